This is an optimization exercise on Yosys and OpenROAD, whose aim is small area, not a production implementation.
Only simulation tests tie the RTL to the original design; equivalence was not proved.
Runs are listed by start time; runs that overlapped did not see each other's results, and the first one shown may already differ from the original design.
Some runs may be left out. An edit can pass the tests and still lose a function that they never use.
Power figures rest on the tool's default switching activity, not on a simulated workload.

==> design.v <==
module elliott900 (
    input  wire        clk,
    input  wire        rst,           
    input  wire [17:0] start_addr,    
    input  wire [31:0] limit,         
    output wire        mem_req,
    output wire        mem_we,
    output wire [13:0] mem_addr,
    output wire [17:0] mem_wdata,
    input  wire        mem_ack,
    input  wire [17:0] mem_rdata,
    output wire        io_req,
    output wire [2:0]  io_dev,
    output wire [7:0]  io_out,
    input  wire        io_ack,
    input  wire [7:0]  io_in,
    input  wire [1:0]  io_status,
    output wire        halted,
    output wire [4:0]  exit_code,
    output wire [2:0]  fatal_cause,
    output wire [13:0] stop_addr,
    output wire [17:0] acc_a,
    output wire [17:0] acc_q
);
    localparam [4:0] S_INITL = 5'd0,  S_INITW = 5'd1,  S_INITS = 5'd2,  S_RSCR  = 5'd3,
                     S_INCS  = 5'd4,  S_WSCR  = 5'd5,  S_FETCH = 5'd6,  S_RB    = 5'd7,
                     S_EXEC  = 5'd8,  S_ROP   = 5'd9,  S_MSA   = 5'd10, S_MSTEP = 5'd11,
                     S_MFIN  = 5'd12, S_DZ    = 5'd13, S_DSTEP = 5'd14, S_DADJ  = 5'd15,
                     S_DMOV  = 5'd16, S_DFIN  = 5'd17, S_SHIFT = 5'd18, S_ROT   = 5'd19,
                     S_DAD2  = 5'd20, S_JMP   = 5'd21, S_STS1  = 5'd22, S_STS2  = 5'd23,
                     S_STORE = 5'd24, S_CHK   = 5'd25, S_W     = 5'd26, S_IOR   = 5'd27,
                     S_IOREQ = 5'd28, S_LT1   = 5'd29, S_DONE  = 5'd30, S_HALT  = 5'd31;
    localparam [3:0] H_STOP = 4'b1000, H_RDR = 4'b1001, H_TTY = 4'b1010,
                     H_LIM  = 4'b1011, H_OVF = 4'b1100;
    localparam [16*18-1:0] ROMV = {
        18'o217761, 18'o237766, 18'o100001, 18'o240001,
        18'o537764, 18'o364000, 18'o217767, 18'o237772,
        18'o364000, 18'o117775, 18'o017764, 18'o777775,
        18'o0, 18'o0, 18'o0, 18'o0};
    reg [4:0]  state;
    reg [5:0]  seq;
    reg        lvl;           
    reg [17:0] A, Q, T;
    reg [15:0] M;
    reg [3:0]  fn;
    reg        C, S, DS, SF;
    reg [3:0]  H;
    wire ack = mem_ack;
    wire [17:0] rd = mem_rdata;
    wire last    = seq == 6'd35;
    wire mbad    = M[15:14] != 2'b00;
    wire mzero   = M[12:0] == 13'd0;
    wire m_scr   = M == {13'd0, lvl, lvl, 1'b0};
    wire m_prot  = !lvl && M[13:4] == 10'b0111111111 && (M[3] | M[2]);
    wire [12:0] key = M[12:0];
    wire k_rdr   = key == 13'd2048;
    wire k_tty   = key == 13'd2052;
    wire k_plot  = key == 13'd4864;
    wire k_pun   = key == 13'd6144;
    wire k_tto   = key == 13'd6148;
    wire k_lt    = key == 13'd7168;
    wire k_read  = k_rdr | k_tty;
    wire is_jmp  = fn == 4'd7 || fn == 4'd8 || fn == 4'd9;
    wire fn_is_init = fn == 4'd15;
    reg xa, xa17, xm, xm13, xt, xtl, xtr, xinv, xb;
    reg ygl, yg13, yg14, ygh, yrom, ysa, yinv, cin;
    wire [17:0] t_l = {T[16:0], xb};         
    wire [17:0] t_r = {C, T[17:1]};          
    wire [17:0] xs  = ({xa17, {17{xa}}} & A)
                    | ({2'b00, {2{xm}}, xm | xm13, {13{xm}}} & {2'b00, M})
                    | ({18{xt}}  & T)
                    | ({18{xtl}} & t_l)
                    | ({18{xtr}} & t_r);
    wire [18:0] X = {(xtl & T[17]) | (xtr & C), xs} ^ {19{xinv}};
    wire [17:0] yg = ({{3{ygh}}, yg14, yg13, {13{ygl}}} & rd)
                   | ({18{yrom}} & ROMV[seq[3:0]*18 +: 18])
                   | ({18{ysa}} & start_addr);
    wire [18:0] Y = {yg[17], yg} ^ {19{yinv}};
    wire [6:0]   c1;
    wire [18:0]  Z;
    wire [11:6]  s2, h2, a2;
    wire [18:12] s3, h3, a3;
    assign c1[0] = cin;
    genvar gi;
    generate
        for (gi = 0; gi < 6; gi = gi + 1) begin : g_b1
            assign Z[gi]    = X[gi] ^ Y[gi] ^ c1[gi];
            assign c1[gi+1] = (X[gi] & Y[gi]) | (c1[gi] & (X[gi] ^ Y[gi]));
        end
    endgenerate
    assign s2[6] = X[6] ^ Y[6];
    assign h2[6] = X[6] & Y[6];
    assign a2[6] = 1'b1;
    generate
        for (gi = 7; gi < 12; gi = gi + 1) begin : g_b2
            assign s2[gi] = X[gi] ^ Y[gi] ^ h2[gi-1];
            assign h2[gi] = (X[gi] & Y[gi]) | (h2[gi-1] & (X[gi] ^ Y[gi]));
            assign a2[gi] = a2[gi-1] & s2[gi-1];
        end
    endgenerate
    assign Z[11:6] = s2 ^ ({6{c1[6]}} & a2);
    wire c12 = h2[11] | (c1[6] & a2[11] & s2[11]);
    assign s3[12] = X[12] ^ Y[12];
    assign h3[12] = X[12] & Y[12];
    assign a3[12] = 1'b1;
    generate
        for (gi = 13; gi < 19; gi = gi + 1) begin : g_b3
            assign s3[gi] = X[gi] ^ Y[gi] ^ h3[gi-1];
            assign h3[gi] = (X[gi] & Y[gi]) | (h3[gi-1] & (X[gi] ^ Y[gi]));
            assign a3[gi] = a3[gi-1] & s3[gi-1];
        end
    endgenerate
    assign Z[18:12] = s3 ^ ({7{c12}} & a3);
    wire zz = Z[17:0] == 18'd0;
    reg        mreq, mwe;
    reg [1:0]  asel;     
    always @(*) begin
        mreq = 1'b0; mwe = 1'b0; asel = 2'd0;
        case (state)
            S_INITW: begin mreq = 1'b1; mwe = 1'b1; asel = 2'd3; end
            S_RSCR:  begin mreq = 1'b1; asel = 2'd1; end
            S_WSCR:  begin mreq = 1'b1; mwe = 1'b1; asel = 2'd1; end
            S_FETCH: begin mreq = 1'b1; end
            S_RB:    begin mreq = 1'b1; asel = 2'd2; end
            S_ROP, S_MSTEP, S_DSTEP, S_DADJ: mreq = 1'b1;
            S_STS1, S_STS2, S_CHK, S_LT1: begin mreq = 1'b1; asel = 2'd1; end
            S_W: begin
                mreq = 1'b1; mwe = 1'b1;
                asel = (is_jmp | fn_is_init) ? 2'd1 : (fn == 4'd0) ? 2'd2 : 2'd0;
            end
            default: ;
        endcase
    end
    assign mem_req   = mreq;
    assign mem_we    = mwe;
    assign mem_addr  = (asel == 2'd0) ? M[13:0] :
                       (asel == 2'd3) ? {1'b0, 9'h1ff, seq[3:0]} :
                                        {11'd0, lvl, lvl, asel == 2'd2};
    assign mem_wdata = T;
    assign io_req = state == S_IOREQ;
    assign io_dev = k_rdr ? 3'd0 : k_tty ? 3'd1 : k_plot ? 3'd2 : k_pun ? 3'd3 : 3'd4;
    assign io_out = {A[7] & k_pun, A[6] & !k_plot, A[5:0]};
    assign halted      = state == S_HALT;
    assign exit_code   = H[3] ? {H[2], H == H_LIM, H == H_TTY, H == H_RDR, 1'b0} : 5'd1;
    assign fatal_cause = H[2:0];
    assign stop_addr   = M[13:0];
    assign acc_a       = A;
    assign acc_q       = Q;
    reg [31:0] cnt;
    reg [4:0]  ph;
    reg        cp, cy, ceq, cnz, cclr;
    wire cph0    = ph == 5'd0;
    wire ccy     = cph0 ? cp : cy;
    wire cnb     = ~cclr & (cnt[0] ^ ccy);
    wire cnt_ok  = cph0 & ~cp;
    wire cnt_hit = ceq & cnz;
    reg  cnt_inc;
    always @(posedge clk) begin
        if (rst) begin
            ph   <= 5'd0;
            cp   <= 1'b0;
            cclr <= 1'b1;
        end else begin
            ph <= ph + 5'd1;
            if (ph == 5'd31) cclr <= 1'b0;
            cp <= cnt_inc | (cp & ~cph0);
        end
        cnt <= {cnb, cnt[31:1]};
        cy  <= cnt[0] & ccy;
        ceq <= (cph0 | ceq) & (cnb == limit[ph]);
        cnz <= (~cph0 & cnz) | cnb;
    end
    localparam [2:0] AM_HOLD = 3'd0, AM_Z = 3'd1, AM_SHL = 3'd2, AM_SHR = 3'd3,
                     AM_IO = 3'd4, AM_SHL0 = 3'd5, AM_AND = 3'd6;
    localparam [1:0] QM_HOLD = 2'd0, QM_Z = 2'd1, QM_SHL = 2'd2, QM_SHR = 2'd3;
    reg [2:0] am;
    reg [1:0] qm;
    reg [1:0] qsin;      
    reg       qrz;       
    reg       dfin;
    reg       t_ld, m_ld, seq_inc;
    reg [4:0] nstate;
    reg       seq_set; reg [5:0] seq_v;
    reg       h_set;   reg [3:0] h_v;
    reg       c_set;   reg c_v;
    reg       s_set, ds_set, sf_set;
    reg       sf_v;
    reg       lvl_set, fn_ld;
    wire dsub = ~(T[17] ^ DS);
    wire qbit = ~Z[18];
    wire dneg = S ^ DS;
    always @(*) begin
        xa = 0; xa17 = 0; xm = 0; xm13 = 0; xt = 0; xtl = 0; xtr = 0; xinv = 0; xb = 0;
        ygl = 0; yg13 = 0; yg14 = 0; ygh = 0; yrom = 0; ysa = 0; yinv = 0; cin = 0;
        am = AM_HOLD; qm = QM_HOLD; qsin = 2'd0; qrz = 0; dfin = 0;
        t_ld = 0; m_ld = 0; seq_inc = 0; nstate = state;
        seq_set = 0; seq_v = 6'd0; h_set = 0; h_v = 4'd0;
        c_set = 0; c_v = 0; s_set = 0; ds_set = 0; sf_set = 0; sf_v = 0;
        lvl_set = 0; fn_ld = 0; cnt_inc = 0;
        case (state)
            S_INITL: begin
                yrom = 1; t_ld = 1; nstate = S_INITW;
            end
            S_INITW: begin
                am = AM_Z; qm = QM_Z;                        
                if (ack) begin
                    seq_inc = 1;
                    nstate = (seq[3:0] == 4'd15) ? S_INITS : S_INITL;
                end
            end
            S_INITS: begin
                ysa = 1; t_ld = 1; fn_ld = 1; nstate = S_W;
            end
            S_RSCR: begin
                ygl = 1; yg13 = 1; yg14 = 1; ygh = 1;
                sf_set = 1; sf_v = 0;
                if (ack) begin
                    if (rd[17:14] != 4'd0) begin
                        h_set = 1; h_v = 4'd1; nstate = S_HALT;
                    end else begin
                        m_ld = 1; nstate = S_INCS;
                    end
                end
            end
            S_INCS: begin xm = 1; cin = 1; t_ld = 1; nstate = S_WSCR; end
            S_WSCR: if (ack) nstate = S_FETCH;
            S_FETCH: begin
                xm13 = 1; ygl = 1;
                if (ack) begin
                    m_ld = 1; fn_ld = 1; cnt_inc = 1;
                    nstate = rd[17] ? S_RB : S_EXEC;
                end
            end
            S_RB: begin
                xm = 1; ygl = 1; yg13 = 1; yg14 = 1; ygh = 1;
                if (ack) begin m_ld = 1; nstate = S_EXEC; end
            end
            S_EXEC: begin
                case (fn)
                    4'd0, 4'd1, 4'd2, 4'd4, 4'd6, 4'd10, 4'd12, 4'd13: begin
                        t_ld = 1; c_set = 1; c_v = 0;
                        seq_set = 1; seq_v = (fn == 4'd12) ? 6'd18 : 6'd0;
                        nstate = S_ROP;
                    end
                    4'd3: begin seq_set = 1; seq_v = 6'd0; nstate = S_ROT; end
                    4'd5: begin xa = 1; xa17 = 1; t_ld = 1; nstate = S_STORE; end
                    4'd11: nstate = S_STS1;
                    4'd7: begin xa = 1; xa17 = 1; sf_set = 1; sf_v = zz; nstate = S_DZ; end
                    4'd8: nstate = S_JMP;
                    4'd9: nstate = A[17] ? S_JMP : S_DONE;
                    4'd14: begin
                        seq_set = 1; seq_v = 6'd0;
                        if (M[12] != M[11]) begin
                            h_set = 1; h_v = 4'd3; nstate = S_HALT;
                        end else nstate = S_SHIFT;
                    end
                    default: begin
                        seq_set = 1; seq_v = 6'd29;
                        xa = 1; xa17 = 1; t_ld = 1;                 
                        if (k_lt) nstate = lvl ? S_DONE : S_LT1;
                        else if (k_read) nstate = S_IOR;
                        else if (k_plot | k_pun | k_tto) nstate = S_IOREQ;
                        else begin h_set = 1; h_v = 4'd4; nstate = S_HALT; end
                    end
                endcase
                if (mbad && fn != 4'd7 && fn != 4'd8 && fn != 4'd9 && fn != 4'd11 &&
                    fn != 4'd14 && fn != 4'd15) begin
                    h_set = 1; h_v = 4'd2; nstate = S_HALT;
                end
            end
            S_ROP: begin
                ygl = 1; yg13 = 1; yg14 = 1; ygh = 1;
                case (fn)
                    4'd0:  if (ack) begin qm = QM_Z; t_ld = 1; nstate = S_W; end
                    4'd1:  begin xa = 1; xa17 = 1;
                                 if (ack) begin am = AM_Z; nstate = S_DONE; end end
                    4'd2:  begin xa = 1; xa17 = 1; xinv = 1; cin = 1;
                                 if (ack) begin am = AM_Z; nstate = S_DONE; end end
                    4'd4:  if (ack) begin am = AM_Z; nstate = S_DONE; end
                    4'd6:  if (ack) begin am = AM_AND; nstate = S_DONE; end
                    4'd10: begin cin = 1;
                                 if (ack) begin t_ld = 1; nstate = S_STORE; end end
                    4'd12: if (ack) nstate = S_MSA;
                    default: if (ack) begin    
                        s_set = 1; ds_set = 1;
                        sf_set = 1; sf_v = zz;
                        nstate = S_DZ;
                    end
                endcase
            end
            S_MSA: begin xa = 1; xa17 = 1; qm = QM_Z; nstate = S_MSTEP; end
            S_DZ: if (fn[3]) begin                        
                      if (SF) begin h_set = 1; h_v = 4'd5; nstate = S_HALT; end
                      else nstate = S_DSTEP;
                  end else nstate = SF ? S_JMP : S_DONE;      
            S_MSTEP: begin
                xtr = 1;
                ygl = Q[0]; yg13 = Q[0]; yg14 = Q[0]; ygh = Q[0];
                yinv = Q[0] & last; cin = Q[0] & last;
                if (ack) begin
                    t_ld = 1; c_set = 1; c_v = Z[18];
                    qm = QM_SHR; qrz = 1; seq_inc = 1;
                    if (last) nstate = S_MFIN;
                end
            end
            S_MFIN: begin
                xt = 1; am = AM_Z; qm = QM_SHL; qsin = 2'd2; nstate = S_DONE;
            end
            S_DSTEP: begin
                xtl = 1; xb = A[17] ^ S;
                ygl = 1; yg13 = 1; yg14 = 1; ygh = 1; yinv = dsub; cin = dsub;
                if (ack) begin
                    t_ld = 1; seq_inc = 1;
                    if (last) begin
                        c_set = 1; c_v = qbit; nstate = S_DADJ;
                    end else begin
                        am = AM_SHL; qm = QM_SHL; qsin = 2'd1;
                    end
                end
            end
            S_DADJ: begin
                xt = 1; xinv = 1;
                ygl = ~T[17]; yg13 = ~T[17]; yg14 = ~T[17]; ygh = ~T[17];
                yinv = DS & ~T[17]; cin = DS & ~T[17];
                if (ack) begin
                    sf_set = 1; sf_v = zz;
                    nstate = S_DAD2;
                end
            end
            S_DAD2: begin
                c_set = 1; c_v = (C ^ dneg) & ((S & SF) ^ dneg);
                s_set = 1; sf_set = 1; sf_v = 0;
                seq_set = 1; seq_v = 6'd18;
                nstate = S_DMOV;
            end
            S_DMOV: begin
                am = AM_SHL; qm = QM_SHL; qsin = 2'd0; seq_inc = 1;
                if (last) nstate = S_DFIN;
            end
            S_DFIN: begin
                xa = 1; xa17 = 1; xinv = S; cin = C;
                am = AM_Z; qm = QM_Z; dfin = 1; nstate = S_DONE;
            end
            S_SHIFT: begin
                xm = 1;
                if (M[12]) cin = 1; else yinv = 1;
                if (mzero) nstate = S_DONE;
                else begin
                    m_ld = 1; seq_inc = 1;
                    if (M[12]) begin am = AM_SHR; qm = QM_SHR; end
                    else       begin am = AM_SHL; qm = QM_SHL; qsin = 2'd0; end
                    if (last) nstate = S_DONE;
                end
            end
            S_ROT: begin
                xa = 1;
                am = AM_SHL; qm = QM_SHL; qsin = 2'd2; seq_inc = 1;
                if (seq == 6'd17) t_ld = 1;
                if (last) nstate = S_STORE;
            end
            S_JMP: begin xm = 1; t_ld = 1; nstate = S_CHK; end
            S_STS1: begin
                yg13 = 1; yg14 = 1;
                if (ack) begin qm = QM_Z; nstate = S_STS2; end
            end
            S_STS2: begin
                ygl = 1;
                if (ack) begin
                    t_ld = 1;
                    if (mbad) begin h_set = 1; h_v = 4'd2; nstate = S_HALT; end
                    else nstate = S_STORE;
                end
            end
            S_STORE: nstate = m_prot ? S_DONE : m_scr ? S_CHK : S_W;
            S_CHK: begin
                xt = 1; xinv = 1; cin = fn == 4'd15;
                ygl = 1; yg13 = 1; yg14 = 1; ygh = 1;
                if (ack) begin
                    sf_set = 1; sf_v = zz;
                    nstate = (fn == 4'd15) ? S_DONE : S_W;
                end
            end
            S_W: if (ack) nstate = fn_is_init ? S_RSCR : S_DONE;
            S_IOR: begin
                am = AM_SHL0; seq_inc = 1;
                if (last) nstate = S_IOREQ;
            end
            S_IOREQ: begin
                xt = 1;
                if (io_ack) begin
                case (io_status)
                    2'd0: begin
                        if (k_read) am = AM_IO;
                        nstate = S_DONE;
                    end
                    2'd1: begin h_set = 1; h_v = k_rdr ? H_RDR : H_TTY; end
                    2'd2: begin h_set = 1; h_v = H_OVF; end
                    default: begin h_set = 1; h_v = 4'd6; end
                endcase
                if (io_status != 2'd0) begin
                    if (k_read) am = AM_Z;      
                    nstate = S_HALT;
                end
                end
            end
            S_LT1: begin
                xinv = 1; ygl = 1; yg13 = 1; yg14 = 1; ygh = 1;
                if (ack) begin t_ld = 1; lvl_set = 1; nstate = S_CHK; end
            end
            S_DONE: begin
                xt = 1;
                if (cnt_ok) begin
                    if (cnt_hit) begin h_set = 1; h_v = H_LIM; nstate = S_HALT; end
                    else if (SF) begin
                        m_ld = 1; h_set = 1; h_v = H_STOP; nstate = S_HALT;
                    end
                    else nstate = S_RSCR;
                end
            end
            default: ;
        endcase
    end
    always @(posedge clk) begin
        if (rst) begin
            state  <= S_INITL;
            seq    <= 6'd4;
            lvl    <= 1'b0;
        end else begin
            state <= nstate;
            if (seq_set)      seq <= seq_v;
            else if (seq_inc) seq <= seq + 6'd1;
            if (lvl_set) lvl <= 1'b1;
        end
    end
    always @(posedge clk) begin
        if (t_ld) T <= Z[17:0];
        if (m_ld) M <= Z[15:0];
        if (fn_ld) fn <= (state == S_INITS) ? 4'd15 : rd[16:13];
        if (c_set) C <= c_v;
        if (s_set) S <= (state == S_DAD2) ? dneg : A[17];
        if (ds_set) DS <= rd[17];
        if (sf_set) SF <= sf_v;
        if (h_set) H <= h_v;
        case (am)
            AM_Z:    A <= {Z[17:1], Z[0] | dfin};
            AM_SHL:  A <= {A[16:0], Q[17]};
            AM_SHL0: A <= {A[16:0], 1'b0};
            AM_SHR:  A <= {A[17], A[17:1]};
            AM_IO:   A <= {A[17:8], A[7] | io_in[7], io_in[6:0]};
            AM_AND:  A <= A & rd;
            default: ;
        endcase
        case (qm)
            QM_Z:   Q <= {Z[17:1], Z[0] & ~dfin};
            QM_SHL: Q <= {Q[16:0], (qsin == 2'd1) ? qbit : (qsin == 2'd2) ? A[17] : 1'b0};
            QM_SHR: Q <= {qrz ? Z[0] : A[0], Q[17:1]};
            default: ;
        endcase
    end
endmodule
==> run.sh <==
#!/bin/bash
# synth_recipe.tcl (not shown) runs the flow's synth.tcl, then flattens the netlist and writes it again
# the make line also repeats each setting of config.mk as NAME=value (left out here)
make -C /OpenROAD-flow-scripts/flow DESIGN_CONFIG=/design/flow/config.mk WORK_HOME=/design/flow/orfs CLKGATE_MAP_FILE= SYNTH_SCRIPT=/design/flow/synth_recipe.tcl finish
==> config.mk <==
export PLATFORM = sky130hd
export DESIGN_NAME = elliott900
export DESIGN_NICKNAME = elliott900
export VERILOG_FILES = /design/flow/design.v
export SDC_FILE = /design/flow/constraint.sdc
export NUM_CORES = 4
export LEC_CHECK = 0
export CAP_MARGIN = 20
export CORE_MARGIN = 2
export CORE_UTILIZATION = 40
export PLACE_DENSITY = 0.6
export SLEW_MARGIN = 20
==> constraint.sdc <==
create_clock -name core_clock -period 7.0 [get_ports {clk}]
set_input_delay 1.4000 -clock core_clock [delete_from_list [all_inputs] [get_ports {clk}]]
set_output_delay 1.4000 -clock core_clock [all_outputs]
set_load 0.01 [all_outputs]
==> results.py, run 1 <==
metrics = {
    "outcome": {
        "status": "no timing/DRC/antenna violations",
    },
    "setup_path": {
        "crit_buf_inv": 3,
        "required_ns": 7.17,
        "critical_path_arrival_ns": 6.80,
        "start_kind": "flop",
        "max_stage_delay_ns": 0.70,
        "worstSetupEndpointType": "flop",
        "crit_fanout": 17,
        "cp_slowest_cell": "dfxtp_1",
        "crit_family": "adder cells",
        "critPathMostFrequentCell": "fa_1",
        "critPathKind": "flop to flop",
    },
    "timing": {
        "fin_hold_ws_ns": 0.319,
        "finalCriticalPeriod_ns": 6.63,
        "drv_slew": 0,
        "fin_tns_setup_ns": 0,
        "fin_crit_sh": 0.947,
        "tightest_slew_ns": 1.10,
        "fin_skew_ns": 0.0143,
        "finalSetupViolations": 0,
        "maxSlewHeadroom": 0.261,
        "hold_viol": 0,
        "max_freq_mhz": 151,
        "rsz0062_at_grt": "false",
    },
    "cells_and_area": {
        "diodes": 0,
        "postLayoutCoreUtil": 0.517,
        "layout-drive-gt1-share": 0.104,
        "nets": 1412,
        "area_growth_pct": 28.2,
        "fill_cells": 2323,
        "multi_input_area_mm2": 0.00585,
        "regArea_mm2": 0.00354,
    },
    "place": {
        "gp_congestion": 1.01,
        "numPortBuffers": 186,
        "hpwl_um": 32000,
    },
    "yosys": {
        "synth-edff-count": 82,
        "synth_cells": 1129,
        "syn-mean-instance-area_um2": 8.92,
        "ys.warnings.count": 1,
        "ys_types": 80,
        "syn-num-nets": 1252,
        "syn_area_mm2": 0.0101,
        "ys_ff_latch": 136,
        "ys.flop_type": "edfxtp_1",
        "synthArstFlopShare": 0,
        "seq_area_frac_synth": 0.352,
    },
    "cts": {
        "cts_tree": "built",
        "clk_path_buf_depth": 2,
        "clockRootBuffer": "clkbuf_16",
        "ctsHtreeMaxLevel": 4,
        "cts_buffers": 17,
        "clock_sinks": 136,
        "clk_pin_slew_ns": 0.08,
        "clkLatencyLatePin_ns": 0.44,
        "cts_setup_buffers": 0,
    },
    "job": {
        "drv_cap": 0,
    },
    "detailed_routing": {
        "avgViaCountPerCell": 6.30,
        "drt_pre_antenna_iters": 9,
        "drtIter0Drc": 1298,
        "avgRoutedWirePerCell_um": 25.6,
        "vias": 10287,
        "routed_wl_um": 41900,
        "drc": 0,
        "ant_nets": 0,
    },
    "global_route": {
        "grt_overflow": 0,
        "grt_first_pass_wirelength_um": 61700,
        "antenna_found_initial": 0,
        "grt.total_usage": 0.313,
        "grt_start_max_net_pins": 37,
        "grt_pass1_vias": 9819,
    },
    "floorplanning": {
        "dieArea_mm2": 0.0265,
        "initial_core_util": 0.404,
        "ios": 187,
        "core_area_mm2": 0.0250,
        "num_rows": 58,
        "die_y_um": 163,
        "die_w_um": 163,
    },
    "pwr": {
        "powerDensity_mw_per_mm2": 577,
        "power_w": 0.00745,
        "peakVddDrop_uv": 343,
        "p_leak_nw": 5.03,
    },
    "hold_path": {
        "hold_path.class": "flop to flop",
    },
}
[power by group]
part	internal (W)	leakage (nW)	switching [W]
sequential	0.00147	1.22	0.000368
clock	0.000517	0.293	0.000413
combinational	0.00192	3.52	0.00276
[cells in the mapped netlist, drive strengths merged (23+ instances only)]
cell type,count,area (um2)
a221oi,23,201
clkbuf,52,198
ha,25,313
nand2,122,460
nor2,92,367
a21o,23,173
inv,46,173
xnor2,32,280
nor3,40,221
dfxtp,54,1080
buf,55,332
a21oi,60,312
edfxtp,82,2460
o21ai,38,194
nand3,55,275
xor2,29,254
[cells in the final DEF (no fill, tap or decap), types with 17 or more instances in the layout]
cell               n
a21o_1            23
xor2_1            29
a221oi_1          23
clkdlybuf4s50_1  186
nand2_1          121
buf_4             60
nand3_1           55
and3_1            17
ha_1              25
dfxtp_1           54
a21oi_1           59
edfxtp_1          82
nor3_1            37
xnor2_1           32
o21ai_0           37
nor2_1            89
nand4_1           17
a222oi_1          21
clkbuf_16         17
inv_1             46
[worst paths after layout]
path / slack, ns / startpoint / to / cells past startpoint
worst min-delay path: 0.32 / cnt[2] / cnt[1] / 0
worst max-delay path: 0.37 / state[3] / C / 26
worst max register to register: 0.37 / state[3] / C / 26
worst min register to register: 0.32 / cnt[2] / cnt[1] / 0
[per-layer routing]
| layer | up-vias | GRT usage | wire length, um |
|---|---|---|---|
| li1 | 4548 | - | - |
| met1 | 4919 | 0.418 | 16900 |
| met2 | 703 | 0.485 | 18500 |
| met3 | 117 | 0.0652 | 4560 |
| met4 | 0 | 0.146 | 1950 |
| met5 | - | 0 | 0 |
[through the flow]
| stage | std cells | area, um2 | worst slack (ns) |
|---|---|---|---|
| floorplan | 1129 | 10100 | 0.910 |
| global placement | 1599 | 12300 | 0.328 |
| detailed placement | 1599 | 12300 | 0.245 |
| CTS | 1631 | 12900 | 0.445 |
| global route | 1632 | 12900 | 0.00246 |
| finish | 1632 | 12900 | 0.374 |
[cell families after synthesis]
logic type      after synthesis  share of synthesized area
simple gates                413                      0.202
compound gates              293                      0.215
buf+inv                     153                     0.0697
flops                       136                      0.352
xor+xnor                     61                     0.0530
fa+ha+maj                    41                     0.0628
mux                          32                     0.0455
[worst register-to-register path, delay by kind of cell (launching register included)]
kind	cells	cell delay [ns]
fa+ha+maj	7	2.50
simple gates	6	0.80
xor+xnor	4	0.76
buf+inv	3	0.74
flops	1	0.70
compound gates	5	0.68
mux	1	0.22
[registers in the layout (all words and copies together) (netlist names), 4 cells and up]
| signal | cells |
|---|---|
| Q | 18 |
| seq | 6 |
| state | 5 |
| cnt | 32 |
| T | 18 |
| ph | 5 |
| fn | 4 |
| H | 4 |
| A | 18 |
| M | 16 |
[final cells by class]
| class | count | area share |
|---|---|---|
| Sequential cell | 136 | 0.274 |
| Timing Repair Buffer | 248 | 0.181 |
| Inverter | 46 | 0.0134 |
| Multi-Input combinational cell | 840 | 0.453 |
| Clock buffer | 18 | 0.0340 |
| Clock inverter | 14 | 0.0122 |
| Tap cell | 330 | 0.0320 |
[timing repair]
action	4_1_cts	5_1_grt
setup endpoints to repair	0	2
hold buffers	0	0
gates resized for setup	0	1
==> run 2: changes to the inputs <==
--- a/design.v
+++ b/design.v
@@ -442,19 +442,25 @@
         if (sf_set) SF <= sf_v;
         if (h_set) H <= h_v;
-        case (am)
-            AM_Z:    A <= {Z[17:1], Z[0] | dfin};
-            AM_SHL:  A <= {A[16:0], Q[17]};
-            AM_SHL0: A <= {A[16:0], 1'b0};
-            AM_SHR:  A <= {A[17], A[17:1]};
-            AM_IO:   A <= {A[17:8], A[7] | io_in[7], io_in[6:0]};
-            AM_AND:  A <= A & rd;
-            default: ;
-        endcase
-        case (qm)
-            QM_Z:   Q <= {Z[17:1], Z[0] & ~dfin};
-            QM_SHL: Q <= {Q[16:0], (qsin == 2'd1) ? qbit : (qsin == 2'd2) ? A[17] : 1'b0};
-            QM_SHR: Q <= {qrz ? Z[0] : A[0], Q[17:1]};
-            default: ;
-        endcase
+    end
+    wire aZ = am == AM_Z,   aL = am == AM_SHL | am == AM_SHL0, aR = am == AM_SHR;
+    wire aN = am == AM_AND, aI = am == AM_IO,  aH = am == AM_HOLD;
+    wire qZ = qm == QM_Z,   qL = qm == QM_SHL, qR = qm == QM_SHR, qH = qm == QM_HOLD;
+    wire a_in0 = (am == AM_SHL) & Q[17];
+    wire q_in0 = (qsin == 2'd1) ? qbit : (qsin == 2'd2) ? A[17] : 1'b0;
+    wire q_in17 = qrz ? Z[0] : A[0];
+    wire [17:0] a_io = {A[17:8], A[7] | io_in[7], io_in[6:0]};
+    wire [17:0] a_d = ({18{aZ}} & {Z[17:1], Z[0] | dfin})
+                    | ({18{aL}} & {A[16:0], a_in0})
+                    | ({18{aR}} & {A[17], A[17:1]})
+                    | ({18{aN}} & A & rd)
+                    | ({18{aI}} & a_io)
+                    | ({18{aH}} & A);
+    wire [17:0] q_d = ({18{qZ}} & {Z[17:1], Z[0] & ~dfin})
+                    | ({18{qL}} & {Q[16:0], q_in0})
+                    | ({18{qR}} & {q_in17, Q[17:1]})
+                    | ({18{qH}} & Q);
+    always @(posedge clk) begin
+        A <= a_d;
+        Q <= q_d;
     end
 endmodule
==> flow/run.sh (new file) <==
#!/bin/bash
# The standard layout, with the port buffers made from the smallest buffer cell.
set -euo pipefail
export BUFFER_PORTS_ARGS="-buffer_cell sky130_fd_sc_hd__buf_1"
bash standard.sh > standard.log 2>&1
==> standard.sh (new file) <==
#!/bin/bash
# synth_recipe.tcl (not shown) runs the flow's synth.tcl, then flattens the netlist and writes it again
# the make line also repeats each setting of config.mk as NAME=value (left out here)
make -C /OpenROAD-flow-scripts/flow DESIGN_CONFIG=/design/flow/config.mk WORK_HOME=/design/flow/orfs CLKGATE_MAP_FILE= SYNTH_SCRIPT=/design/flow/synth_recipe.tcl "${@:-finish}"
removed: run.sh
==> results.py, run 2 <==
metrics = {
    "outcome": {
        "status": "no timing/DRC/antenna violations",
    },
    "detailed_routing": {
        "drc": 0,
        "ant_nets": 0,
        "avgViaCountPerCell": 6.21,
        "routed_wl_um": 39300,
        "drt_pre_antenna_iters": 8,
        "avgRoutedWirePerCell_um": 24.3,
        "vias": 10055,
        "drtIter0Drc": 1578,
    },
    "timing": {
        "fin_crit_sh": 0.952,
        "setup_slack_ns": 0.339,
        "maxSlewHeadroom": 0.249,
        "fin_skew_ns": 0.0163,
        "drv_slew": 0,
        "finalSetupViolations": 0,
        "hold_viol": 0,
        "finalCriticalPeriod_ns": 6.66,
        "max_freq_mhz": 150,
        "rsz0062_at_grt": "false",
        "fin_tns_setup_ns": 0,
        "tightest_slew_ns": 1.13,
    },
    "place": {
        "placement.cell_area_mm2": 0.0109,
        "gp_congestion": 1.02,
        "dp_slack_ns": 0.254,
        "dp.cells": 1585,
        "numPortBuffers": 186,
        "hpwl_um": 30200,
    },
    "yosys": {
        "synth.most_common_cell": "nand2_1",
        "syn_area_mm2": 0.00976,
        "synth_cells": 1103,
        "synth.top_cell.area_share": 0.185,
        "synthArstFlopShare": 0,
        "synth_area_leader_cell": "dfxtp_1",
        "ys.warnings.count": 1,
        "synthTopCellsByCount": "nand2_1 (125), dfxtp_1 (90), nor2_1 (90), a21oi_1 (64), o21ai_0 (48)",
        "ys_ff_latch": 136,
        "ys.flop_type": "dfxtp_1",
        "syn-mean-instance-area_um2": 8.85,
        "seq_area_frac_synth": 0.326,
        "ys_types": 89,
        "syn-num-nets": 1222,
        "synth-edff-count": 46,
        "post_synth_main_area_contributors": "dfxtp_1 (18%), edfxtp_1 (14%), mux4_2 (5.5%), nand2_1 (4.8%), a222oi_1 (4.1%)",
    },
    "cts": {
        "cts_setup_buffers": 0,
        "ctsHtreeMaxLevel": 4,
        "cts_tree": "built",
        "postCtsHoldBufs": 0,
        "clkLatencyLatePin_ns": 0.44,
        "clk_pin_slew_ns": 0.07,
        "cts_buffers": 17,
        "clock_sinks": 136,
        "cts_resized": 0,
        "clk_path_buf_depth": 2,
        "clockRootBuffer": "clkbuf_16",
    },
    "global_route": {
        "antenna_found_initial": 0,
        "grt_first_pass_wirelength_um": 58900,
        "grt_start_max_net_pins": 25,
        "grt.total_usage": 0.301,
        "grt_pass1_vias": 9460,
        "grt_overflow": 0,
    },
    "cells_and_area": {
        "area_growth_pct": 18.0,
        "final_common_cell": "buf_1",
        "largest_reg_flops": 32,
        "finalNonFillerCells": 1618,
        "nets": 1400,
        "final_cell_mix": "buf_1 (186), nand2_1 (125), dfxtp_1 (87), nor2_1 (87), buf_4 (72)",
        "stdcell_area_mm2": 0.0115,
        "layout-drive-gt1-share": 0.136,
        "diodes": 0,
        "top_register": "cnt",
        "fill_cells": 2391,
    },
    "floorplanning": {
        "initial_core_util": 0.405,
        "die_w_um": 160,
        "ios": 187,
        "die_y_um": 160,
        "dieArea_mm2": 0.0257,
        "num_rows": 57,
        "core_area_mm2": 0.0241,
    },
    "job": {
        "drv_cap": 0,
    },
    "pwr": {
        "peakVddDrop_uv": 304,
        "powerDensity_mw_per_mm2": 560,
        "p_leak_nw": 4.46,
        "power_w": 0.00645,
    },
    "setup_path": {
        "critPathKind": "flop to flop",
        "worstSetupEndpointType": "flop",
        "start_kind": "flop",
        "required_ns": 7.17,
        "critical_path_arrival_ns": 6.83,
        "crit_fanout": 18,
    },
    "hold_path": {
        "hold_path.class": "flop to flop",
    },
}
## run 2: changes by cell type in the layout (fill, tap and decap cells not counted), moves of 9 or more
| cell | previous run | this run |
|---|---|---|
| a221o_1 | 13 | 3 |
| a21o_1 | 23 | 13 |
| buf_4 | 60 | 72 |
| and2_1 | 2 | 11 |
| buf_1 | 0 | 186 |
| o21ai_0 | 37 | 48 |
| a221oi_1 | 23 | 13 |
| nor3_1 | 37 | 21 |
| dfxtp_1 | 54 | 87 |
| clkdlybuf4s50_1 | 186 | 0 |
| mux4_2 | 10 | 24 |
| a222oi_1 | 21 | 40 |
| edfxtp_1 | 82 | 46 |
## run 2: path summary, 6_finish.rpt
check	to	depth (start not counted)	slack (ns)	start
hold reg to reg	cnt[3]	0	0.32	cnt[4]
setup / recovery	C	25	0.34	state[3]
setup reg to reg	C	25	0.34	state[3]
hold / removal	cnt[3]	0	0.32	cnt[4]
## run 2: per-layer routing
layer  GRT usage  share of wire  wire [um]  up-vias
met5           0              0          0        -
met4       0.108          0.033       1280        0
met3      0.0668           0.11       4480       92
met2       0.441           0.43      16800      694
met1       0.436           0.43      16700     4843
li1            -              -          -     4426
## run 2: logic make-up (layout without fill, tap and decap cells)
group           count (synthesis)  in the layout  share of synthesized area
flops                         136            136                      0.326
xor+xnor                       63             63                     0.0579
mux                            35             35                     0.0718
fa+ha+maj                      37             37                     0.0597
compound gates                275            275                      0.200
simple gates                  413            413                      0.213
buf+inv                       144            335                     0.0711
## run 2: critical path: stages, from the launching register on
cell,delay (ns)
dfxtp_1,0.53
buf_12,0.27
or3_1,0.39
nor2_1,0.33
buf_4,0.25
a32o_1,0.25
a21oi_1,0.07
xnor2_1,0.18
fa_1,0.42
fa_1,0.39
fa_1,0.39
fa_1,0.39
fa_1,0.37
inv_1,0.09
nand3_1,0.14
nor2_2,0.16
and3_1,0.18
ha_1,0.16
o211ai_1,0.15
nor2_2,0.17
and2_1,0.21
nand3_1,0.11
xnor3_1,0.38
xor2_2,0.18
nand4_1,0.12
o211ai_1,0.09
## run 2: area by class of cell
type,count,area (um2),area share
clock inverter,15,154,0.0134
sequential,136,3190,0.277
tap,324,405,0.0352
inverter,43,161,0.0140
multi-input combinational,823,5920,0.514
timing repair buffer,260,1270,0.110
clock buffer,17,425,0.0369
## run 2: power by group
part           switching [W]  internal [W]
sequential          0.000313       0.00121
combinational        0.00251       0.00151
clock               0.000433      0.000475
total                0.00326       0.00320
## run 2: through the flow
stage / util / hold WS [ns]
after floorplan: - / 0.310
after global placement: 0.452 / 0.310
after detailed placement: 0.453 / 0.312
after CTS: 0.477 / 0.321
after global routing: 0.478 / 0.332
final: 0.478 / 0.320
==> run 3: changes to the inputs <==
--- a/design.v
+++ b/design.v
@@ -39,19 +39,19 @@
         18'o0, 18'o0, 18'o0, 18'o0};
     reg [4:0]  state;
-    reg [5:0]  seq;
+    reg [2:0]  sql, sqh;
     reg        lvl;           
     reg [17:0] A, Q, T;
-    reg [15:0] M;
+    reg [13:0] Ml;
+    reg [1:0]  Mh;
     reg [3:0]  fn;
     reg        C, S, DS, SF;
-    reg [3:0]  H;
     wire ack = mem_ack;
     wire [17:0] rd = mem_rdata;
-    wire last    = seq == 6'd35;
-    wire mbad    = M[15:14] != 2'b00;
-    wire mzero   = M[12:0] == 13'd0;
-    wire m_scr   = M == {13'd0, lvl, lvl, 1'b0};
-    wire m_prot  = !lvl && M[13:4] == 10'b0111111111 && (M[3] | M[2]);
-    wire [12:0] key = M[12:0];
+    wire last    = {sqh, sql} == 6'd35;
+    wire mbad    = Mh != 2'b00;
+    wire mzero   = Ml[12:0] == 13'd0;
+    wire m_scr   = {Mh, Ml} == {13'd0, lvl, lvl, 1'b0};
+    wire m_prot  = !lvl && Ml[13:4] == 10'b0111111111 && (Ml[3] | Ml[2]);
+    wire [12:0] key = Ml[12:0];
     wire k_rdr   = key == 13'd2048;
     wire k_tty   = key == 13'd2052;
@@ -64,15 +64,15 @@
     wire fn_is_init = fn == 4'd15;
     reg xa, xa17, xm, xm13, xt, xtl, xtr, xinv, xb;
-    reg ygl, yg13, yg14, ygh, yrom, ysa, yinv, cin;
+    reg ygl, yg13, ygh, yrom, ysa, yinv, cin;
     wire [17:0] t_l = {T[16:0], xb};         
     wire [17:0] t_r = {C, T[17:1]};          
     wire [17:0] xs  = ({xa17, {17{xa}}} & A)
-                    | ({2'b00, {2{xm}}, xm | xm13, {13{xm}}} & {2'b00, M})
+                    | ({2'b00, {2{xm}}, xm | xm13, {13{xm}}} & {2'b00, Mh, Ml})
                     | ({18{xt}}  & T)
                     | ({18{xtl}} & t_l)
                     | ({18{xtr}} & t_r);
     wire [18:0] X = {(xtl & T[17]) | (xtr & C), xs} ^ {19{xinv}};
-    wire [17:0] yg = ({{3{ygh}}, yg14, yg13, {13{ygl}}} & rd)
-                   | ({18{yrom}} & ROMV[seq[3:0]*18 +: 18])
+    wire [17:0] yg = ({{3{ygh}}, yg13, yg13, {13{ygl}}} & rd)
+                   | ({18{yrom}} & ROMV[{sqh[0], sql}*18 +: 18])
                    | ({18{ysa}} & start_addr);
     wire [18:0] Y = {yg[17], yg} ^ {19{yinv}};
@@ -134,6 +134,6 @@
     assign mem_req   = mreq;
     assign mem_we    = mwe;
-    assign mem_addr  = (asel == 2'd0) ? M[13:0] :
-                       (asel == 2'd3) ? {1'b0, 9'h1ff, seq[3:0]} :
+    assign mem_addr  = (asel == 2'd0) ? Ml[13:0] :
+                       (asel == 2'd3) ? {1'b0, 9'h1ff, {sqh[0], sql}} :
                                         {11'd0, lvl, lvl, asel == 2'd2};
     assign mem_wdata = T;
@@ -142,12 +142,13 @@
     assign io_out = {A[7] & k_pun, A[6] & !k_plot, A[5:0]};
     assign halted      = state == S_HALT;
-    assign exit_code   = H[3] ? {H[2], H == H_LIM, H == H_TTY, H == H_RDR, 1'b0} : 5'd1;
-    assign fatal_cause = H[2:0];
-    assign stop_addr   = M[13:0];
+    assign exit_code   = sqh[0] ? {sql[2], {sqh[0], sql} == H_LIM, {sqh[0], sql} == H_TTY, {sqh[0], sql} == H_RDR, 1'b0} : 5'd1;
+    assign fatal_cause = sql;
+    assign stop_addr   = Ml;
     assign acc_a       = A;
     assign acc_q       = Q;
     reg [31:0] cnt;
     reg [4:0]  ph;
-    reg        cp, cy, ceq, cnz, cclr;
+    reg        cp, cy, ceq, cnz;
+    wire       cclr = state == S_INITL || state == S_INITW;
     wire cph0    = ph == 5'd0;
     wire ccy     = cph0 ? cp : cy;
@@ -160,8 +161,6 @@
             ph   <= 5'd0;
             cp   <= 1'b0;
-            cclr <= 1'b1;
         end else begin
             ph <= ph + 5'd1;
-            if (ph == 5'd31) cclr <= 1'b0;
             cp <= cnt_inc | (cp & ~cph0);
         end
@@ -192,5 +191,5 @@
     always @(*) begin
         xa = 0; xa17 = 0; xm = 0; xm13 = 0; xt = 0; xtl = 0; xtr = 0; xinv = 0; xb = 0;
-        ygl = 0; yg13 = 0; yg14 = 0; ygh = 0; yrom = 0; ysa = 0; yinv = 0; cin = 0;
+        ygl = 0; yg13 = 0; ygh = 0; yrom = 0; ysa = 0; yinv = 0; cin = 0;
         am = AM_HOLD; qm = QM_HOLD; qsin = 2'd0; qrz = 0; dfin = 0;
         t_ld = 0; m_ld = 0; seq_inc = 0; nstate = state;
@@ -206,5 +205,5 @@
                 if (ack) begin
                     seq_inc = 1;
-                    nstate = (seq[3:0] == 4'd15) ? S_INITS : S_INITL;
+                    nstate = ({sqh[0], sql} == 4'd15) ? S_INITS : S_INITL;
                 end
             end
@@ -213,5 +212,5 @@
             end
             S_RSCR: begin
-                ygl = 1; yg13 = 1; yg14 = 1; ygh = 1;
+                ygl = 1; yg13 = 1;  ygh = 1;
                 sf_set = 1; sf_v = 0;
                 if (ack) begin
@@ -233,5 +232,5 @@
             end
             S_RB: begin
-                xm = 1; ygl = 1; yg13 = 1; yg14 = 1; ygh = 1;
+                xm = 1; ygl = 1; yg13 = 1;  ygh = 1;
                 if (ack) begin m_ld = 1; nstate = S_EXEC; end
             end
@@ -251,5 +250,5 @@
                     4'd14: begin
                         seq_set = 1; seq_v = 6'd0;
-                        if (M[12] != M[11]) begin
+                        if (Ml[12] != Ml[11]) begin
                             h_set = 1; h_v = 4'd3; nstate = S_HALT;
                         end else nstate = S_SHIFT;
@@ -270,5 +269,5 @@
             end
             S_ROP: begin
-                ygl = 1; yg13 = 1; yg14 = 1; ygh = 1;
+                ygl = 1; yg13 = 1;  ygh = 1;
                 case (fn)
                     4'd0:  if (ack) begin qm = QM_Z; t_ld = 1; nstate = S_W; end
@@ -296,5 +295,5 @@
             S_MSTEP: begin
                 xtr = 1;
-                ygl = Q[0]; yg13 = Q[0]; yg14 = Q[0]; ygh = Q[0];
+                ygl = Q[0]; yg13 = Q[0];  ygh = Q[0];
                 yinv = Q[0] & last; cin = Q[0] & last;
                 if (ack) begin
@@ -309,5 +308,5 @@
             S_DSTEP: begin
                 xtl = 1; xb = A[17] ^ S;
-                ygl = 1; yg13 = 1; yg14 = 1; ygh = 1; yinv = dsub; cin = dsub;
+                ygl = 1; yg13 = 1;  ygh = 1; yinv = dsub; cin = dsub;
                 if (ack) begin
                     t_ld = 1; seq_inc = 1;
@@ -321,5 +320,5 @@
             S_DADJ: begin
                 xt = 1; xinv = 1;
-                ygl = ~T[17]; yg13 = ~T[17]; yg14 = ~T[17]; ygh = ~T[17];
+                ygl = ~T[17]; yg13 = ~T[17];  ygh = ~T[17];
                 yinv = DS & ~T[17]; cin = DS & ~T[17];
                 if (ack) begin
@@ -344,9 +343,9 @@
             S_SHIFT: begin
                 xm = 1;
-                if (M[12]) cin = 1; else yinv = 1;
+                if (Ml[12]) cin = 1; else yinv = 1;
                 if (mzero) nstate = S_DONE;
                 else begin
                     m_ld = 1; seq_inc = 1;
-                    if (M[12]) begin am = AM_SHR; qm = QM_SHR; end
+                    if (Ml[12]) begin am = AM_SHR; qm = QM_SHR; end
                     else       begin am = AM_SHL; qm = QM_SHL; qsin = 2'd0; end
                     if (last) nstate = S_DONE;
@@ -356,10 +355,10 @@
                 xa = 1;
                 am = AM_SHL; qm = QM_SHL; qsin = 2'd2; seq_inc = 1;
-                if (seq == 6'd17) t_ld = 1;
+                if ({sqh, sql} == 6'd17) t_ld = 1;
                 if (last) nstate = S_STORE;
             end
             S_JMP: begin xm = 1; t_ld = 1; nstate = S_CHK; end
             S_STS1: begin
-                yg13 = 1; yg14 = 1;
+                yg13 = 1; 
                 if (ack) begin qm = QM_Z; nstate = S_STS2; end
             end
@@ -375,5 +374,5 @@
             S_CHK: begin
                 xt = 1; xinv = 1; cin = fn == 4'd15;
-                ygl = 1; yg13 = 1; yg14 = 1; ygh = 1;
+                ygl = 1; yg13 = 1;  ygh = 1;
                 if (ack) begin
                     sf_set = 1; sf_v = zz;
@@ -405,5 +404,5 @@
             end
             S_LT1: begin
-                xinv = 1; ygl = 1; yg13 = 1; yg14 = 1; ygh = 1;
+                xinv = 1; ygl = 1; yg13 = 1;  ygh = 1;
                 if (ack) begin t_ld = 1; lvl_set = 1; nstate = S_CHK; end
             end
@@ -424,10 +423,11 @@
         if (rst) begin
             state  <= S_INITL;
-            seq    <= 6'd4;
+            {sqh, sql} <= 6'd4;
             lvl    <= 1'b0;
         end else begin
             state <= nstate;
-            if (seq_set)      seq <= seq_v;
-            else if (seq_inc) seq <= seq + 6'd1;
+            if (h_set)        {sqh, sql} <= {2'b00, h_v};      
+            else if (seq_set) {sqh, sql} <= seq_v;
+            else if (seq_inc) {sqh, sql} <= {sqh, sql} + 6'd1;
             if (lvl_set) lvl <= 1'b1;
         end
@@ -435,5 +435,5 @@
     always @(posedge clk) begin
         if (t_ld) T <= Z[17:0];
-        if (m_ld) M <= Z[15:0];
+        if (m_ld) {Mh, Ml} <= Z[15:0];
         if (fn_ld) fn <= (state == S_INITS) ? 4'd15 : rd[16:13];
         if (c_set) C <= c_v;
@@ -441,5 +441,4 @@
         if (ds_set) DS <= rd[17];
         if (sf_set) SF <= sf_v;
-        if (h_set) H <= h_v;
     end
     wire aZ = am == AM_Z,   aL = am == AM_SHL | am == AM_SHL0, aR = am == AM_SHR;
==> results.py, run 3 <==
metrics = {
    "hold_path": {
        "hold_path.class": "flop to flop",
        "holdCritStartpoint": "cnt[2]",
        "hold_end": "cnt[1]",
        "holdPathStages": 0,
    },
    "timing": {
        "fin_skew_ns": 0.0147,
        "maxSlewHeadroom": 0.313,
        "hold_viol": 0,
        "fin_crit_sh": 0.935,
        "max_freq_mhz": 153,
        "drv_slew": 0,
        "tightest_slew_ns": 1.02,
        "rsz0062_at_grt": "false",
        "fin_tns_setup_ns": 0,
        "finalSetupViolations": 0,
        "finalCriticalPeriod_ns": 6.54,
    },
    "pwr": {
        "p_leak_nw": 4.37,
        "power_w": 0.00700,
        "peakVddDrop_uv": 266,
        "powerDensity_mw_per_mm2": 600,
    },
    "cts": {
        "cts_tree": "built",
        "clock_sinks": 131,
        "clk_path_buf_depth": 2,
        "clockRootBuffer": "clkbuf_16",
        "clk_pin_slew_ns": 0.07,
        "ctsHtreeMaxLevel": 4,
        "cts_buffers": 17,
        "clkLatencyLatePin_ns": 0.44,
    },
    "detailed_routing": {
        "drtIter0Drc": 1528,
        "ant_nets": 0,
        "avgViaCountPerCell": 6.19,
        "avgRoutedWirePerCell_um": 25.2,
        "drt_pre_antenna_iters": 10,
        "routed_wl_um": 41500,
        "drc": 0,
        "vias": 10170,
    },
    "setup_path": {
        "r2r_end": "C",
        "crit_fanout": 12,
        "critical_path_arrival_ns": 6.73,
        "r2r_cells": 26,
        "critPathKind": "flop to flop",
        "required_ns": 7.18,
        "start_kind": "flop",
        "reg2reg_slack_ns": 0.46,
        "rr_startpoint": "sql[1]",
        "worstSetupEndpointType": "flop",
    },
    "floorplanning": {
        "core_area_mm2": 0.0236,
        "initial_core_util": 0.410,
        "die_y_um": 160,
        "ios": 187,
        "dieArea_mm2": 0.0255,
        "num_rows": 56,
        "die_w_um": 160,
    },
    "global_route": {
        "antenna_found_initial": 2,
        "grt_pass1_vias": 9262,
        "grt_first_pass_wirelength_um": 60900,
        "grt_overflow": 0,
        "grt_start_max_net_pins": 27,
        "grt.total_usage": 0.319,
    },
    "yosys": {
        "ys.flop_type": "dfxtp_1",
        "ys_types": 92,
        "syn-num-nets": 1228,
        "post_synth_main_area_contributors": "dfxtp_1 (18%), edfxtp_1 (13%), mux4_2 (6.0%), nand2_1 (5.7%), xnor2_1 (4.0%)",
        "ys.warnings.count": 1,
        "ys_ff_latch": 131,
        "synth_cells": 1109,
        "synthTopCellsByCount": "nand2_1 (147), dfxtp_1 (89), nor2_1 (72), a21oi_1 (67), inv_1 (46)",
        "seq_area_frac_synth": 0.314,
        "synthArstFlopShare": 0,
        "synth-edff-count": 42,
        "synth.most_common_cell": "nand2_1",
        "synth.top_cell.area_share": 0.184,
        "syn-mean-instance-area_um2": 8.73,
        "syn_area_mm2": 0.00968,
        "synth_area_leader_cell": "dfxtp_1",
    },
    "job": {
        "drv_cap": 0,
    },
    "cells_and_area": {
        "largest_reg_flops": 32,
        "regArea_mm2": 0.00305,
        "finalNonFillerCells": 1643,
        "multi_input_area_mm2": 0.00607,
        "nets": 1429,
        "final_cell_mix": "buf_1 (186), nand2_1 (147), dfxtp_1 (83), buf_4 (83), nor2_1 (72)",
        "layout-drive-gt1-share": 0.152,
        "final_common_cell": "buf_1",
        "area_growth_pct": 20.6,
        "top_register": "cnt",
        "fill_cells": 2306,
    },
    "place": {
        "numPortBuffers": 186,
        "hpwl_um": 32300,
        "gp_congestion": 1.06,
        "dp.cells": 1605,
    },
    "outcome": {
        "status": "no timing/DRC/antenna violations",
    },
}
## run 3: per-stage QoR
| stage | area, um2 | hold WS [ns] | setup WS [ns] | util |
|---|---|---|---|---|
| 2_1_floorplan | 9680 | 0.310 | 0.462 | - |
| 3_3_place_gp | 11000 | 0.310 | 0.388 | 0.466 |
| 3_5_place_dp | 11000 | 0.312 | 0.319 | 0.466 |
| 4_1_cts | 11600 | 0.324 | 0.272 | 0.492 |
| 5_1_grt | 11700 | 0.324 | 0.00930 | 0.494 |
| 6_report | 11700 | 0.325 | 0.456 | 0.494 |
## run 3: worst max-delay path by stage
stage             start  to  cells past startpoint
2_1_floorplan  state[0]   C                     31
4_1_cts        state[0]   C                     27
6_report         sql[1]   C                     26
5_1_grt          sql[1]   C                     26
3_5_place_dp   state[0]   C                     27
3_3_place_gp   state[0]   C                     27
## run 3: metal layers
layer / vias up / wire length [um] / part of all wire / GRT usage
met5: - / 0 / 0 / 0
met4: 0 / 1060 / 0.026 / 0.0946
met3: 74 / 5280 / 0.13 / 0.0943
met2: 732 / 17200 / 0.41 / 0.446
met1: 4854 / 18000 / 0.43 / 0.470
li1: 4510 / - / - / -
## run 3: cells by family (layout without fill, tap and decap cells)
kind of cell / Yosys count / count (layout) / synth area share
AOI/OAI and AO/OA: 305 / 305 / 0.232
xor gates and xnor gates: 61 / 61 / 0.0552
adders and majority gates: 37 / 37 / 0.0602
buffers and inverters: 140 / 354 / 0.0642
DFF: 131 / 131 / 0.314
muxes: 36 / 36 / 0.0710
other: 0 / 1 / 0
and+or+nand+nor: 399 / 399 / 0.203
## run 3: area by class of cell
class,count,area share
Antenna cell,1,0.000214
Multi-Input combinational cell,838,0.520
Timing Repair Buffer,271,0.116
Clock inverter,15,0.0156
Sequential cell,131,0.261
Tap cell,319,0.0342
Inverter,51,0.0164
Clock buffer,17,0.0364
## run 3: worst max-delay path: stages, from the launching register on
cell	delay, ns
dfxtp_1	0.56
inv_1	0.14
ha_1	0.24
o211ai_1	0.31
a21oi_1	0.19
a221oi_1	0.33
xnor2_1	0.20
fa_1	0.20
inv_1	0.05
fa_1	0.38
fa_1	0.42
fa_1	0.40
fa_1	0.39
fa_1	0.36
inv_1	0.08
nand3_1	0.11
nor2_1	0.21
and3_1	0.19
ha_1	0.15
o211ai_1	0.13
nor2_1	0.16
nand4_1	0.13
xnor2_1	0.16
xnor2_1	0.15
xnor2_1	0.24
nor2_1	0.08
a311o_1	0.28
## run 3: repair_timing
item	4_1_cts	5_1_grt
resized for setup	0	7
endpoints found under the setup margin	0	2
setup buffers	0	4
hold buffers	0	0
## run 3: where the power goes
group	leakage, nW	internal [W]	total (W)	switching (W)
Sequential	1.13	0.00117	0.00154	0.000368
Clock	0.294	0.000485	0.000933	0.000448
Combinational	2.94	0.00173	0.00453	0.00280
Total	4.37	0.00339	0.00700	0.00361
==> run 4: changes to the inputs <==
--- a/config.mk
+++ b/config.mk
@@ -6,7 +6,8 @@
 export NUM_CORES = 4
 export LEC_CHECK = 0
-export CAP_MARGIN = 20
+export CAP_MARGIN = 10
 export CORE_MARGIN = 2
 export CORE_UTILIZATION = 40
+export GPL_TIMING_DRIVEN = 0
 export PLACE_DENSITY = 0.6
-export SLEW_MARGIN = 20
+export SLEW_MARGIN = 10
==> results.py, run 4 <==
metrics = {
    "setup_path": {
        "rr_startpoint": "state[3]",
        "critical_path_arrival_ns": 6.94,
        "crit_fanout": 10,
        "max_stage_delay_ns": 0.54,
        "worstSetupEndpointType": "flop",
        "crit_buf_inv": 3,
        "critPathMostFrequentCell": "fa_1",
        "critPathKind": "flop to flop",
        "cp-startpoint": "state[3]",
        "r2r_end": "C",
        "cp_slowest_cell": "nor2_2",
        "crit_family": "adder cells",
        "r2r_cells": 26,
        "required_ns": 7.20,
        "start_kind": "flop",
        "reg2reg_slack_ns": 0.26,
    },
    "timing": {
        "max_freq_mhz": 148,
        "maxSlewHeadroom": 0.300,
        "finalSetupViolations": 0,
        "hold_viol": 0,
        "fin_skew_ns": 0.0177,
        "fin_crit_sh": 0.964,
        "drv_slew": 0,
        "finalCriticalPeriod_ns": 6.74,
        "tightest_slew_ns": 1.05,
    },
    "cells_and_area": {
        "area_growth_pct": 22.1,
        "nets": 1448,
        "fill_cells": 2365,
        "largest_reg_flops": 32,
        "diodes": 0,
        "final_common_cell": "buf_1",
        "layout-drive-gt1-share": 0.155,
        "top_register": "cnt",
        "final_cell_mix": "buf_1 (188), nand2_1 (145), dfxtp_1 (87)",
        "postLayoutCoreUtil": 0.500,
    },
    "floorplanning": {
        "die_w_um": 160,
        "die_y_um": 160,
        "ios": 187,
        "initial_core_util": 0.410,
        "num_rows": 56,
        "core_area_mm2": 0.0236,
        "dieArea_mm2": 0.0255,
    },
    "yosys": {
        "yosys.area_share.simple": 0.203,
        "synthArstFlopShare": 0,
        "synth.most_common_cell": "nand2_1",
        "syn-num-nets": 1228,
        "ys.flop_type": "dfxtp_1",
        "synth.top_cell.area_share": 0.184,
        "ys_ff_latch": 131,
        "post_synth_main_area_contributors": "dfxtp_1 (18%), edfxtp_1 (13%), mux4_2 (6.0%), nand2_1 (5.7%), xnor2_1 (4.0%)",
        "syn-mean-instance-area_um2": 8.73,
        "synthMuxAreaShare": 0.0710,
        "synth_compound_area_frac": 0.232,
        "synthXorXnorAreaFrac": 0.0552,
        "synth-edff-count": 42,
        "ys.warnings.count": 1,
        "ys_types": 92,
        "synthTopCellsByCount": "nand2_1 (147), dfxtp_1 (89), nor2_1 (72), a21oi_1 (67), inv_1 (46)",
        "synth_cells": 1109,
        "synthAdderAreaFrac": 0.0602,
        "synth_comb_area_leader": "compound AO/OA/AOI/OAI gates",
        "synth_area_leader_cell": "dfxtp_1",
        "seq_area_frac_synth": 0.314,
        "syn_area_mm2": 0.00968,
    },
    "detailed_routing": {
        "routed_wl_um": 44100,
        "avgRoutedWirePerCell_um": 26.6,
        "drt_pre_antenna_iters": 9,
        "ant_nets": 0,
        "drtIter0Drc": 1326,
        "avgViaCountPerCell": 6.26,
        "drc": 0,
        "vias": 10396,
    },
    "pwr": {
        "swShare": 0.530,
        "p_leak_nw": 4.39,
        "combPwrFrac": 0.661,
        "powerDensity_mw_per_mm2": 592,
        "power_w": 0.00700,
        "p_switching_w": 0.00371,
        "peakVddDrop_uv": 299,
        "p_int_w": 0.00328,
        "seq_power_share": 0.207,
        "clockPowerShare": 0.131,
    },
    "place": {
        "numPortBuffers": 185,
        "gp_congestion": 1.05,
        "hpwl_um": 34300,
    },
    "global_route": {
        "antenna_found_initial": 1,
        "grt_pass1_vias": 9694,
        "grt_start_max_net_pins": 17,
        "grt.total_usage": 0.340,
        "grt_overflow": 0,
        "grt_first_pass_wirelength_um": 64800,
    },
    "cts": {
        "cts_buffers": 17,
        "clk_path_buf_depth": 2,
        "cts_tree": "built",
        "clockRootBuffer": "clkbuf_16",
        "ctsHtreeMaxLevel": 4,
        "clk_pin_slew_ns": 0.08,
        "postCtsHoldBufs": 0,
        "clock_sinks": 131,
        "clkLatencyLatePin_ns": 0.44,
    },
    "hold_path": {
        "hold_end": "cnt[10]",
        "holdPathStages": 0,
        "hold_path.class": "flop to flop",
        "holdCritStartpoint": "cnt[11]",
    },
    "job": {
        "drv_cap": 0,
    },
    "outcome": {
        "status": "no timing/DRC/antenna violations",
    },
}
run 4: repair_timing:
action	in CTS	in global routing
gates resized for setup	49	54
setup buffers	4	15
endpoints found under the setup margin	32	14
pin swaps	5	12
run 4: stage by stage:
step	hold slack [ns]	worst slack [ns]	std cells	setup TNS, ns	instance area (um2)
final	0.325	0.255	1661	0	11800
after floorplan	0.310	0.462	1109	0	9680
after global placement	0.310	-1.31	1613	-20.55	10800
after global routing	0.320	-0.0449	1661	-0.0644	11800
after detailed placement	0.312	-1.18	1614	-15.33	10800
after CTS	0.322	0.0276	1648	0	11500
run 4: cell families after synthesis:
logic type               count (synthesis)
AO/OA/AOI/OAI                          305
XOR/XNOR                                61
adder cells (fa/ha/maj)                 37
buffers and inverters                  140
flip-flops                             131
multiplexers                            36
AND/OR/NAND/NOR                        399
run 4: worst max path at each step:
stage          endpoint  slack (ns)  depth (start not counted)
2_1_floorplan         C        0.46                         31
3_3_place_gp          C       -1.31                         29
3_5_place_dp          C       -1.18                         29
4_1_cts               C        0.03                         32
5_1_grt               C       -0.04                         27
6_report              C        0.26                         26
run 4: per-layer routing:
layer,global-route usage,part of all wire
met2,0.493,0.42
met3,0.0844,0.12
met5,0,0
met1,0.501,0.44
met4,0.0909,0.023
run 4: final cells by class:
cell class / instances / area, um2 / area share
flip-flops and latches: 131 / 3050 / 0.258
plain buffers: 85 / 551 / 0.0466
clock inverters: 15 / 156 / 0.0132
well taps: 319 / 399 / 0.0338
clock buffers: 17 / 425 / 0.0360
repair buffers: 205 / 848 / 0.0718
inverters: 51 / 191 / 0.0162
multi-input cells: 838 / 6200 / 0.525
run 4: power by group through the flow:
stage	logic (W)	registers, W	clock network [W]
2_1_floorplan	0.00268	0.00142	0
3_3_place_gp	0.00425	0.00145	0
3_5_place_dp	0.00425	0.00145	0
4_1_cts	0.00435	0.00143	0.000927
5_1_grt	0.00491	0.00147	0.000952
6_report	0.00463	0.00145	0.000919
==> run 5: changes to the inputs <==
--- a/design.v
+++ b/design.v
@@ -63,14 +63,12 @@
     wire is_jmp  = fn == 4'd7 || fn == 4'd8 || fn == 4'd9;
     wire fn_is_init = fn == 4'd15;
-    reg xa, xa17, xm, xm13, xt, xtl, xtr, xinv, xb;
+    reg xa, xa17, xm, xm13, xt, xtl, xinv, xb;
     reg ygl, yg13, ygh, yrom, ysa, yinv, cin;
     wire [17:0] t_l = {T[16:0], xb};         
-    wire [17:0] t_r = {C, T[17:1]};          
     wire [17:0] xs  = ({xa17, {17{xa}}} & A)
                     | ({2'b00, {2{xm}}, xm | xm13, {13{xm}}} & {2'b00, Mh, Ml})
                     | ({18{xt}}  & T)
-                    | ({18{xtl}} & t_l)
-                    | ({18{xtr}} & t_r);
-    wire [18:0] X = {(xtl & T[17]) | (xtr & C), xs} ^ {19{xinv}};
+                    | ({18{xtl}} & t_l);
+    wire [18:0] X = {(xtl & T[17]) | (xa17 & A[17]), xs} ^ {19{xinv}};
     wire [17:0] yg = ({{3{ygh}}, yg13, yg13, {13{ygl}}} & rd)
                    | ({18{yrom}} & ROMV[{sqh[0], sql}*18 +: 18])
@@ -176,5 +174,6 @@
     reg [1:0] qm;
     reg [1:0] qsin;      
-    reg       qrz;       
+    reg       msh;       
+    reg       q0s;       
     reg       dfin;
     reg       t_ld, m_ld, seq_inc;
@@ -187,10 +186,10 @@
     reg       lvl_set, fn_ld;
     wire dsub = ~(T[17] ^ DS);
-    wire qbit = ~Z[18];
+    wire qbit = ~Z[17];     
     wire dneg = S ^ DS;
     always @(*) begin
-        xa = 0; xa17 = 0; xm = 0; xm13 = 0; xt = 0; xtl = 0; xtr = 0; xinv = 0; xb = 0;
+        xa = 0; xa17 = 0; xm = 0; xm13 = 0; xt = 0; xtl = 0; xinv = 0; xb = 0;
         ygl = 0; yg13 = 0; ygh = 0; yrom = 0; ysa = 0; yinv = 0; cin = 0;
-        am = AM_HOLD; qm = QM_HOLD; qsin = 2'd0; qrz = 0; dfin = 0;
+        am = AM_HOLD; qm = QM_HOLD; qsin = 2'd0; msh = 0; q0s = 0; dfin = 0;
         t_ld = 0; m_ld = 0; seq_inc = 0; nstate = state;
         seq_set = 0; seq_v = 6'd0; h_set = 0; h_v = 4'd0;
@@ -269,5 +268,5 @@
             end
             S_ROP: begin
-                ygl = 1; yg13 = 1;  ygh = 1;
+                ygl = fn != 4'd12; yg13 = fn != 4'd12; ygh = fn != 4'd12;
                 case (fn)
                     4'd0:  if (ack) begin qm = QM_Z; t_ld = 1; nstate = S_W; end
@@ -280,5 +279,6 @@
                     4'd10: begin cin = 1;
                                  if (ack) begin t_ld = 1; nstate = S_STORE; end end
-                    4'd12: if (ack) nstate = S_MSA;
+                    4'd12: begin xa = 1; xa17 = 1;        
+                                 if (ack) begin qm = QM_Z; s_set = 1; nstate = S_MSA; end end
                     default: if (ack) begin    
                         s_set = 1; ds_set = 1;
@@ -288,5 +288,5 @@
                 endcase
             end
-            S_MSA: begin xa = 1; xa17 = 1; qm = QM_Z; nstate = S_MSTEP; end
+            S_MSA: begin am = AM_Z; nstate = S_MSTEP; end         
             S_DZ: if (fn[3]) begin                        
                       if (SF) begin h_set = 1; h_v = 4'd5; nstate = S_HALT; end
@@ -294,15 +294,19 @@
                   end else nstate = SF ? S_JMP : S_DONE;      
             S_MSTEP: begin
-                xtr = 1;
+                xa = 1; xa17 = 1;
                 ygl = Q[0]; yg13 = Q[0];  ygh = Q[0];
                 yinv = Q[0] & last; cin = Q[0] & last;
                 if (ack) begin
-                    t_ld = 1; c_set = 1; c_v = Z[18];
-                    qm = QM_SHR; qrz = 1; seq_inc = 1;
-                    if (last) nstate = S_MFIN;
+                    am = AM_Z; c_set = 1; c_v = X[17] & Y[17];
+                    ds_set = 1;
+                    nstate = S_MFIN;
                 end
             end
             S_MFIN: begin
-                xt = 1; am = AM_Z; qm = QM_SHL; qsin = 2'd2; nstate = S_DONE;
+                if (last) begin q0s = 1; nstate = S_DONE; end
+                else begin
+                    am = AM_SHR; qm = QM_SHR; msh = 1; seq_inc = 1;
+                    nstate = S_MSTEP;
+                end
             end
             S_DSTEP: begin
@@ -439,5 +443,5 @@
         if (c_set) C <= c_v;
         if (s_set) S <= (state == S_DAD2) ? dneg : A[17];
-        if (ds_set) DS <= rd[17];
+        if (ds_set) DS <= (state == S_MSTEP) ? (X[17] | Y[17]) : rd[17];
         if (sf_set) SF <= sf_v;
     end
@@ -447,9 +451,10 @@
     wire a_in0 = (am == AM_SHL) & Q[17];
     wire q_in0 = (qsin == 2'd1) ? qbit : (qsin == 2'd2) ? A[17] : 1'b0;
-    wire q_in17 = qrz ? Z[0] : A[0];
+    wire q_in17 = A[0];
+    wire a_in17 = msh ? (C | (DS & A[17])) : A[17];
     wire [17:0] a_io = {A[17:8], A[7] | io_in[7], io_in[6:0]};
     wire [17:0] a_d = ({18{aZ}} & {Z[17:1], Z[0] | dfin})
                     | ({18{aL}} & {A[16:0], a_in0})
-                    | ({18{aR}} & {A[17], A[17:1]})
+                    | ({18{aR}} & {a_in17, A[17:1]})
                     | ({18{aN}} & A & rd)
                     | ({18{aI}} & a_io)
@@ -458,5 +463,5 @@
                     | ({18{qL}} & {Q[16:0], q_in0})
                     | ({18{qR}} & {q_in17, Q[17:1]})
-                    | ({18{qH}} & Q);
+                    | ({18{qH}} & {Q[17:1], q0s ? S : Q[0]});
     always @(posedge clk) begin
         A <= a_d;
--- a/config.mk
+++ b/config.mk
@@ -6,8 +6,7 @@
 export NUM_CORES = 4
 export LEC_CHECK = 0
-export CAP_MARGIN = 10
+export CAP_MARGIN = 20
 export CORE_MARGIN = 2
 export CORE_UTILIZATION = 40
-export GPL_TIMING_DRIVEN = 0
 export PLACE_DENSITY = 0.6
-export SLEW_MARGIN = 10
+export SLEW_MARGIN = 20
==> results.py, run 5 <==
metrics = {
    "outcome": {
        "status": "no timing/DRC/antenna violations",
    },
    "job": {
        "drv_cap": 0,
    },
    "cells_and_area": {
        "top_register": "cnt",
        "final_common_cell": "buf_1",
        "final_cell_mix": "buf_1 (186), nand2_1 (155), nor2_1 (90)",
        "nets": 1439,
        "area_growth_pct": 17.3,
        "stdcell_area_mm2": 0.0115,
        "largest_reg_flops": 32,
        "postLayoutCoreUtil": 0.474,
        "layout-drive-gt1-share": 0.0975,
        "fill_cells": 2405,
        "diodes": 0,
        "multi_input_area_mm2": 0.00617,
        "regArea_mm2": 0.00304,
    },
    "cts": {
        "clk_path_buf_depth": 2,
        "clkLatencyLatePin_ns": 0.43,
        "cts_resized": 0,
        "cts_setup_buffers": 0,
        "postCtsHoldBufs": 0,
        "clk_pin_slew_ns": 0.07,
        "cts_tree": "built",
        "clock_sinks": 131,
        "clockRootBuffer": "clkbuf_16",
        "ctsHtreeMaxLevel": 4,
        "cts_buffers": 17,
    },
    "setup_path": {
        "rr_startpoint": "state[3]",
        "critical_path_arrival_ns": 6.76,
        "reg2reg_slack_ns": 0.47,
        "crit_fanout": 15,
        "r2r_cells": 24,
        "r2r_end": "SF",
        "critPathKind": "flop to flop",
        "worstSetupEndpointType": "flop",
        "required_ns": 7.23,
        "start_kind": "flop",
        "cp-startpoint": "state[3]",
        "setup.worst_path.end": "SF",
    },
    "global_route": {
        "grt_start_max_net_pins": 54,
        "grt.total_usage": 0.318,
        "grt_pass1_vias": 9851,
        "antenna_found_initial": 1,
        "grt_first_pass_wirelength_um": 62000,
        "grt_overflow": 0,
    },
    "yosys": {
        "ys.warnings.count": 1,
        "seq_area_frac_synth": 0.311,
        "ys_types": 82,
        "synth.most_common_cell": "nand2_1",
        "post_synth_main_area_contributors": "dfxtp_1 (18%), edfxtp_1 (13%), nand2_1 (6.0%), o21ai_0 (3.5%), nor2_1 (3.5%)",
        "synth_area_leader_cell": "dfxtp_1",
        "synth-edff-count": 42,
        "synthArstFlopShare": 0,
        "synthTopCellsByCount": "nand2_1 (155), nor2_1 (90), dfxtp_1 (89), o21ai_0 (68), a21oi_1 (52)",
        "synth.top_cell.area_share": 0.182,
        "syn-num-nets": 1280,
        "syn-mean-instance-area_um2": 8.41,
        "synth_cells": 1161,
        "ys_ff_latch": 131,
        "ys.flop_type": "dfxtp_1",
        "syn_area_mm2": 0.00977,
    },
    "place": {
        "hpwl_um": 31700,
        "gp_congestion": 0.985,
        "placement.cell_area_mm2": 0.0108,
        "numPortBuffers": 186,
    },
    "timing": {
        "fin_tns_setup_ns": 0,
        "max_freq_mhz": 153,
        "drv_slew": 0,
        "maxSlewHeadroom": 0.229,
        "finalSetupViolations": 0,
        "finalCriticalPeriod_ns": 6.53,
        "hold_viol": 0,
        "fin_hold_ws_ns": 0.324,
        "fin_skew_ns": 0.0145,
        "fin_crit_sh": 0.933,
        "tightest_slew_ns": 1.15,
        "rsz0062_at_grt": "false",
    },
    "detailed_routing": {
        "routed_wl_um": 41700,
        "ant_nets": 0,
        "avgRoutedWirePerCell_um": 25.2,
        "drt_pre_antenna_iters": 7,
        "drc": 0,
        "avgViaCountPerCell": 6.27,
        "vias": 10397,
        "drtIter0Drc": 1377,
    },
    "floorplanning": {
        "core_area_mm2": 0.0242,
        "dieArea_mm2": 0.0257,
        "die_y_um": 160,
        "die_w_um": 160,
        "num_rows": 57,
        "initial_core_util": 0.404,
        "ios": 187,
    },
    "hold_path": {
        "hold_path.class": "flop to flop",
    },
    "pwr": {
        "powerDensity_mw_per_mm2": 514,
        "p_leak_nw": 4.22,
        "peakVddDrop_uv": 241,
    },
}
## run 5: cell count changes after synthesis, sizes merged, moves of 7 or more
cell / previous run / this run
mux2i: 9 / 19
inv: 50 / 35
xor2: 17 / 32
a21oi: 67 / 53
a211oi: 7 / 14
o211ai: 11 / 19
nand2: 147 / 155
xnor2: 44 / 28
a22o: 3 / 15
nor2: 73 / 91
buf: 44 / 55
mux4: 26 / 10
a22oi: 13 / 23
## run 5: final cells by class
cell class              count  share of cell area
inverters                  36              0.0118
flip-flops and latches    131               0.265
repair buffers            237              0.0972
clock inverters            15              0.0144
clock buffers              17              0.0371
multi-input cells         897               0.539
well taps                 324              0.0354
## run 5: through the flow
step / power [W] / setup WS [ns] / cells
2_1_floorplan: 0.00364 / 0.732 / 1161
4_1_cts: 0.00582 / 0.549 / 1656
5_1_grt: 0.00620 / 0.0842 / 1657
3_5_place_dp: 0.00488 / 0.499 / 1624
6_report: 0.00589 / 0.472 / 1657
3_3_place_gp: 0.00486 / 0.598 / 1624
## run 5: cells by family (layout without fill, tap and decap cells)
family,Yosys count,count (layout),share of synthesized area
flops,131,131,0.311
compound gates,327,327,0.244
simple gates,442,442,0.226
xor+xnor,60,60,0.0538
buf+inv,133,305,0.0603
fa+ha+maj,37,37,0.0589
mux,31,31,0.0448
## run 5: layer usage
layer	up-vias	GRT usage	share of wire
met4	0	0.122	0.035
met3	103	0.0522	0.096
met2	681	0.502	0.46
li1	4634	-	-
met1	4979	0.437	0.41
met5	-	0	0
## run 5: where the power goes
part	internal, W	switching, W
combinational	0.00121	0.00230
clock	0.000508	0.000409
sequential	0.00115	0.000311
## run 5: how the worst min path moves through the flow
stage             from  cells after the start  slack, ns       to
2_1_floorplan   cnt[1]                      0       0.31   cnt[0]
3_3_place_gp    cnt[3]                      0       0.31   cnt[2]
3_5_place_dp    cnt[2]                      0       0.31   cnt[1]
4_1_cts         cnt[2]                      0       0.33   cnt[1]
5_1_grt        cnt[27]                      0       0.34  cnt[26]
6_report        cnt[1]                      0       0.32   cnt[0]
## run 5: worst max-delay path, stage by stage, from the launching register on
cell and delay, ns:
dfxtp_1 0.70, nor2b_1 0.24, nand3_1 0.22, o32ai_1 0.27, a21oi_1 0.07, o21ai_1 0.15, a221oi_1 0.13, xnor2_1 0.16
fa_1 0.42, fa_1 0.39, fa_1 0.39, fa_1 0.39, fa_1 0.39, fa_1 0.42, nor2b_1 0.16, and3_1 0.23
and3_1 0.17, ha_1 0.17, o211ai_1 0.14, nor2_1 0.17, nand2_1 0.11, xor2_1 0.20, nor4_1 0.31, nand2_1 0.08
nor4_1 0.25
==> run 6: changes to the inputs <==
--- a/config.mk
+++ b/config.mk
@@ -8,5 +8,5 @@
 export CAP_MARGIN = 20
 export CORE_MARGIN = 2
-export CORE_UTILIZATION = 40
-export PLACE_DENSITY = 0.6
+export CORE_UTILIZATION = 55
+export PLACE_DENSITY = 0.7
 export SLEW_MARGIN = 20
==> results.py, run 6 <==
metrics = {
    "detailed_routing": {
        "avgRoutedWirePerCell_um": 25.5,
        "routed_wl_um": 39700,
        "ant_nets": 0,
        "avgViaCountPerCell": 6.85,
        "drt_pre_antenna_iters": 12,
        "vias": 10650,
        "drtIter0Drc": 1784,
        "drc": 0,
    },
    "yosys": {
        "ys_ff_latch": 131,
        "seq_area_frac_synth": 0.311,
        "synth.most_common_cell": "nand2_1",
        "synth.top_cell.area_share": 0.182,
        "synthArstFlopShare": 0,
        "synth-edff-count": 42,
        "syn_area_mm2": 0.00977,
        "ys_types": 82,
        "synthTopCellsByCount": "nand2_1 (155), nor2_1 (90), dfxtp_1 (89), o21ai_0 (68), a21oi_1 (52)",
        "ys.warnings.count": 1,
        "post_synth_main_area_contributors": "dfxtp_1 (18%), edfxtp_1 (13%), nand2_1 (6.0%), o21ai_0 (3.5%), nor2_1 (3.5%)",
        "syn-num-nets": 1280,
        "ys.flop_type": "dfxtp_1",
        "synth_cells": 1161,
        "syn-mean-instance-area_um2": 8.41,
        "synth_area_leader_cell": "dfxtp_1",
    },
    "setup_path": {
        "crit_fanout": 8,
        "critPathMostFrequentCell": "fa_1",
        "cp_slowest_cell": "dfxtp_1",
        "max_stage_delay_ns": 0.64,
        "start_kind": "flop",
        "cp_cell_sequence": "inv_1, ha_1, o211ai_1, a21oi_1, a221oi_1, xnor2_1, fa_1, fa_1, fa_1, fa_1, fa_1, fa_1, nor2b_1, and3_1, and3_1, ha_1, o211ai_1, nor2_1, nand2_1, xor2_1, nor4_1, nand2_1, nor4_1",
        "required_ns": 7.26,
        "critical_path_arrival_ns": 6.95,
        "worstSetupEndpointType": "flop",
        "critPathKind": "flop to flop",
        "crit_buf_inv": 1,
        "crit_family": "adder cells",
    },
    "place": {
        "gp_congestion": 1.04,
        "numPortBuffers": 186,
        "placement.cell_area_mm2": 0.0107,
        "hpwl_um": 29800,
    },
    "cts": {
        "clockRootBuffer": "clkbuf_16",
        "cts_buffers": 17,
        "clock_sinks": 131,
        "clk_path_buf_depth": 2,
        "postCtsHoldBufs": 0,
        "ctsHtreeMaxLevel": 4,
        "cts_tree": "built",
        "cts_setup_buffers": 0,
        "clk_pin_slew_ns": 0.07,
        "clkLatencyLatePin_ns": 0.45,
    },
    "timing": {
        "finalSetupViolations": 0,
        "maxSlewHeadroom": 0.263,
        "fin_tns_setup_ns": 0,
        "fin_skew_ns": 0.0103,
        "max_freq_mhz": 150,
        "fin_crit_sh": 0.955,
        "hold_viol": 0,
        "finalCriticalPeriod_ns": 6.69,
        "tightest_slew_ns": 1.10,
        "drv_slew": 0,
        "rsz0062_at_grt": "false",
    },
    "cells_and_area": {
        "stdcell_area_mm2": 0.0113,
        "diodes": 0,
        "fill_cells": 1496,
        "nets": 1435,
        "area_growth_pct": 15.9,
        "final_cell_mix": "buf_1 (186), nand2_1 (155), nor2_1 (90)",
        "largest_reg_flops": 32,
        "final_common_cell": "buf_1",
        "top_register": "cnt",
        "layout-drive-gt1-share": 0.0963,
    },
    "outcome": {
        "status": "no timing/DRC/antenna violations",
    },
    "pwr": {
        "swShare": 0.521,
        "power_w": 0.00597,
        "peakVddDrop_uv": 322,
        "powerDensity_mw_per_mm2": 527,
        "clockPowerShare": 0.155,
        "combPwrFrac": 0.598,
        "p_switching_w": 0.00311,
        "p_leak_nw": 4.21,
        "p_int_w": 0.00286,
        "seq_power_share": 0.247,
    },
    "floorplanning": {
        "core_area_mm2": 0.0174,
        "ios": 187,
        "initial_core_util": 0.563,
        "dieArea_mm2": 0.0188,
        "die_y_um": 137,
        "num_rows": 48,
        "die_w_um": 137,
    },
    "global_route": {
        "grt_overflow": 0,
        "grt_first_pass_wirelength_um": 58800,
        "grt.total_usage": 0.421,
        "grt_pass1_vias": 9739,
        "antenna_found_initial": 1,
        "grt_start_max_net_pins": 41,
    },
    "job": {
        "drv_cap": 0,
    },
    "hold_path": {
        "hold_path.class": "flop to flop",
    },
}
## run 6: cell count changes in the layout (fill, tap and decap cells not counted), sizes merged
| cell | before | now |
|---|---|---|
| buf | 237 | 233 |
| bufinv | 1 | 0 |
| clkinv | 5 | 6 |
| clkinvlp | 1 | 0 |
| inv | 44 | 45 |
## run 6: cells by family (layout without fill, tap and decap cells)
family,after synthesis,count (layout),share of synthesized area
compound gates,327,327,0.244
xor+xnor,60,60,0.0538
fa+ha+maj,37,37,0.0589
buf+inv,133,301,0.0603
flops,131,131,0.311
mux,31,31,0.0448
simple gates,442,442,0.226
## run 6: timing repair
action,CTS,global route
setup endpoints to repair,0,1
resized for setup,0,2
hold endpoints to repair,0,0
## run 6: cell type report
cell class / count / area, um2 / share of cell area
Inverter: 36 / 135 / 0.0119
Tap cell: 225 / 282 / 0.0249
Clock buffer: 17 / 425 / 0.0376
Sequential cell: 131 / 3040 / 0.269
Clock inverter: 15 / 179 / 0.0158
Timing Repair Buffer: 233 / 1080 / 0.0950
Multi-Input combinational cell: 897 / 6180 / 0.546
## run 6: worst paths after layout
kind,start,endpoint,slack (ns),cells past startpoint
max,sql[0],SF,0.31,23
min reg2reg,cnt[14],cnt[13],0.32,0
max reg2reg,sql[0],SF,0.31,23
min,cnt[14],cnt[13],0.32,0
## run 6: power by group through the flow
stage               Clock (W)  Combinational [W]  Sequential [W]
floorplan                   0            0.00223         0.00141
global placement            0            0.00336         0.00146
detailed placement          0            0.00341         0.00146
CTS                  0.000924            0.00344         0.00145
global route         0.000958            0.00378         0.00149
finish               0.000925            0.00357         0.00148
## run 6: through the flow
step / hold slack [ns] / util / cells / setup slack (ns)
2_1_floorplan: 0.310 / - / 1161 / 0.732
5_1_grt: 0.334 / 0.652 / 1554 / 0.00101
3_3_place_gp: 0.310 / 0.617 / 1522 / 0.652
4_1_cts: 0.326 / 0.652 / 1554 / 0.448
3_5_place_dp: 0.313 / 0.617 / 1522 / 0.472
6_report: 0.325 / 0.652 / 1554 / 0.312
## run 6: metal layers
metal,wire length (um),GRT usage,up-vias
met2,16800,0.609,851
met4,1980,0.187,2
met5,16,0,-
met3,5330,0.130,175
li1,-,-,4629
met1,15500,0.578,4993
==> run 7: changes to the inputs <==
==> flow/run.sh (replaced) <==
#!/bin/bash
# The standard layout, with the port buffers made from the smallest buffer
# cell and a clock tree without dummy balancing loads.
set -euo pipefail
export BUFFER_PORTS_ARGS="-buffer_cell sky130_fd_sc_hd__buf_1"
export CTS_ARGS="-sink_clustering_enable -repair_clock_nets -dont_use_dummy_load"
bash standard.sh > standard.log 2>&1
--- a/config.mk
+++ b/config.mk
@@ -8,5 +8,5 @@
 export CAP_MARGIN = 20
 export CORE_MARGIN = 2
-export CORE_UTILIZATION = 55
-export PLACE_DENSITY = 0.7
+export CORE_UTILIZATION = 40
+export PLACE_DENSITY = 0.6
 export SLEW_MARGIN = 20
==> results.py, run 7 <==
metrics = {
    "outcome": {
        "status": "no timing/DRC/antenna violations",
    },
    "cts": {
        "cts_setup_buffers": 0,
        "clkLatencyLatePin_ns": 0.42,
        "clk_path_buf_depth": 2,
        "postCtsHoldBufs": 0,
        "clockRootBuffer": "clkbuf_16",
        "clk_pin_slew_ns": 0.06,
        "ctsHtreeMaxLevel": 4,
        "clock_sinks": 131,
        "cts_buffers": 17,
        "cts_resized": 0,
        "cts_tree": "built",
    },
    "yosys": {
        "syn_area_mm2": 0.00977,
        "synthArstFlopShare": 0,
        "synth_cells": 1161,
        "seq_area_frac_synth": 0.311,
        "synthTopCellsByCount": "nand2_1 (155), nor2_1 (90), dfxtp_1 (89), o21ai_0 (68), a21oi_1 (52)",
        "synth-edff-count": 42,
        "ys_ff_latch": 131,
        "syn-mean-instance-area_um2": 8.41,
        "ys.warnings.count": 1,
        "ys.flop_type": "dfxtp_1",
        "post_synth_main_area_contributors": "dfxtp_1 (18%), edfxtp_1 (13%), nand2_1 (6.0%), o21ai_0 (3.5%), nor2_1 (3.5%)",
        "synth_area_leader_cell": "dfxtp_1",
        "ys_types": 82,
        "syn-num-nets": 1280,
        "synth.most_common_cell": "nand2_1",
        "synth.top_cell.area_share": 0.182,
    },
    "floorplanning": {
        "initial_core_util": 0.404,
        "num_rows": 57,
        "dieArea_mm2": 0.0257,
        "core_area_mm2": 0.0242,
        "die_y_um": 160,
        "ios": 187,
        "die_w_um": 160,
    },
    "global_route": {
        "grt_first_pass_wirelength_um": 61900,
        "antenna_found_initial": 1,
        "grt_overflow": 0,
        "grt.total_usage": 0.317,
        "grt_start_max_net_pins": 54,
        "grt_pass1_vias": 9839,
    },
    "cells_and_area": {
        "final_common_cell": "buf_1",
        "final_cell_mix": "buf_1 (186), nand2_1 (155), nor2_1 (90)",
        "postLayoutCoreUtil": 0.467,
        "layout-drive-gt1-share": 0.0873,
        "fill_cells": 2423,
        "area_growth_pct": 15.6,
        "largest_reg_flops": 32,
        "nets": 1439,
        "diodes": 0,
        "top_register": "cnt",
    },
    "place": {
        "numPortBuffers": 186,
        "gp_congestion": 0.985,
        "hpwl_um": 31700,
    },
    "timing": {
        "finalSetupViolations": 0,
        "tightest_slew_ns": 1.15,
        "finalCriticalPeriod_ns": 6.52,
        "fin_skew_ns": 0.0226,
        "fin_hold_ws_ns": 0.318,
        "maxSlewHeadroom": 0.229,
        "max_freq_mhz": 153,
        "fin_tns_setup_ns": 0,
        "drv_slew": 0,
        "rsz0062_at_grt": "false",
        "hold_viol": 0,
        "fin_crit_sh": 0.932,
    },
    "job": {
        "drv_cap": 0,
    },
    "detailed_routing": {
        "vias": 10382,
        "routed_wl_um": 41600,
        "drtIter0Drc": 1354,
        "avgRoutedWirePerCell_um": 25.3,
        "ant_nets": 0,
        "drt_pre_antenna_iters": 12,
        "avgViaCountPerCell": 6.32,
        "drc": 0,
    },
    "setup_path": {
        "cp_cell_sequence": "nor2b_1, nand3_1, o32ai_1, a21oi_1, o21ai_1, a221oi_1, xnor2_1, fa_1, fa_1, fa_1, fa_1, fa_1, fa_1, nor2b_1, and3_1, and3_1, ha_1, o211ai_1, nor2_1, nand2_1, xor2_1, nor4_1, nand2_1, nor4_1",
        "cp_slowest_cell": "dfxtp_1",
        "required_ns": 7.21,
        "max_stage_delay_ns": 0.70,
        "critPathMostFrequentCell": "fa_1",
        "critical_path_arrival_ns": 6.74,
        "crit_fanout": 15,
        "r2r_cells": 24,
        "worstSetupEndpointType": "flop",
        "start_kind": "flop",
        "critPathKind": "flop to flop",
    },
    "pwr": {
        "peakVddDrop_uv": 239,
        "p_leak_nw": 4.14,
        "powerDensity_mw_per_mm2": 504,
    },
    "hold_path": {
        "holdPathStages": 0,
        "hold_path.class": "flop to flop",
    },
}
==> run 7: final timing paths <==
| kind | from | to | slack [ns] |
|---|---|---|---|
| worst max register to register | state[3] | SF | 0.48 |
| worst max-delay path | state[3] | SF | 0.48 |
| worst min-delay path | cnt[1] | cnt[0] | 0.32 |
| worst min register to register | cnt[1] | cnt[0] | 0.32 |
==> run 7: area by class of cell <==
cell class | instances | area, um2 | share of cell area
Sequential cell | 131 | 3040 | 0.269
Tap cell | 324 | 405 | 0.0359
Timing Repair Buffer | 237 | 1110 | 0.0986
Inverter | 36 | 135 | 0.0120
Multi-Input combinational cell | 897 | 6170 | 0.547
Clock buffer | 17 | 425 | 0.0377
==> run 7: power breakdown <==
part / switching, W / internal [W]
Sequential: 0.000312 / 0.00115
Combinational: 0.00230 / 0.00121
Clock: 0.000308 / 0.000420
Total: 0.00292 / 0.00278
==> run 7: critical path, delay by kind of cell (launching register included) <==
kind / cells / cell delay [ns]
flip-flops: 1 / 0.70
AO/OA/AOI/OAI: 5 / 0.76
XOR/XNOR: 2 / 0.35
adder cells (fa/ha/maj): 7 / 2.57
AND/OR/NAND/NOR: 10 / 1.92
==> run 7: logic make-up after synthesis <==
| kind of cell | after synthesis | synth area share |
|---|---|---|
| buffers and inverters | 133 | 0.0603 |
| adder cells (fa/ha/maj) | 37 | 0.0589 |
| XOR/XNOR | 60 | 0.0538 |
| flip-flops | 131 | 0.311 |
| AND/OR/NAND/NOR | 442 | 0.226 |
| multiplexers | 31 | 0.0448 |
| AO/OA/AOI/OAI | 327 | 0.244 |
==> run 7: metal layers <==
layer / wire length, um / global-route usage
met5: 0 / 0
met4: 1490 / 0.129
met3: 3850 / 0.0540
met2: 18800 / 0.496
met1: 17400 / 0.434
==> run 7: stage by stage <==
step / instances / total power [W] / setup slack [ns] / area, um2
CTS: 1641 / 0.00562 / 0.560 / 11300
detailed placement: 1624 / 0.00488 / 0.499 / 10800
finish: 1642 / 0.00570 / 0.478 / 11300
global placement: 1624 / 0.00486 / 0.598 / 10800
floorplan: 1161 / 0.00364 / 0.732 / 9770
global route: 1642 / 0.00601 / 0.0889 / 11300
==> run 8: changes to the inputs <==
--- a/config.mk
+++ b/config.mk
@@ -8,5 +8,5 @@
 export CAP_MARGIN = 20
 export CORE_MARGIN = 2
-export CORE_UTILIZATION = 40
-export PLACE_DENSITY = 0.6
+export CORE_UTILIZATION = 55
+export PLACE_DENSITY = 0.7
 export SLEW_MARGIN = 20
==> results.py, run 8 <==
metrics = {
    "cells_and_area": {
        "postLayoutCoreUtil": 0.642,
        "area_growth_pct": 14.0,
        "largest_reg_flops": 32,
        "final_cell_mix": "buf_1 (186), nand2_1 (155), nor2_1 (90)",
        "diodes": 0,
        "final_common_cell": "buf_1",
        "layout-drive-gt1-share": 0.0845,
        "top_register": "cnt",
        "nets": 1435,
    },
    "hold_path": {
        "hold_path.class": "flop to flop",
    },
    "timing": {
        "finalCriticalPeriod_ns": 6.67,
        "fin_skew_ns": 0.0258,
        "setup_slack_ns": 0.328,
        "maxSlewHeadroom": 0.210,
        "hold_viol": 0,
        "rsz0062_at_grt": "false",
        "max_freq_mhz": 150,
        "drv_slew": 0,
        "fin_crit_sh": 0.953,
        "tightest_slew_ns": 1.18,
        "fin_tns_setup_ns": 0,
        "finalSetupViolations": 0,
    },
    "pwr": {
        "swShare": 0.516,
        "combPwrFrac": 0.617,
        "clockPowerShare": 0.126,
        "p_switching_w": 0.00298,
        "p_leak_nw": 4.12,
        "p_int_w": 0.00279,
        "seq_power_share": 0.256,
        "power_w": 0.00577,
        "peakVddDrop_uv": 321,
        "powerDensity_mw_per_mm2": 518,
    },
    "cts": {
        "cts_setup_buffers": 0,
        "clk_pin_slew_ns": 0.06,
        "cts_resized": 0,
        "clkLatencyLatePin_ns": 0.44,
        "clk_path_buf_depth": 2,
        "postCtsHoldBufs": 0,
        "clockRootBuffer": "clkbuf_16",
        "cts_buffers": 17,
        "cts_tree": "built",
        "ctsHtreeMaxLevel": 4,
        "clock_sinks": 131,
    },
    "floorplanning": {
        "core_area_mm2": 0.0174,
        "initial_core_util": 0.563,
        "die_w_um": 137,
        "dieArea_mm2": 0.0188,
        "die_y_um": 137,
        "num_rows": 48,
        "ios": 187,
    },
    "detailed_routing": {
        "avgViaCountPerCell": 6.89,
        "avgRoutedWirePerCell_um": 25.7,
        "vias": 10604,
        "drtIter0Drc": 1671,
        "drt_pre_antenna_iters": 9,
        "ant_nets": 0,
        "drc": 0,
        "routed_wl_um": 39500,
    },
    "setup_path": {
        "worstSetupEndpointType": "flop",
        "crit_buf_inv": 1,
        "required_ns": 7.24,
        "cp_slowest_cell": "dfxtp_1",
        "critPathKind": "flop to flop",
        "cp_cell_sequence": "inv_1, ha_1, o211ai_1, a21oi_1, a221oi_1, xnor2_1, fa_1, fa_1, fa_1, fa_1, fa_1, fa_1, nor2b_1, and3_1, and3_1, ha_1, o211ai_1, nor2_1, nand2_1, xor2_1, nor4_1, nand2_1, nor4_1",
        "crit_family": "adder cells",
        "crit_fanout": 8,
        "max_stage_delay_ns": 0.63,
        "critPathMostFrequentCell": "fa_1",
        "critical_path_arrival_ns": 6.91,
        "start_kind": "flop",
    },
    "yosys": {
        "synth.most_common_cell": "nand2_1",
        "yosys.area_share.simple": 0.226,
        "synth_comb_area_leader": "compound AO/OA/AOI/OAI gates",
        "syn_area_mm2": 0.00977,
        "syn-num-nets": 1280,
        "synth_area_leader_cell": "dfxtp_1",
        "synthArstFlopShare": 0,
        "synth-edff-count": 42,
        "ys.warnings.count": 1,
        "synthXorXnorAreaFrac": 0.0538,
        "synth_compound_area_frac": 0.244,
        "syn-mean-instance-area_um2": 8.41,
        "ys.flop_type": "dfxtp_1",
        "synth_cells": 1161,
        "synth.top_cell.area_share": 0.182,
        "seq_area_frac_synth": 0.311,
        "ys_types": 82,
        "ys_ff_latch": 131,
        "synthMuxAreaShare": 0.0448,
        "post_synth_main_area_contributors": "dfxtp_1 (18%), edfxtp_1 (13%), nand2_1 (6.0%), o21ai_0 (3.5%), nor2_1 (3.5%)",
        "synthAdderAreaFrac": 0.0589,
        "synthTopCellsByCount": "nand2_1 (155), nor2_1 (90), dfxtp_1 (89), o21ai_0 (68), a21oi_1 (52)",
    },
    "global_route": {
        "antenna_found_initial": 0,
        "grt.total_usage": 0.417,
        "met2_usage": 0.605,
        "grt_util_met3": 0.117,
        "global_route.peak_usage_layer": "met2",
        "grt_pass1_vias": 9646,
        "grt_use_met1": 0.581,
        "grt_first_pass_wirelength_um": 58300,
        "grt_start_max_net_pins": 41,
        "grt_overflow": 0,
    },
    "job": {
        "drv_cap": 0,
    },
    "place": {
        "gp_congestion": 1.04,
        "dp_slack_ns": 0.472,
        "numPortBuffers": 186,
        "hpwl_um": 29800,
    },
    "outcome": {
        "status": "no timing/DRC/antenna violations",
    },
}
## run 8: cell counts after synthesis
No cell type changed its count.
## run 8: worst paths after layout
path,from,slack [ns],to,cells past startpoint
hold reg to reg,cnt[2],0.32,cnt[1],0
setup / recovery,sql[0],0.33,SF,23
setup reg to reg,sql[0],0.33,SF,23
hold / removal,cnt[2],0.32,cnt[1],0
## run 8: cells by family after synthesis
| kind of cell | Yosys count |
|---|---|
| muxes | 31 |
| adders and majority gates | 37 |
| xor gates and xnor gates | 60 |
| buffers and inverters | 133 |
| DFF | 131 |
| and+or+nand+nor | 442 |
| AOI/OAI and AO/OA | 327 |
## run 8: cell type report
| cell class | instances | area [um2] |
|---|---|---|
| Tap cell | 225 | 282 |
| Sequential cell | 131 | 3040 |
| Multi-Input combinational cell | 897 | 6170 |
| Timing Repair Buffer | 233 | 1080 |
| Fill cell | 1517 | 6220 |
| Clock buffer | 17 | 425 |
| Inverter | 36 | 135 |
## run 8: worst register-to-register path: stages, from the launching register on
cell and delay, ns:
dfxtp_1 0.63, inv_1 0.24, ha_1 0.30, o211ai_1 0.25, a21oi_1 0.19, a221oi_1 0.30, xnor2_1 0.14, fa_1 0.42
fa_1 0.39, fa_1 0.39, fa_1 0.40, fa_1 0.40, fa_1 0.39, nor2b_1 0.18, and3_1 0.25, and3_1 0.18
ha_1 0.18, o211ai_1 0.16, nor2_1 0.18, nand2_1 0.10, xor2_1 0.20, nor4_1 0.30, nand2_1 0.09, nor4_1 0.24
## run 8: power by group through the flow
| stage | Combinational [W] | Sequential [W] | Clock, W |
|---|---|---|---|
| after floorplan | 0.00223 | 0.00141 | 0 |
| after global routing | 0.00377 | 0.00149 | 0.000756 |
| final | 0.00356 | 0.00148 | 0.000728 |
| after CTS | 0.00343 | 0.00145 | 0.000726 |
| after detailed placement | 0.00341 | 0.00146 | 0 |
| after global placement | 0.00336 | 0.00146 | 0 |
## run 8: layer usage
metal	wire length [um]	vias to the layer above
met5	0	-
met4	1650	0
met3	5880	128
met2	16900	939
met1	15100	4928
li1	-	4609
## run 8: metrics by stage
stage	hold WS, ns	instance area, um2	std cells
detailed placement	0.313	10700	1522
CTS	0.322	11100	1539
finish	0.321	11100	1539
global route	0.326	11100	1539
global placement	0.310	10700	1522
floorplan	0.310	9770	1161
==> run 9: changes to the inputs <==
==> flow/run.sh (replaced) <==
#!/bin/bash
# The standard layout, with the port buffers made from the smallest buffer
# cell, a clock tree without dummy balancing loads, and timing-driven global
# placement that does not keep the buffers of its trial repairs.
set -euo pipefail
export BUFFER_PORTS_ARGS="-buffer_cell sky130_fd_sc_hd__buf_1"
export CTS_ARGS="-sink_clustering_enable -repair_clock_nets -dont_use_dummy_load"
export GLOBAL_PLACEMENT_ARGS="-keep_resize_below_overflow 0"
bash standard.sh > standard.log 2>&1
--- a/config.mk
+++ b/config.mk
@@ -8,5 +8,5 @@
 export CAP_MARGIN = 20
 export CORE_MARGIN = 2
-export CORE_UTILIZATION = 55
-export PLACE_DENSITY = 0.7
+export CORE_UTILIZATION = 40
+export PLACE_DENSITY = 0.6
 export SLEW_MARGIN = 20
==> results.py, run 9 <==
metrics = {
    "detailed_routing": {
        "routed_wl_um": 41800,
        "drc": 0,
        "ant_nets": 0,
        "vias": 10450,
        "drt_pre_antenna_iters": 9,
        "avgRoutedWirePerCell_um": 25.4,
        "drtIter0Drc": 1468,
        "avgViaCountPerCell": 6.35,
    },
    "setup_path": {
        "cp-startpoint": "fn[0]",
        "start_kind": "flop",
        "max_stage_delay_ns": 0.52,
        "crit_fanout": 11,
        "critical_path_arrival_ns": 6.86,
        "r2r_end": "SF",
        "cp_slowest_cell": "edfxtp_1",
        "r2r_cells": 25,
        "required_ns": 7.24,
        "rr_startpoint": "fn[0]",
        "critPathKind": "flop to flop",
        "reg2reg_slack_ns": 0.37,
        "worstSetupEndpointType": "flop",
        "critPathMostFrequentCell": "fa_1",
    },
    "cts": {
        "ctsHtreeMaxLevel": 4,
        "clk_pin_slew_ns": 0.07,
        "cts_buffers": 17,
        "clkLatencyLatePin_ns": 0.43,
        "clock_sinks": 131,
        "postCtsHoldBufs": 0,
        "clockRootBuffer": "clkbuf_16",
        "clk_path_buf_depth": 2,
        "cts_tree": "built",
    },
    "yosys": {
        "synth.top_cell.area_share": 0.182,
        "seq_area_frac_synth": 0.311,
        "syn_area_mm2": 0.00977,
        "synth-edff-count": 42,
        "syn-num-nets": 1280,
        "synth.most_common_cell": "nand2_1",
        "ys.flop_type": "dfxtp_1",
        "ys_types": 82,
        "post_synth_main_area_contributors": "dfxtp_1 (18%), edfxtp_1 (13%), nand2_1 (6.0%), o21ai_0 (3.5%), nor2_1 (3.5%)",
        "ys_ff_latch": 131,
        "synth_cells": 1161,
        "ys.warnings.count": 1,
        "synthArstFlopShare": 0,
        "syn-mean-instance-area_um2": 8.41,
        "synthTopCellsByCount": "nand2_1 (155), nor2_1 (90), dfxtp_1 (89), o21ai_0 (68), a21oi_1 (52)",
        "synth_area_leader_cell": "dfxtp_1",
    },
    "cells_and_area": {
        "largest_reg_flops": 32,
        "layout-drive-gt1-share": 0.111,
        "final_common_cell": "buf_1",
        "nets": 1443,
        "postLayoutCoreUtil": 0.479,
        "fill_cells": 2370,
        "multi_input_area_mm2": 0.00630,
        "top_register": "cnt",
        "regArea_mm2": 0.00306,
        "diodes": 0,
        "area_growth_pct": 18.6,
        "stdcell_area_mm2": 0.0116,
        "final_cell_mix": "buf_1 (186), nand2_1 (154), nor2_1 (84)",
    },
    "pwr": {
        "p_leak_nw": 4.20,
        "combPwrFrac": 0.606,
        "peakVddDrop_uv": 251,
        "clockPowerShare": 0.127,
        "p_switching_w": 0.00299,
        "p_int_w": 0.00282,
        "power_w": 0.00581,
        "seq_power_share": 0.267,
        "powerDensity_mw_per_mm2": 502,
        "swShare": 0.514,
    },
    "place": {
        "hpwl_um": 30800,
        "numPortBuffers": 186,
        "placement.cell_area_mm2": 0.0107,
        "gp_congestion": 1.01,
        "dp_slack_ns": -0.349,
    },
    "global_route": {
        "grt_first_pass_wirelength_um": 61700,
        "grt_pass1_vias": 9726,
        "grt_start_max_net_pins": 44,
        "antenna_found_initial": 0,
        "grt.total_usage": 0.316,
        "grt_overflow": 0,
    },
    "hold_path": {
        "holdPathStages": 0,
        "hold_end": "cnt[19]",
        "holdCritStartpoint": "cnt[20]",
        "hold_path.class": "flop to flop",
    },
    "floorplanning": {
        "initial_core_util": 0.404,
        "ios": 187,
        "die_w_um": 160,
        "num_rows": 57,
        "core_area_mm2": 0.0242,
        "dieArea_mm2": 0.0257,
        "die_y_um": 160,
    },
    "timing": {
        "fin_crit_sh": 0.947,
        "tightest_slew_ns": 1.14,
        "maxSlewHeadroom": 0.235,
        "finalCriticalPeriod_ns": 6.63,
        "finalSetupViolations": 0,
        "hold_viol": 0,
        "setup_slack_ns": 0.372,
        "fin_skew_ns": 0.0240,
        "fin_tns_setup_ns": 0,
        "drv_slew": 0,
        "rsz0062_at_grt": "false",
        "max_freq_mhz": 151,
    },
    "outcome": {
        "status": "no timing/DRC/antenna violations",
    },
    "job": {
        "drv_cap": 0,
    },
}
==> run 9: changes by cell type in the layout (fill, tap and decap cells not counted), sizes merged <==
cell      before  now
buf          233  239
clkbuf        17   19
clkinvlp       0    1
inv           35   34
==> run 9: through the flow <==
| step | hold slack [ns] | cells |
|---|---|---|
| 2_1_floorplan | 0.310 | 1161 |
| 3_3_place_gp | 0.310 | 1574 |
| 3_5_place_dp | 0.312 | 1589 |
| 4_1_cts | 0.308 | 1610 |
| 5_1_grt | 0.303 | 1646 |
| 6_report | 0.310 | 1646 |
==> run 9: logic make-up (layout without fill, tap and decap cells) <==
| group | Yosys count | in the layout | synth area share |
|---|---|---|---|
| AND/OR/NAND/NOR | 442 | 442 | 0.226 |
| AO/OA/AOI/OAI | 327 | 327 | 0.244 |
| buffers and inverters | 133 | 294 | 0.0603 |
| flip-flops | 131 | 131 | 0.311 |
| XOR/XNOR | 60 | 60 | 0.0538 |
| adder cells (fa/ha/maj) | 37 | 37 | 0.0589 |
| multiplexers | 31 | 31 | 0.0448 |
==> run 9: worst max-delay path by stage <==
stage | endpoint | slack (ns) | depth (start not counted)
5_1_grt | SF | 0.05 | 25
6_report | SF | 0.37 | 25
3_3_place_gp | SF | -2.25 | 21
3_5_place_dp | SF | -0.35 | 23
4_1_cts | SF | 0.02 | 24
2_1_floorplan | SF | 0.73 | 26
==> run 9: power by group through the flow <==
stage / combinational [W] / sequential (W) / clock [W]
3_5_place_dp: 0.00329 / 0.00158 / 0
6_report: 0.00352 / 0.00155 / 0.000737
5_1_grt: 0.00379 / 0.00158 / 0.000774
4_1_cts: 0.00334 / 0.00156 / 0.000742
2_1_floorplan: 0.00223 / 0.00141 / 0
3_3_place_gp: 0.00316 / 0.00161 / 0
==> run 9: what timing repair did <==
| item | in CTS | in global routing |
|---|---|---|
| resized for setup | 9 | 17 |
| pin swaps | 0 | 2 |
| endpoints found under the setup margin | 13 | 17 |
| setup buffers | 4 | 36 |
| cloned | 0 | 0 |
==> run 9: area by class of cell <==
type | instances | share of cell area
multi-input cells | 897 | 0.544
repair buffers | 241 | 0.108
flip-flops and latches | 131 | 0.264
inverters | 36 | 0.0120
well taps | 324 | 0.0350
clock buffers | 17 | 0.0367
==> run 9: critical path: cells and delay by family (launching register included) <==
kind                     cells  cell delay [ns]
adder cells (fa/ha/maj)      7             2.49
AND/OR/NAND/NOR             10             2.00
AO/OA/AOI/OAI                5             0.87
flip-flops                   1             0.52
XOR/XNOR                     2             0.32
buffers and inverters        1             0.21
==> run 9: layer usage <==
metal / GRT usage / part of all wire / up-vias
met5: 0 / 0 / -
met4: 0.141 / 0.043 / 0
met3: 0.0618 / 0.096 / 98
met2: 0.473 / 0.44 / 668
met1: 0.443 / 0.42 / 5055
li1: - / - / 4629

## what the ideal ports hide
The results above use ideal ports. As a check the final layouts listed here were re-extracted and re-timed, cells and wires unchanged.
Step 1, drivers: a clkbuf_16 drives clk and a buf_2 each remaining input, both assumed.
Step 2 times the ports against the registers' clock, not the clock port: input delays grow and output delays shrink by t, the midpoint of the rising clock arrivals with the driver on.
Slacks: no drivers / after step 1 / after step 2; pairs: no drivers / after step 1.
run | t, ns | setup slack, ns | worst register clock-pin slew, ns | worst slew at a driven data input, ns
run 1 | 0.482 | 0.374 / 0.374 / 0.188 | 0.08 / 0.08 | 0.05
run 2 | 0.480 | 0.339 / 0.339 / 0.217 | 0.08 / 0.08 | 0.04
run 3 | 0.485 | 0.456 / 0.456 / 0.337 | 0.08 / 0.08 | 0.05
run 4 | 0.485 | 0.255 / 0.255 / 0.255 | 0.08 / 0.08 | 0.05
run 5 | 0.474 | 0.472 / 0.472 / 0.430 | 0.07 / 0.07 | 0.04
run 6 | 0.490 | 0.312 / 0.312 / 0.312 | 0.08 / 0.08 | 0.04
run 7 | 0.462 | 0.478 / 0.478 / 0.424 | 0.07 / 0.07 | 0.04
run 8 | 0.469 | 0.328 / 0.328 / 0.328 | 0.07 / 0.07 | 0.04
run 9 | 0.465 | 0.372 / 0.372 / 0.372 | 0.07 / 0.07 | 0.04
After both steps setup and hold are still met in every run listed. For run 1, which loses most, drivers alone change the setup slack by 0.000 ns; drivers and shift together by -0.186 ns.
